What follows belongs to an exercise in optimizing a design on an open flow for small area; a production flow would make more cautious choices. RTL that was checked went through simulation tests only; none was proved equivalent to the original. Order is by start time. A run may have started before the one above it ended, and the first run may already hold edits. The series may have gaps, and a smaller design here may also do less where the tests do not look. The RTL of run 6 was laid out without a check of its function. No activity file was given, so power comes from the tool's default toggle rates.

<file path="flow/constraint.sdc">
create_clock -name core_clock -period 8.0 [get_ports {clk}]
set_input_delay 1.6000 -clock core_clock [delete_from_list [all_inputs] [get_ports {clk}]]
set_output_delay 1.6000 -clock core_clock [all_outputs]
set_load 0.01 [all_outputs]
</file>
<file path="flow/config.mk">
export PLATFORM = sky130hd
export DESIGN_NAME = ring_buffer_ctrl
export DESIGN_NICKNAME = ring_buffer_ctrl
export VERILOG_FILES = /design/flow/design.v
export SDC_FILE = /design/flow/constraint.sdc
export NUM_CORES = 4
export LEC_CHECK = 0
export CAP_MARGIN = 20
export CORE_MARGIN = 2
export CORE_UTILIZATION = 25
export SLEW_MARGIN = 20
</file>
<file path="flow/run.sh">
#!/bin/bash
# synth_recipe.tcl (not shown) runs the flow's synth.tcl, then flattens the netlist and writes it again
# the make line also repeats each setting of config.mk as NAME=value (left out here)
make -C /OpenROAD-flow-scripts/flow DESIGN_CONFIG=/design/flow/config.mk WORK_HOME=/design/flow/orfs CLKGATE_MAP_FILE= SYNTH_SCRIPT=/design/flow/synth_recipe.tcl finish
</file>
<file path="flow/design.v">
module ring_buffer_ctrl (
    input  wire                         clk,
    input  wire                         rst,         
    input  wire                         cmd_valid,
    input  wire [3:0]                   cmd_op,
    input  wire [7:0]                   cmd_data,
    input  wire [7:0]                   cmd_count,   
    output wire                         rsp_valid,
    output reg  [2:0]                   rsp_status,
    output wire [7:0]                   rsp_data,
    output reg  [6:0]                   rsp_value,   
    output wire [511:0]                 rsp_seq,     
    output wire [7:0]                   rsp_len
);
    localparam CAPACITY = 64;
    localparam OP_RESET    = 4'h1;
    localparam OP_PUT      = 4'h2;
    localparam OP_TRY_PUT  = 4'h3;
    localparam OP_GET      = 4'h4;
    localparam OP_PEEK     = 4'h5;
    localparam OP_EMPTY    = 4'h8;
    localparam OP_FULL     = 4'h9;
    localparam OP_SIZE     = 4'hA;
    localparam OP_CAPACITY = 4'hB;
    localparam ST_OK                = 3'd0;
    localparam ST_BUFFER_FULL       = 3'd1;
    localparam ST_BUFFER_EMPTY      = 3'd2;
    localparam ST_INSUFFICIENT_DATA = 3'd3;
    localparam ST_ILLEGAL_CMD       = 3'd4;
    reg [511:0] slots;           
    reg [6:0]   size;            
    wire full     = size[6];
    wire is_empty = (size == 7'd0);
    wire cmd = cmd_valid && !rst;
    wire do_reset = cmd && (cmd_op == OP_RESET);
    wire do_put   = cmd && (cmd_op == OP_PUT);
    wire do_try   = cmd && (cmd_op == OP_TRY_PUT) && !full;
    wire do_get   = cmd && (cmd_op == OP_GET) && !is_empty;
    wire do_write = do_put || do_try;
    wire shift  = do_get || (do_put && full);
    wire append = do_write;
    always @(posedge clk) begin
        if (rst || do_reset)
            size <= 7'd0;
        else if (do_write && !full)
            size <= size + 7'd1;
        else if (do_get)
            size <= size - 7'd1;
    end
    wire [519:0] shifted = {cmd_data, slots};
    genvar j;
    generate
        for (j = 0; j < CAPACITY; j = j + 1) begin : g_slot
            wire wr = append && (size[5:0] == j);
            always @(posedge clk) begin
                if (shift)
                    slots[8*j +: 8] <= shifted[8*(j+1) +: 8];
                else if (wr)
                    slots[8*j +: 8] <= cmd_data;
            end
        end
    endgenerate
    assign rsp_valid = cmd;
    always @(*) begin
        case (cmd_op)
            OP_RESET:    rsp_status = ST_OK;
            OP_PUT:      rsp_status = ST_OK;
            OP_TRY_PUT:  rsp_status = full ? ST_BUFFER_FULL : ST_OK;
            OP_GET:      rsp_status = is_empty ? ST_BUFFER_EMPTY : ST_OK;
            OP_PEEK:     rsp_status = ({1'b0, size} < cmd_count) ? ST_INSUFFICIENT_DATA : ST_OK;
            OP_EMPTY:    rsp_status = ST_OK;
            OP_FULL:     rsp_status = ST_OK;
            OP_SIZE:     rsp_status = ST_OK;
            OP_CAPACITY: rsp_status = ST_OK;
            default:     rsp_status = ST_ILLEGAL_CMD;
        endcase
    end
    always @(*) begin
        case (cmd_op)
            OP_EMPTY:    rsp_value = {6'd0, is_empty};
            OP_FULL:     rsp_value = {6'd0, full};
            OP_SIZE:     rsp_value = size;
            OP_CAPACITY: rsp_value = CAPACITY;
            default:     rsp_value = 7'd0;
        endcase
    end
    assign rsp_data = slots[7:0];
    assign rsp_len  = cmd_count;
    assign rsp_seq  = slots;
endmodule
</file>
==> results of run 1 <==
==> power by group through the flow <==
stage               registers (W)  clock network [W]  logic [W]
finish                    0.00301            0.00278   0.000284
global route              0.00301            0.00293   0.000310
CTS                       0.00301            0.00284   0.000289
detailed placement        0.00307                  0   0.000286
global placement          0.00307                  0   0.000278
floorplan                 0.00307                  0   0.000197
==> registers in the layout (all words and copies together), names as in the netlist <==
register,count
size,7
slots,512
==> metrics by stage <==
step                cells  utilization [%]  setup slack [ns]
floorplan            1374                -              3.77
global placement     2970             32.1              2.61
detailed placement   2970             32.1              2.64
CTS                  3081             34.3              2.64
global route         3082             34.4              2.56
finish               3083             34.4              2.59
==> cell usage in the layout, fill, tap and decap left out, drive strengths merged, types with 3 or more instances in the layout <==
master / count
a211oi: 3
a21o: 506
a21oi: 5
and2: 13
buf: 23
bufinv: 7
clkbuf: 72
clkdlybuf4s50: 561
clkinv: 21
clkinvlp: 6
dfxtp: 7
edfxtp: 512
ha: 12
inv: 15
mux2i: 4
nand2: 22
nand2b: 6
nand3: 5
nand3b: 3
nor2: 25
o21ai: 68
o21bai: 3
xor2: 5
==> worst max path at each step <==
stage                     slack, ns  cells past startpoint       endpoint
after global placement         2.61                      9  rsp_status[1]
after detailed placement       2.64                      6     slots[402]
after CTS                      2.64                      9  rsp_status[1]
after floorplan                3.77                      7  rsp_status[1]
after global routing           2.56                      9  rsp_status[1]
final                          2.59                      9  rsp_status[1]
==> per-layer routing <==
layer / vias up / share of wire, % / GRT usage [%]
met2: 748 / 47 / 30.3
met5: - / 0 / 0
met4: 0 / 2.7 / 5.25
li1: 6262 / - / -
met1: 7482 / 41 / 24.1
met3: 122 / 9.2 / 5.81
==> critical path, cell delays in order <==
cell,delay (ns)
clkdlybuf4s50_1,0.48
inv_1,0.05
ha_1,0.30
a21o_1,0.18
a21oi_1,0.15
o2111ai_1,0.12
a21oi_1,0.22
o21bai_1,0.15
clkdlybuf4s50_1,0.55
==> kinds of logic after synthesis <==
kind of cell    Yosys count  share of synthesized area, %
simple gates             85                          1.96
fa+ha+maj                13                         0.775
xor+xnor                  5                         0.199
flops                   519                          70.7
mux                       4                         0.182
compound gates          596                          19.7
buf+inv                 152                          6.55
==> cell type report <==
class,count,area share [%]
Multi-Input combinational cell,703,16.9
Clock buffer,72,5.25
Timing Repair Buffer,584,19.5
Inverter,10,0.126
Antenna cell,1,0.00838
Clock inverter,39,1.35
Tap cell,1155,4.84
Sequential cell,519,52.0
==> run_results.csv, run 1 <==
group,metric,value,unit
global_route,grt-ovfl-total,0,
yosys,synth.most_common_cell,"edfxtp_1",
yosys,synth_warnings,1,
floorplanning,start_util,25.3,%
clock_network,clk_pin_slew,0.06,ns
sta,slew_headroom,23.5,%
sta,post-route-period-util,67.7,%
setup_path,worstPathRequired,6.40,ns
sta,worstMarginPinSlew,1.14,ns
sta,period_minus_slack,5.41,ns
yosys,synth_edf_count,512,
global_route,grt_pass1_vias,14892,
layout,seq_area,15500,um2
power_and_ir_drop,power,0.00607,W
power_and_ir_drop,pwr-share-comb,4.7,%
placed_design,dp_hpwl,63200,um
setup_path,r2r-start,"size[0]",
yosys,syn_nets,1410,
sta,finalHoldViolCount,0,
yosys,postSynthCellCount,1374,
clock_network,clk_latency,0.63,ns
yosys,postSynthAreaPerCell,16.0,um2
detailed_routing,num_vias,14614,
setup_path,worstSetupPathType,"input port to primary output",
power_and_ir_drop,power.leakage,12.1,nW
clock_network,ctsHoldBuffers,0,
clock_network,cts_resized,0,
power_and_ir_drop,p_clk_share,45.7,%
floorplanning,ios,562,
yosys,synth_area_leader_cell,"edfxtp_1",
yosys,yosysSeqAreaShare,70.7,%
yosys,synth_top_area_share,70.0,%
detailed_routing,routed_wl,87700,um
power_and_ir_drop,p_sw_share,21.8,%
layout,final_area,29800,um2
sta,fin_hold_ws,0.545,ns
sta,fin_skew,0.0283,ns
yosys,synth_cell_types,45,
setup_path,r2r_end,"slots[143]",
setup_path,reg2reg_depth,6,
clock_network,cts.path.max_buffers,3,
setup_path,worst_setup_path_start_kind,"input port",
layout,drive_gt1_share,6.90,%
job,maxCapViolations,0,
sta,slew_viol_final,0,
detailed_routing,route.detailed.drc,0,
sta,finalSetupTns,0,ns
detailed_routing,drtPass1Iterations,6,
global_route,grt_max_degree,154,
worst_hold_path,holdPathEnd,"slots[85]",
global_route,antenna_found_initial,5,
detailed_routing,ant_nets,0,
placed_design,io_buffer_count,561,
layout,multi_input_area,5050,um2
floorplanning,die-area,90200,um2
worst_hold_path,whs_path_depth,1,
yosys,synthTopCellsByArea,"edfxtp_1 (70%), a21o_1 (17%), buf_6 (4.9%), o21ai_1 (1.3%), buf_4 (0.82%)",
worst_hold_path,hp-start,"slots[93]",
global_route,grt.total_usage,18.7,%
sta,rsz0062_at_grt,"no",
clock_network,cts.sinks,519,
power_and_ir_drop,internal-power,0.00475,W
layout,fin_nets,1915,
floorplanning,coreArea,86900,um2
setup_path,cp_max_fo,2,
yosys,syn_area,22000,um2
power_and_ir_drop,switching_power,0.00133,W
status,status,"no timing/DRC/antenna violations",
detailed_routing,vias_per_cell,4.74,
yosys,synth_flop_cell,"edfxtp_1",
setup_path,cp-end-kind,"primary output",
floorplanning,die_h,300,um
power_and_ir_drop,power_frac_seq,49.6,%
yosys,synthArstFlopShare,0,%
power_and_ir_drop,vdd_drop_max,0.145,mV
layout,fill_cells,8389,
yosys,synthTopCellsByCount,"edfxtp_1 (512), a21o_1 (506), buf_6 (96)",
placed_design,gp_routability_congestion,0.871,
floorplanning,dieWidth,300,um
sta,max_freq,185,MHz
detailed_routing,routedWlPerCell,28.4,um
setup_path,worstPathArrival,3.81,ns
clock_network,cts_tree,"built",
clock_network,cts_setup_buffers,0,
setup_path,ff2ff_setup_slack,4.25,ns
detailed_routing,drt-initial-drc-count,1135,
layout,area_growth,36.0,%
floorplanning,fp-row-count,108,
global_route,grt_pass1_wl,119000,um
clock_network,clock-root-buffer,"clkbuf_16",
setup_path,startpoint,"cmd_count[5]",
sta,setup_violations,0,
clock_network,cts_made_buffers,61,
power_and_ir_drop,powerDensity,203,nW/um2
worst_hold_path,hold_path.class,"flip-flop to flip-flop",
yosys,ys_ff_latch,519,
placed_design,placed_area,27900,um2
clock_network,htreeDepth,2,
==> inputs of run 2 (changes only) <==
--- a/flow/config.mk
+++ b/flow/config.mk
@@ -5,7 +5,8 @@
 export SDC_FILE = /design/flow/constraint.sdc
 export NUM_CORES = 4
 export LEC_CHECK = 0
+export ABC_AREA = 1
 export CAP_MARGIN = 20
 export CORE_MARGIN = 2
-export CORE_UTILIZATION = 25
+export CORE_UTILIZATION = 55
 export SLEW_MARGIN = 20
==> run_results.csv, run 2 <==
group,metric,value,unit
status,status,"no timing/DRC/antenna violations",
layout,area_growth,32.3,%
global_route,grt_pass1_wl,104000,um
layout,layout_common_cells,"clkdlybuf4s50_1 (561), inv_1 (533), edfxtp_1 (512)",
worst_hold_path,holdPathEnd,"slots[360]",
worst_hold_path,whs_path_depth,2,
placed_design,dp_cells,2902,
global_route,grt_max_degree,154,
setup_path,cp_max_fo,2,
yosys,synth_cell_types,34,
sta,fin_skew,0.0289,ns
global_route,grt_pass1_vias,15643,
yosys,postSynthAreaPerCell,11.7,um2
detailed_routing,routed_wl,72700,um
sta,setup_violations,0,
clock_network,cts.path.max_buffers,3,
setup_path,worst_setup_path_start_kind,"input port",
sta,post-route-period-util,64.6,%
yosys,synth_warnings,1,
yosys,yosysSeqAreaShare,69.4,%
clock_network,cts_resized,0,
setup_path,r2r_end,"slots[219]",
layout,reg_top3,"slots x512, size x7",
clock_network,ctsHoldBuffers,0,
yosys,synth-compound-area-share,13.8,%
setup_path,ff2ff_setup_slack,4.33,ns
detailed_routing,routedWlPerCell,24.3,um
floorplanning,dieWidth,206,um
global_route,antenna_found_initial,0,
yosys,syn_nets,1943,
layout,drive_gt1_share,6.56,%
detailed_routing,route.detailed.drc,0,
yosys,yosys.area_share.adder,0.761,%
detailed_routing,drtPass1Iterations,6,
setup_path,worstPathRequired,6.40,ns
setup_path,cp-end-kind,"primary output",
yosys,ys_ff_latch,519,
sta,period_minus_slack,5.17,ns
sta,finalSetupTns,0,ns
yosys,synth_mux_area_share,0,%
clock_network,cts_tree,"built",
clock_network,clk_pin_slew,0.06,ns
floorplanning,start_util,56.0,%
placed_design,gp_routability_congestion,0.910,
sta,max_freq,193,MHz
yosys,synth_edf_count,512,
job,maxCapViolations,0,
clock_network,clock-root-buffer,"clkbuf_16",
detailed_routing,drt-initial-drc-count,1465,
sta,slew_headroom,27.7,%
placed_design,dp_hpwl,51100,um
setup_path,worstSetupPathType,"input port to primary output",
floorplanning,die-area,42300,um2
sta,rsz0062_at_grt,"no",
yosys,synth_xor_area_share,0.118,%
power_and_ir_drop,powerDensity,185,nW/um2
clock_network,clk_latency,0.59,ns
clock_network,cts_setup_buffers,0,
floorplanning,fp-row-count,73,
setup_path,reg2reg_depth,10,
layout,n_antenna_cell,0,
layout,finalNonFillerCells,2994,
yosys,synth_area_leader_cell,"edfxtp_1",
layout,utilization,74.1,%
worst_hold_path,hp-start,"slots[368]",
detailed_routing,ant_nets,0,
yosys,synthTopCellsByArea,"edfxtp_1 (69%), o21ai_0 (11%), inv_1 (8.9%), buf_6 (2.1%), o21ai_1 (1.3%)",
layout,fin_nets,2466,
detailed_routing,vias_per_cell,5.55,
worst_hold_path,hold_path.class,"flip-flop to flip-flop",
placed_design,io_buffer_count,561,
sta,worstMarginPinSlew,1.08,ns
global_route,grt-ovfl-total,0,
setup_path,worstPathArrival,3.57,ns
sta,slew_viol_final,0,
yosys,synthArstFlopShare,0,%
setup_path,r2r-start,"size[4]",
clock_network,htreeDepth,2,
global_route,grt.total_usage,34.1,%
yosys,syn_area,22400,um2
floorplanning,ios,562,
yosys,synth_simple_gate_area_share,2.68,%
yosys,synthTopCellsByCount,"inv_1 (533), edfxtp_1 (512), o21ai_0 (484)",
layout,mostFrequentLayoutCell,"clkdlybuf4s50_1",
yosys,synth_flop_cell,"edfxtp_1",
yosys,synth.most_common_cell,"inv_1",
floorplanning,die_h,206,um
power_and_ir_drop,vdd_drop_max,0.156,mV
yosys,synth_comb_area_leader,"compound AO/OA/AOI/OAI gates",
clock_network,cts_made_buffers,50,
detailed_routing,num_vias,16612,
floorplanning,coreArea,39900,um2
yosys,postSynthCellCount,1907,
layout,largest_register_ffs,512,
power_and_ir_drop,power.leakage,11.8,nW
layout,top_register,"slots",
yosys,synth_top_area_share,68.8,%
sta,finalHoldViolCount,0,
clock_network,cts.sinks,519,
## run 2: cell types whose count changed in the layout (fill, tap and decap cells not counted), sizes merged, moves of 13 or more
cell   previous run  this run
o21ai            68       573
inv              15       535
nand2            22        56
a21o            506         0
and2             13         0
buf              23        42
## run 2: metrics by stage
stage	area, um2	total power [W]	hold WS (ns)	setup slack, ns
floorplan	22400	0.00320	0.516	3.94
global placement	28000	0.00326	0.586	2.87
detailed placement	28000	0.00327	0.592	2.85
CTS	29600	0.00549	0.602	2.84
global route	29600	0.00560	0.642	2.67
finish	29600	0.00548	0.603	2.83
## run 2: kinds of logic after synthesis
group                    count (synthesis)
buffers and inverters                  668
AO/OA/AOI/OAI                          590
flip-flops                             519
AND/OR/NAND/NOR                        114
adder cells (fa/ha/maj)                 13
XOR/XNOR                                 3
## run 2: where the power goes
part	switching, W	internal, W	total, W
sequential	0.00000836	0.00300	0.00301
combinational	0.000140	0.0000710	0.000211
clock	0.00101	0.00125	0.00226
total	0.00116	0.00432	0.00548
## run 2: cell type report
class,count,area [um2]
inverters,535,2010
repair buffers,604,5960
well taps,525,657
flip-flops and latches,519,15500
clock buffers,62,1300
fillers,2809,10300
clock inverters,29,224
multi-input cells,720,3910
## run 2: worst max-delay path, cell delays in order
cell and delay, ns:
clkdlybuf4s50_1 0.48, inv_1 0.05, ha_1 0.29, a21oi_1 0.16, nor2_1 0.06, a211oi_1 0.17, nand2_1 0.10, o21ai_0 0.10
clkdlybuf4s50_1 0.57
## run 2: how the worst max path moves through the flow
stage | slack [ns] | cells past startpoint | start | end
floorplan | 3.94 | 7 | cmd_count[5] | rsp_status[0]
global route | 2.67 | 9 | cmd_count[5] | rsp_status[0]
detailed placement | 2.85 | 9 | cmd_count[5] | rsp_status[0]
global placement | 2.87 | 9 | cmd_count[5] | rsp_status[0]
CTS | 2.84 | 9 | cmd_count[5] | rsp_status[0]
finish | 2.83 | 9 | cmd_count[5] | rsp_status[0]
## run 2: routing by layer
metal	GRT usage, %	up-vias	part of all wire (%)	wire length [um]
met3	8.79	137	11	8240
met4	11.7	0	3.3	2420
met5	0	-	0	0
met1	44.5	8150	37	27100
met2	55.6	979	48	35000
li1	-	7346	-	-
==> inputs of run 3 (changes only) <==
--- a/flow/design.v
+++ b/flow/design.v
@@ -51,13 +51,16 @@
     genvar j;
     generate
         for (j = 0; j < CAPACITY; j = j + 1) begin : g_slot
-            wire wr = append && (size[5:0] == j);
-            always @(posedge clk) begin
-                if (shift)
-                    slots[8*j +: 8] <= shifted[8*(j+1) +: 8];
-                else if (wr)
-                    slots[8*j +: 8] <= cmd_data;
-            end
+            wire wr   = append && !shift && (size[5:0] == j);
+            wire hold = !shift && !wr;
+            wire [7:0] nxt;
+            slot_next u_next (
+                .hold(hold), .shift(shift), .wr(wr),
+                .q(slots[8*j +: 8]), .up(shifted[8*(j+1) +: 8]), .data(cmd_data),
+                .nxt(nxt)
+            );
+            always @(posedge clk)
+                slots[8*j +: 8] <= nxt;
         end
     endgenerate
     assign rsp_valid = cmd;
@@ -88,3 +91,14 @@
     assign rsp_len  = cmd_count;
     assign rsp_seq  = slots;
 endmodule
+module slot_next (
+    input  wire       hold,
+    input  wire       shift,
+    input  wire       wr,
+    input  wire [7:0] q,
+    input  wire [7:0] up,
+    input  wire [7:0] data,
+    output wire [7:0] nxt
+);
+    assign nxt = ({8{hold}} & q) | ({8{shift}} & up) | ({8{wr}} & data);
+endmodule
==> flow/flow/run.sh (new file) <==
#!/bin/bash
# Standard ORFS layout; only the cell used to buffer the ports changes
# (sky130_fd_sc_hd__buf_1 instead of the default pick).
set -euo pipefail
bash standard.sh "BUFFER_PORTS_ARGS=-buffer_cell sky130_fd_sc_hd__buf_1" finish > make_finish.log 2>&1
==> flow/standard.sh (new file) <==
#!/bin/bash
# synth_recipe.tcl (not shown) runs the flow's synth.tcl, then flattens the netlist and writes it again
# the make line also repeats each setting of config.mk as NAME=value (left out here)
make -C /OpenROAD-flow-scripts/flow DESIGN_CONFIG=/design/flow/config.mk WORK_HOME=/design/flow/orfs CLKGATE_MAP_FILE= SYNTH_SCRIPT=/design/flow/synth_recipe.tcl "${@:-finish}"
--- a/flow/config.mk
+++ b/flow/config.mk
@@ -5,8 +5,9 @@
 export SDC_FILE = /design/flow/constraint.sdc
 export NUM_CORES = 4
 export LEC_CHECK = 0
-export ABC_AREA = 1
 export CAP_MARGIN = 20
 export CORE_MARGIN = 2
-export CORE_UTILIZATION = 55
+export CORE_UTILIZATION = 25
 export SLEW_MARGIN = 20
+export SYNTH_HIERARCHICAL = 1
+export SYNTH_MINIMUM_KEEP_SIZE = 0
removed: flow/run.sh
==> run_results.csv, run 3 <==
group,metric,value,unit
setup_path,crit_family,"compound AO/OA/AOI/OAI gates",
power_and_ir_drop,power.leakage,12.1,nW
clock_network,clock-root-buffer,"clkbuf_16",
placed_design,placed_area,22400,um2
sta,period_minus_slack,5.14,ns
setup_path,worstSetupPathType,"input port to primary output",
detailed_routing,drtPass1Iterations,15,
setup_path,cp_max_fo,2,
floorplanning,coreArea,78600,um2
layout,top_register,"slots",
power_and_ir_drop,vdd_drop_max,0.187,mV
yosys,ys_ff_latch,519,
sta,slew_viol_final,0,
global_route,use_met1,23.2,%
setup_path,ff2ff_setup_slack,4.40,ns
setup_path,worstPathRequired,6.40,ns
layout,drive_gt1_share,4.98,%
setup_path,crit_chain,"buf_1 -> inv_1 -> ha_1 -> a21o_1 -> a21oi_1 -> o2111ai_1 -> a21oi_1 -> o21bai_1 -> buf_1",
setup_path,worstPathArrival,3.54,ns
job,maxCapViolations,0,
setup_path,critPathCapture,"rsp_status[1]",
clock_network,cts_made_buffers,55,
yosys,synthArstFlopShare,0,%
setup_path,worstSetupPathDepth,9,
global_route,met3_usage,4.61,%
clock_network,cts.sinks,519,
layout,mostFrequentLayoutCell,"buf_1",
setup_path,worst_setup_path_start_kind,"input port",
setup_path,r2r_end,"slots[348]",
layout,reg_top3,"slots x512, size x7",
clock_network,cts.path.max_buffers,3,
detailed_routing,routed_wl,80500,um
clock_network,cts_tree,"built",
global_route,grt_max_degree,153,
floorplanning,die_h,285,um
floorplanning,ios,562,
layout,layout_common_cells,"buf_1 (553), inv_1 (525), dfxtp_1 (519)",
yosys,synth_area_leader_cell,"dfxtp_1",
yosys,synth_flop_cell,"dfxtp_1",
setup_path,cp.buffers_inverters,3,
sta,post-route-period-util,64.3,%
clock_network,ctsHoldBuffers,0,
detailed_routing,vias_per_cell,5.34,
yosys,postSynthCellCount,1965,
detailed_routing,route.detailed.drc,0,
yosys,postSynthAreaPerCell,10.0,um2
layout,utilization,30.9,%
placed_design,io_buffer_count,561,
global_route,grt_pass1_wl,115000,um
yosys,synth.most_common_cell,"inv_1",
global_route,grt_pass1_vias,17116,
global_route,antenna_found_initial,5,
layout,final_area,24300,um2
worst_hold_path,hold_path.class,"flip-flop to flip-flop",
yosys,synth_top_area_share,52.6,%
clock_network,clk_pin_slew,0.06,ns
yosys,synth_cell_types,48,
placed_design,gp_routability_congestion,0.872,
global_route,grt.total_usage,18.3,%
yosys,syn_area,19700,um2
worst_hold_path,hp-start,"slots[70]",
clock_network,cts_setup_buffers,0,
placed_design,dp_hpwl,55500,um
power_and_ir_drop,powerDensity,229,nW/um2
layout,fill_cells,8246,
yosys,synthTopCellsByCount,"inv_1 (525), dfxtp_1 (519), a222oi_1 (512)",
yosys,syn_nets,2001,
floorplanning,dieWidth,285,um
layout,fin_nets,2467,
setup_path,slowest_stage,"buf_1",
sta,finalSetupTns,0,ns
setup_path,slowest_delay,0.46,ns
status,status,"no timing/DRC/antenna violations",
global_route,grt-ovfl-total,0,
sta,max_freq,194,MHz
clock_network,htreeDepth,2,
detailed_routing,routedWlPerCell,22.8,um
layout,area_growth,22.9,%
sta,rsz0062_at_grt,"no",
layout,largest_register_ffs,512,
yosys,synth_warnings,7,
global_route,met2_usage,30.0,%
yosys,yosysSeqAreaShare,52.6,%
yosys,synthTopCellsByArea,"dfxtp_1 (53%), a222oi_1 (26%), inv_1 (10%), clkbuf_2 (3.2%), nor2_1 (2.6%)",
floorplanning,start_util,25.1,%
floorplanning,fp-row-count,103,
sta,finalHoldViolCount,0,
floorplanning,die-area,81200,um2
sta,worstMarginPinSlew,1.15,ns
clock_network,cts_resized,0,
setup_path,reg2reg_depth,8,
sta,fin_skew,0.0135,ns
sta,slew_headroom,23.1,%
global_route,top_usage_layer,"met2",
setup_path,r2r-start,"size[3]",
sta,setup_violations,0,
setup_path,cp-end-kind,"primary output",
clock_network,clk_latency,0.61,ns
yosys,synth_edf_count,0,
detailed_routing,drt-initial-drc-count,3695,
setup_path,startpoint,"cmd_count[5]",
detailed_routing,num_vias,18828,
detailed_routing,ant_nets,0,
==> run 3: cell count changes after synthesis, moves of 106 or more <==
cell / before / now
clkbuf_2: 15 / 128
a222oi_1: 0 / 512
edfxtp_1: 512 / 0
o21ai_0: 484 / 3
dfxtp_1: 7 / 519
nor2_1: 33 / 139
==> run 3: cells by family after synthesis <==
logic type                 share of synthesized area [%]
adders and majority gates                          0.862
and+or+nand+nor                                     4.77
buffers and inverters                               14.5
DFF                                                 52.6
AOI/OAI and AO/OA                                   26.9
xor gates and xnor gates                           0.177
muxes                                              0.152
==> run 3: through the flow <==
stage | setup WS, ns | hold WS [ns] | total power, W | instances
finish | 2.86 | 0.501 | 0.00554 | 3525
global route | 2.67 | 0.526 | 0.00572 | 3523
CTS | 2.91 | 0.499 | 0.00560 | 3522
detailed placement | 2.58 | 0.486 | 0.00299 | 3424
global placement | 2.66 | 0.475 | 0.00299 | 3424
floorplan | 2.87 | 0.524 | 0.00286 | 1965
==> run 3: layer usage <==
metal / vias to the layer above / share of wire, % / wire, um
met2: 1042 / 47 / 38100
met3: 126 / 9.2 / 7420
met5: - / 0.036 / 29
met4: 4 / 3.2 / 2540
met1: 9208 / 40 / 32400
li1: 8448 / - / -
==> run 3: Yosys stat by module, one instance, submodules excluded <==
module	cell area [um2]	cells
slot_next	120	18
ring_buffer_ctrl	12100	813
==> run 3: final cells by class <==
class	instances	area, um2	share of cell area [%]
inverter	525	1970	8.12
tap	1050	1310	5.42
clock buffer	83	1650	6.82
timing repair buffer	571	2250	9.27
sequential	519	10400	42.8
antenna	3	7.51	0.0309
clock inverter	15	170	0.701
multi-input combinational	759	6500	26.8
==> run 3: report_power, final <==
group	internal (W)	switching [W]
Sequential	0.00263	0.0000481
Clock	0.00152	0.00109
Combinational	0.0000815	0.000178
Total	0.00423	0.00132
==> run 3: worst register-to-register path: stages (launching register included) <==
cell and delay (ns):
dfxtp_1 0.63, or4_4 0.34, or3_1 0.13, a21oi_1 0.10
nor2_4 0.70, buf_12 0.44, nor2_1 0.65, a222oi_1 0.42
inv_1 0.08
==> run 3: worst min-delay path by stage <==
stage / to / slack (ns) / cells after the start
after floorplan: slots[102] / 0.52 / 2
after global placement: slots[86] / 0.48 / 2
after detailed placement: slots[286] / 0.49 / 2
after CTS: slots[273] / 0.50 / 2
after global routing: slots[30] / 0.53 / 2
final: slots[62] / 0.50 / 2
==> inputs of run 4 (changes only) <==
--- a/flow/config.mk
+++ b/flow/config.mk
@@ -8,6 +8,7 @@
 export CAP_MARGIN = 20
 export CORE_MARGIN = 2
 export CORE_UTILIZATION = 25
+export CTS_BUF_LIST = sky130_fd_sc_hd__clkbuf_4
 export SLEW_MARGIN = 20
 export SYNTH_HIERARCHICAL = 1
 export SYNTH_MINIMUM_KEEP_SIZE = 0
==> run_results.csv, run 4 <==
group,metric,value,unit
sta,setup_slack,2.85,ns
power_and_ir_drop,powerDensity,225,nW/um2
layout,fin_nets,2558,
setup_path,cp-end-kind,"primary output",
global_route,grt_max_degree,153,
yosys,postSynthCellCount,1965,
floorplanning,die_h,285,um
sta,finalHoldViolCount,0,
setup_path,worstPathRequired,6.40,ns
setup_path,worstPathArrival,3.55,ns
yosys,synth_mux_area_share,0.152,%
layout,reg_top3,"slots x512, size x7",
status,status,"no timing/DRC/antenna violations",
clock_network,cts_resized,0,
clock_network,cts_setup_buffers,0,
detailed_routing,routedWlPerCell,22.0,um
yosys,yosys.area_share.adder,0.862,%
yosys,synth_comb_area_leader,"compound AO/OA/AOI/OAI gates",
global_route,grt.total_usage,18.7,%
layout,layout_common_cells,"buf_1 (553), inv_1 (525), dfxtp_1 (519)",
clock_network,cts_made_buffers,146,
layout,mostFrequentLayoutCell,"buf_1",
sta,setup_violations,0,
floorplanning,coreArea,78600,um2
yosys,synth_flop_cell,"dfxtp_1",
floorplanning,fp-row-count,103,
sta,worstMarginPinSlew,1.15,ns
setup_path,worstSetupPathType,"input port to primary output",
global_route,grt_pass1_vias,17855,
floorplanning,start_util,25.1,%
layout,top_register,"slots",
yosys,yosysSeqAreaShare,52.6,%
clock_network,cts_tree,"built",
placed_design,placed_area,22400,um2
floorplanning,ios,562,
yosys,syn_area,19700,um2
floorplanning,die-area,81200,um2
clock_network,htreeDepth,4,
yosys,syn_nets,2001,
yosys,synth_top_area_share,52.6,%
placed_design,dp_hpwl,55500,um
sta,slew_viol_final,0,
sta,fin_skew,0.0526,ns
placed_design,gp_routability_congestion,0.872,
worst_hold_path,hold_path.class,"flip-flop to flip-flop",
yosys,synth_xor_area_share,0.177,%
yosys,ys_ff_latch,519,
yosys,synthArstFlopShare,0,%
yosys,synth_edf_count,0,
floorplanning,dieWidth,285,um
yosys,synthTopCellsByArea,"dfxtp_1 (53%), a222oi_1 (26%), inv_1 (10%), clkbuf_2 (3.2%), nor2_1 (2.6%)",
sta,finalSetupTns,0,ns
yosys,postSynthAreaPerCell,10.0,um2
clock_network,clk_latency,0.92,ns
detailed_routing,drt-initial-drc-count,3647,
placed_design,io_buffer_count,561,
clock_network,clk_pin_slew,0.06,ns
yosys,synth.most_common_cell,"inv_1",
detailed_routing,routed_wl,80800,um
sta,max_freq,194,MHz
job,maxCapViolations,0,
clock_network,ctsHoldBuffers,0,
detailed_routing,vias_per_cell,5.29,
global_route,grt-ovfl-total,0,
yosys,synthTopCellsByCount,"inv_1 (525), dfxtp_1 (519), a222oi_1 (512)",
clock_network,clock-root-buffer,"clkbuf_4",
power_and_ir_drop,power.leakage,12.3,nW
layout,fill_cells,8336,
global_route,grt_pass1_wl,116000,um
layout,final_area,24300,um2
sta,post-route-period-util,64.3,%
yosys,synth_warnings,7,
detailed_routing,route.detailed.drc,0,
global_route,antenna_found_initial,6,
yosys,synth_area_leader_cell,"dfxtp_1",
detailed_routing,ant_nets,0,
clock_network,cts.path.max_buffers,3,
yosys,synth_simple_gate_area_share,4.77,%
yosys,synth_cell_types,48,
setup_path,worst_setup_path_start_kind,"input port",
layout,area_growth,23.3,%
layout,drive_gt1_share,10.4,%
detailed_routing,num_vias,19468,
layout,largest_register_ffs,512,
detailed_routing,drtPass1Iterations,11,
power_and_ir_drop,power,0.00547,W
sta,period_minus_slack,5.15,ns
placed_design,preCtsSetupSlack,2.58,ns
power_and_ir_drop,vdd_drop_max,0.0983,mV
setup_path,cp_max_fo,2,
sta,rsz0062_at_grt,"no",
sta,slew_headroom,23.6,%
clock_network,cts.sinks,519,
yosys,synth-compound-area-share,26.9,%
## run 4: cell types whose count changed in the layout (fill, tap and decap cells not counted)
cell	before	now
bufinv_16	3	4
clkbuf_1	13	0
clkbuf_16	57	0
clkbuf_4	8	225
clkbuf_8	13	0
clkinv_1	0	14
clkinv_2	6	4
clkinv_4	1	4
clkinvlp_4	2	3
diode_2	3	4
## run 4: layout make-up
type	count	area (um2)	share of cell area (%)
Clock buffer	217	1630	6.69
Multi-Input combinational cell	759	6500	26.7
Sequential cell	519	10400	42.7
Clock inverter	32	277	1.14
Inverter	525	1970	8.10
Tap cell	1050	1310	5.40
Antenna cell	4	10.0	0.0411
Timing Repair Buffer	571	2250	9.24
## run 4: report_power, final
| part | switching [W] | total [W] | internal, W |
|---|---|---|---|
| combinational | 0.000179 | 0.000260 | 0.0000815 |
| clock | 0.00116 | 0.00253 | 0.00137 |
| sequential | 0.0000484 | 0.00268 | 0.00263 |
| total | 0.00139 | 0.00547 | 0.00408 |
## run 4: critical path, cell delays in order
cell,delay (ns)
buf_1,0.24
inv_1,0.08
ha_1,0.32
a21o_1,0.16
a21oi_1,0.14
o2111ai_1,0.11
a21oi_1,0.24
o21bai_1,0.16
buf_1,0.49
## run 4: final timing paths
path                start            end  slack [ns]  cells after the start
max          cmd_count[5]  rsp_status[1]        2.85                      9
min             slots[78]      slots[70]        0.46                      2
max reg2reg       size[2]     slots[442]        4.29                      6
min reg2reg     slots[78]      slots[70]        0.46                      2
## run 4: Yosys stat by module, one instance, submodules excluded
module,flip-flops and latches,cells,times used,area (um2)
ring_buffer_ctrl,519,813,1,12100
slot_next,0,18,64,120
## run 4: cell families after synthesis
logic type | Yosys count
compound gates | 539
mux | 3
buf+inv | 687
simple gates | 200
fa+ha+maj | 13
flops | 519
xor+xnor | 4
## run 4: routing by layer
layer / wire, um / global-route usage (%) / share of wire [%] / vias up
li1: - / - / - / 8733
met1: 32000 / 23.1 / 40 / 9421
met2: 38000 / 30.0 / 47 / 1133
met3: 8000 / 5.80 / 9.9 / 175
met4: 2760 / 8.38 / 3.4 / 6
met5: 42 / 0 / 0.052 / -
## run 4: through the flow
step,hold WS [ns],utilization [%],cells
final,0.457,31.0,3677
after detailed placement,0.486,28.5,3424
after CTS,0.454,31.0,3673
after global placement,0.475,28.5,3424
after floorplan,0.524,-,1965
after global routing,0.496,31.0,3675
==> inputs of run 5 (changes only) <==
--- a/flow/design.v
+++ b/flow/design.v
@@ -47,12 +47,14 @@
         else if (do_get)
             size <= size - 7'd1;
     end
-    wire [519:0] shifted = {cmd_data, slots};
+    wire clr  = rst || do_reset;
+    wire hold = !shift && !clr;
+    wire [7:0] top = cmd_op[2] ? 8'd0 : cmd_data;    
+    wire [519:0] shifted = {top, slots};
     genvar j;
     generate
         for (j = 0; j < CAPACITY; j = j + 1) begin : g_slot
-            wire wr   = append && !shift && (size[5:0] == j);
-            wire hold = !shift && !wr;
+            wire wr   = append && !full && (size[5:0] == j);
             wire [7:0] nxt;
             slot_next u_next (
                 .hold(hold), .shift(shift), .wr(wr),
==> flow/flow/run.sh (replaced) <==
#!/bin/bash
# Standard ORFS layout with two changes:
#  - the ports are buffered with sky130_fd_sc_hd__buf_1;
#  - clock tree synthesis clusters more sinks per leaf buffer and inserts
#    no dummy loads.
set -euo pipefail
CTS="-sink_clustering_enable -repair_clock_nets -dont_use_dummy_load"
CTS="$CTS -sink_clustering_size 30 -sink_clustering_max_diameter 100"
CTS="$CTS -buf_list sky130_fd_sc_hd__clkbuf_16"
bash standard.sh \
    "BUFFER_PORTS_ARGS=-buffer_cell sky130_fd_sc_hd__buf_1" \
    "CTS_ARGS=$CTS" \
    finish > make_finish.log 2>&1
--- a/flow/config.mk
+++ b/flow/config.mk
@@ -8,7 +8,6 @@
 export CAP_MARGIN = 20
 export CORE_MARGIN = 2
 export CORE_UTILIZATION = 25
-export CTS_BUF_LIST = sky130_fd_sc_hd__clkbuf_4
 export SLEW_MARGIN = 20
 export SYNTH_HIERARCHICAL = 1
 export SYNTH_MINIMUM_KEEP_SIZE = 0
==> run_results.csv, run 5 <==
group,metric,value,unit
yosys,synth_edf_count,0,
setup_path,worstPathArrival,3.12,ns
floorplanning,die-area,95200,um2
yosys,syn_nets,2442,
global_route,antenna_found_initial,1,
worst_hold_path,whs_path_depth,2,
yosys,synth_area_leader_cell,"dfxtp_1",
layout,layout_common_cells,"buf_1 (553), inv_1 (521), dfxtp_1 (519)",
yosys,synthArstFlopShare,0,%
setup_path,r2r_end,"slots[284]",
setup_path,slowest_stage,"ha_1",
detailed_routing,drt-initial-drc-count,3786,
yosys,synthTopCellsByCount,"buf_4 (528), inv_1 (521), dfxtp_1 (519)",
sta,worstMarginPinSlew,1.16,ns
yosys,synth-compound-area-share,22.9,%
detailed_routing,route.detailed.drc,0,
detailed_routing,routed_wl,86500,um
yosys,postSynthCellCount,2407,
yosys,synthTopCellsByArea,"dfxtp_1 (45%), a222oi_1 (22%), buf_4 (17%), inv_1 (8.4%), clkbuf_2 (2.8%)",
sta,fin_skew,0.0557,ns
sta,slew_headroom,22.8,%
setup_path,ff2ff_setup_slack,4.17,ns
layout,utilization,25.1,%
layout,top_register,"slots",
detailed_routing,ant_nets,0,
floorplanning,coreArea,91800,um2
placed_design,io_buffer_count,561,
sta,setup_slack,3.28,ns
placed_design,preCtsSetupSlack,3.10,ns
setup_path,r2r-start,"size[0]",
power_and_ir_drop,power.leakage,11.5,nW
layout,drive_gt1_share,2.69,%
setup_path,worstPathRequired,6.40,ns
setup_path,crit_family,"compound AO/OA/AOI/OAI gates",
layout,fin_nets,2382,
yosys,synth_simple_gate_area_share,2.64,%
yosys,synth_mux_area_share,0.216,%
layout,area_growth,-0.502,%
setup_path,slowest_delay,0.30,ns
floorplanning,die_h,309,um
global_route,grt_pass1_vias,16214,
worst_hold_path,hp-start,"slots[99]",
power_and_ir_drop,powerDensity,180,nW/um2
clock_network,htreeDepth,1,
yosys,syn_area,23200,um2
sta,setup_violations,0,
global_route,grt_max_degree,208,
placed_design,dp_hpwl,61300,um
layout,reg_top3,"slots x512, size x7",
detailed_routing,drtPass1Iterations,15,
sta,max_freq,212,MHz
detailed_routing,num_vias,18435,
sta,finalSetupTns,0,ns
setup_path,worstSetupPathType,"input port to primary output",
setup_path,reg2reg_depth,8,
yosys,synth_top_area_share,44.8,%
yosys,synth_cell_types,42,
sta,rsz0062_at_grt,"no",
floorplanning,fp-row-count,111,
yosys,synth_flop_cell,"dfxtp_1",
sta,fin_hold_ws,0.475,ns
layout,largest_register_ffs,512,
global_route,grt_pass1_wl,119000,um
clock_network,cts_tree,"built",
sta,finalHoldViolCount,0,
detailed_routing,routedWlPerCell,24.1,um
clock_network,cts.sinks,519,
global_route,grt.total_usage,16.7,%
setup_path,cp_common_cell,"buf_1",
power_and_ir_drop,power,0.00415,W
setup_path,worstSetupPathDepth,8,
job,maxCapViolations,0,
setup_path,cp_max_fo,2,
yosys,synth_xor_area_share,0.189,%
layout,fill_cells,9944,
sta,post-route-period-util,58.9,%
yosys,yosysSeqAreaShare,44.8,%
clock_network,cts_made_buffers,24,
floorplanning,ios,562,
yosys,synth.most_common_cell,"buf_4",
setup_path,crit_chain,"buf_1 -> inv_1 -> ha_1 -> a21o_1 -> a211o_1 -> a21oi_1 -> a41o_1 -> buf_1",
setup_path,cp.buffers_inverters,3,
floorplanning,start_util,25.3,%
clock_network,cts_setup_buffers,0,
clock_network,ctsHoldBuffers,0,
detailed_routing,vias_per_cell,5.14,
sta,slew_viol_final,0,
yosys,synth_warnings,7,
layout,mostFrequentLayoutCell,"buf_1",
yosys,yosys.area_share.adder,0.680,%
yosys,postSynthAreaPerCell,9.64,um2
global_route,grt-ovfl-total,0,
yosys,ys_ff_latch,519,
worst_hold_path,hold_path.class,"flip-flop to flip-flop",
clock_network,clk_latency,0.60,ns
clock_network,cts_resized,0,
setup_path,cp-end-kind,"primary output",
status,status,"no timing/DRC/antenna violations",
clock_network,cts.path.max_buffers,3,
power_and_ir_drop,vdd_drop_max,0.157,mV
floorplanning,dieWidth,309,um
setup_path,worst_setup_path_start_kind,"input port",
yosys,synth_comb_area_leader,"buffers and inverters",
sta,period_minus_slack,4.72,ns
clock_network,clock-root-buffer,"clkbuf_16",
worst_hold_path,holdPathEnd,"slots[91]",
clock_network,clk_pin_slew,0.11,ns
placed_design,gp_routability_congestion,0.796,
## run 5: cell count changes in the layout (fill, tap and decap cells not counted), moves of 4 or more
cell / previous run / this run
clkinv_2: 4 / 0
nor2_1: 138 / 83
buf_4: 7 / 18
a21oi_1: 9 / 4
bufinv_16: 4 / 0
nor2b_1: 3 / 12
clkbuf_16: 0 / 24
clkinv_4: 4 / 0
clkinv_1: 14 / 0
inv_1: 525 / 521
clkbuf_4: 225 / 8
nor2_4: 11 / 1
## run 5: cells by family after synthesis
family,after synthesis
buf+inv,1191
compound gates,539
flops,519
simple gates,136
fa+ha+maj,12
xor+xnor,5
mux,5
## run 5: final cells by class
cell class / instances / area, um2 / area share [%]
sequential: 519 / 10400 / 45.0
clock buffer: 24 / 601 / 2.60
antenna: 2 / 5.00 / 0.0217
inverter: 521 / 1960 / 8.47
multi-input combinational: 697 / 6200 / 26.9
timing repair buffer: 584 / 2370 / 10.3
tap: 1243 / 1560 / 6.74
## run 5: per-layer routing
metal  routed length, um  global-route usage [%]
met3                7230                    3.10
met1               36500                    22.7
met4                1800                    3.71
met2               40900                    27.4
met5                   0                       0
## run 5: metrics by stage
stage	area, um2	cells
floorplan	23200	2407
global placement	22500	3564
detailed placement	22500	3564
CTS	23100	3588
global route	23100	3588
finish	23100	3590
## run 5: how the worst max path moves through the flow
stage | endpoint | from
global route | rsp_status[0] | cmd_count[1]
finish | rsp_status[0] | cmd_count[1]
detailed placement | slots[331] | cmd_op[2]
global placement | slots[397] | cmd_op[2]
floorplan | slots[0] | rst
CTS | rsp_value[0] | size[0]
## run 5: modules after synthesis (local to each module, per instance)
module / cells inside / flip-flops and latches / cell area [um2]
ring_buffer_ctrl: 1255 / 519 / 15500
slot_next: 18 / 0 / 120
## run 5: worst register-to-register path, cell delays in order, from the launching register on
cell	delay [ns]
dfxtp_1	0.46
or4_1	0.88
o211ai_2	0.36
o21ai_4	0.08
buf_4	0.33
nor2_4	0.39
buf_12	0.49
a222oi_1	0.68
inv_1	0.10
## run 5: report_power, final
part	internal (W)	total, W	switching (W)
sequential	0.00259	0.00259	0.00000468
clock	0.000538	0.00138	0.000842
combinational	0.0000337	0.000181	0.000147
==> inputs of run 6 (changes only) <==
--- a/flow/design.v
+++ b/flow/design.v
@@ -39,22 +39,49 @@
     wire do_write = do_put || do_try;
     wire shift  = do_get || (do_put && full);
     wire append = do_write;
+    wire inc = do_write && !full;
+    wire dec = do_get;
+    wire [6:0] all1, all0;
+    assign all1[0] = 1'b1;
+    assign all0[0] = 1'b1;
+    genvar b;
+    generate
+        for (b = 1; b < 7; b = b + 1) begin : g_cnt
+            assign all1[b] = all1[b-1] & size[b-1];
+            assign all0[b] = all0[b-1] & ~size[b-1];
+        end
+    endgenerate
+    wire [6:0] flip = ({7{inc}} & all1) | ({7{dec}} & all0);
     always @(posedge clk) begin
         if (rst || do_reset)
             size <= 7'd0;
-        else if (do_write && !full)
-            size <= size + 7'd1;
-        else if (do_get)
-            size <= size - 7'd1;
+        else
+            size <= size ^ flip;
     end
     wire clr  = rst || do_reset;
     wire hold = !shift && !clr;
     wire [7:0] top = cmd_op[2] ? 8'd0 : cmd_data;    
     wire [519:0] shifted = {top, slots};
+    wire [7:0] gt;
+    assign gt[0] = cmd_count[0] & ~size[0];
+    generate
+        for (b = 1; b < 7; b = b + 1) begin : g_cmp
+            assign gt[b] = (cmd_count[b] & ~size[b]) | (~(cmd_count[b] ^ size[b]) & gt[b-1]);
+        end
+    endgenerate
+    wire peek_fail = cmd_count[7] | gt[6];
+    wire [7:0] wr_lo, wr_hi;
+    genvar r;
+    generate
+        for (r = 0; r < 8; r = r + 1) begin : g_pre
+            assign wr_lo[r] = inc && (size[2:0] == r);
+            assign wr_hi[r] = (size[5:3] == r);
+        end
+    endgenerate
     genvar j;
     generate
         for (j = 0; j < CAPACITY; j = j + 1) begin : g_slot
-            wire wr   = append && !full && (size[5:0] == j);
+            wire wr   = wr_lo[j % 8] && wr_hi[j / 8];
             wire [7:0] nxt;
             slot_next u_next (
                 .hold(hold), .shift(shift), .wr(wr),
@@ -72,7 +99,7 @@
             OP_PUT:      rsp_status = ST_OK;
             OP_TRY_PUT:  rsp_status = full ? ST_BUFFER_FULL : ST_OK;
             OP_GET:      rsp_status = is_empty ? ST_BUFFER_EMPTY : ST_OK;
-            OP_PEEK:     rsp_status = ({1'b0, size} < cmd_count) ? ST_INSUFFICIENT_DATA : ST_OK;
+            OP_PEEK:     rsp_status = peek_fail ? ST_INSUFFICIENT_DATA : ST_OK;
             OP_EMPTY:    rsp_status = ST_OK;
             OP_FULL:     rsp_status = ST_OK;
             OP_SIZE:     rsp_status = ST_OK;
@@ -81,12 +108,11 @@
         endcase
     end
     always @(*) begin
-        case (cmd_op)
-            OP_EMPTY:    rsp_value = {6'd0, is_empty};
-            OP_FULL:     rsp_value = {6'd0, full};
-            OP_SIZE:     rsp_value = size;
-            OP_CAPACITY: rsp_value = CAPACITY;
-            default:     rsp_value = 7'd0;
+        case (cmd_op[1:0])
+            2'd0:    rsp_value = {6'd0, is_empty};
+            2'd1:    rsp_value = {6'd0, full};
+            2'd2:    rsp_value = size;
+            default: rsp_value = CAPACITY;
         endcase
     end
     assign rsp_data = slots[7:0];
--- a/flow/config.mk
+++ b/flow/config.mk
@@ -5,9 +5,9 @@
 export SDC_FILE = /design/flow/constraint.sdc
 export NUM_CORES = 4
 export LEC_CHECK = 0
-export CAP_MARGIN = 20
+export CAP_MARGIN = 0
 export CORE_MARGIN = 2
-export CORE_UTILIZATION = 25
-export SLEW_MARGIN = 20
+export CORE_UTILIZATION = 40
+export SLEW_MARGIN = 0
 export SYNTH_HIERARCHICAL = 1
 export SYNTH_MINIMUM_KEEP_SIZE = 0
==> run_results.csv, run 6 <==
group,metric,value,unit
status,status,"no timing/DRC/antenna violations",
setup_path,startpoint,"cmd_op[2]",
sta,worstMarginPinSlew,1.35,ns
detailed_routing,drt-initial-drc-count,3793,
sta,setup_violations,0,
yosys,synth_warnings,7,
layout,multi_input_area,6160,um2
global_route,antenna_found_initial,0,
detailed_routing,route.detailed.drc,0,
layout,fin_nets,2358,
clock_network,cts_made_buffers,25,
setup_path,r2r-start,"size[4]",
setup_path,crit_chain,"buf_1 -> inv_1 -> o21a_1 -> a311oi_1 -> buf_1",
detailed_routing,num_vias,18429,
layout,mostFrequentLayoutCell,"buf_1",
yosys,ys_ff_latch,519,
placed_design,preCtsSetupSlack,2.72,ns
clock_network,cts.path.max_buffers,3,
floorplanning,die_h,244,um
setup_path,r2r_end,"slots[224]",
yosys,yosysSeqAreaShare,44.9,%
worst_hold_path,whs_path_depth,2,
placed_design,io_buffer_count,561,
setup_path,cp-end-kind,"primary output",
layout,area_growth,-3.40,%
global_route,grt.total_usage,23.3,%
setup_path,cp_common_cell,"buf_1",
placed_design,gp_routability_congestion,0.877,
layout,fill_cells,5832,
sta,max_freq,201,MHz
layout,reg_top3,"slots x512, size x7",
sta,fin_hold_ws,0.483,ns
sta,slew_viol_final,0,
floorplanning,fp-row-count,88,
yosys,synth_cell_types,43,
global_route,grt-ovfl-total,0,
yosys,synthTopCellsByCount,"buf_4 (528), dfxtp_1 (519), inv_1 (519)",
layout,drive_gt1_share,2.54,%
clock_network,clock-root-buffer,"clkbuf_16",
layout,layout_common_cells,"buf_1 (553), dfxtp_1 (519), inv_1 (518)",
setup_path,slowest_delay,0.56,ns
worst_hold_path,hp-start,"slots[198]",
layout,n_antenna_cell,0,
floorplanning,ios,562,
yosys,postSynthAreaPerCell,9.65,um2
clock_network,cts_tree,"built",
floorplanning,start_util,40.2,%
sta,fin_skew,0.0714,ns
yosys,synthTopCellsByArea,"dfxtp_1 (45%), a222oi_1 (22%), buf_4 (17%), inv_1 (8.4%), clkbuf_2 (2.8%)",
power_and_ir_drop,vdd_drop_max,0.143,mV
power_and_ir_drop,powerDensity,184,nW/um2
clock_network,cts_resized,0,
yosys,syn_area,23100,um2
yosys,postSynthCellCount,2397,
clock_network,ctsHoldBuffers,0,
detailed_routing,vias_per_cell,5.96,
detailed_routing,drtPass1Iterations,15,
yosys,syn_nets,2426,
setup_path,ff2ff_setup_slack,4.44,ns
detailed_routing,ant_nets,0,
placed_design,dp_hpwl,50600,um
sta,rsz0062_at_grt,"no",
sta,finalHoldViolCount,0,
power_and_ir_drop,power.leakage,11.3,nW
yosys,synthArstFlopShare,0,%
layout,utilization,38.9,%
clock_network,clk_latency,0.59,ns
worst_hold_path,holdPathEnd,"slots[190]",
setup_path,worstPathArrival,3.38,ns
yosys,synth_area_leader_cell,"dfxtp_1",
sta,post-route-period-util,62.2,%
worst_hold_path,hold_path.class,"flip-flop to flip-flop",
yosys,synth_top_area_share,44.9,%
floorplanning,coreArea,57500,um2
detailed_routing,routedWlPerCell,24.5,um
global_route,grt_max_degree,234,
setup_path,cp_max_fo,15,
global_route,grt_pass1_vias,16044,
layout,top_register,"slots",
sta,setup_slack,3.02,ns
job,maxCapViolations,0,
layout,largest_register_ffs,512,
clock_network,htreeDepth,1,
yosys,synth.most_common_cell,"buf_4",
detailed_routing,routed_wl,75700,um
setup_path,worstSetupPathType,"input port to primary output",
global_route,grt_pass1_wl,108000,um
setup_path,worst_setup_path_start_kind,"input port",
floorplanning,die-area,59800,um2
sta,period_minus_slack,4.98,ns
setup_path,worstPathRequired,6.40,ns
clock_network,cts.sinks,519,
yosys,synth_edf_count,0,
power_and_ir_drop,power,0.00411,W
setup_path,reg2reg_depth,7,
clock_network,clk_pin_slew,0.11,ns
floorplanning,dieWidth,244,um
yosys,synth_flop_cell,"dfxtp_1",
layout,seq_area,10400,um2
setup_path,slowest_stage,"buf_1",
clock_network,cts_setup_buffers,0,
sta,slew_headroom,9.84,%
[run 6: how the worst max path moves through the flow]
stage	cells past startpoint	end
5_1_grt	5	rsp_status[0]
6_report	5	rsp_status[0]
3_5_place_dp	8	slots[403]
2_1_floorplan	7	slots[102]
3_3_place_gp	8	slots[413]
4_1_cts	5	rsp_status[0]
[run 6: per-stage QoR]
stage	instance area, um2	TNS, ns	instances
global route	22300	0	3092
floorplan	23200	-166.78	2397
finish	22300	0	3092
global placement	21700	0	3067
detailed placement	21700	0	3067
CTS	22300	0	3092
[run 6: per-layer routing]
metal | GRT usage (%) | routed length, um
met1 | 31.2 | 30300
met2 | 38.6 | 36100
met3 | 4.59 | 7490
met4 | 5.27 | 1890
met5 | 0 | 0
[run 6: per-module statistics from Yosys, one instance, submodules excluded]
module | cells inside | flip-flops and latches | area (um2)
ring_buffer_ctrl | 1245 | 519 | 15400
slot_next | 18 | 0 | 120
[run 6: cell type report]
class	instances	area share, %
repair buffers	574	10.1
clock buffers	25	2.80
flip-flops and latches	519	46.5
inverters	520	8.73
well taps	765	4.28
multi-input cells	689	27.6
[run 6: worst max-delay path: cells and delay by family]
kind | cells | cell delay [ns]
AO/OA/AOI/OAI | 2 | 0.67
buffers and inverters | 3 | 1.10
[run 6: cells by family (layout without fill, tap and decap cells)]
logic type | after synthesis | count (layout) | share of synthesized area, %
buffers and inverters | 1189 | 1119 | 28.6
AOI/OAI and AO/OA | 536 | 536 | 22.9
DFF | 519 | 519 | 44.9
and+or+nand+nor | 142 | 142 | 3.08
adders and majority gates | 6 | 6 | 0.325
muxes | 5 | 5 | 0.216
[run 6: power by group]
group	internal, W	switching (W)
sequential	0.00258	0.00000204
clock	0.000559	0.000818
combinational	0.0000236	0.000129
==> inputs of run 7 (changes only) <==
==> flow/design.v: back to that of run 5 <==
==> run_results.csv, run 7 <==
group,metric,value,unit
worst_hold_path,hp-start,"slots[78]",
detailed_routing,vias_per_cell,5.90,
yosys,synthTopCellsByCount,"buf_4 (528), inv_1 (521), dfxtp_1 (519)",
detailed_routing,routedWlPerCell,24.3,um
floorplanning,dieWidth,245,um
global_route,grt_pass1_vias,16442,
clock_network,cts.sinks,519,
clock_network,cts_made_buffers,23,
yosys,syn_area,23200,um2
sta,post-route-period-util,60.5,%
placed_design,placed_area,21800,um2
clock_network,cts_resized,0,
floorplanning,start_util,40.4,%
global_route,grt-ovfl-total,0,
layout,drive_gt1_share,2.02,%
yosys,synth.most_common_cell,"buf_4",
sta,finalHoldViolCount,0,
yosys,synth_edf_count,0,
placed_design,dp_cells,3072,
clock_network,cts.path.max_buffers,3,
global_route,grt_pass1_wl,108000,um
yosys,postSynthAreaPerCell,9.64,um2
status,status,"no timing/DRC/antenna violations",
layout,finalNonFillerCells,3098,
worst_hold_path,holdPathEnd,"slots[70]",
detailed_routing,num_vias,18284,
sta,rsz0062_at_grt,"no",
placed_design,io_buffer_count,561,
detailed_routing,drt-initial-drc-count,3589,
setup_path,slowest_stage,"buf_1",
yosys,syn_nets,2442,
setup_path,cp-end-kind,"primary output",
yosys,synth_top_area_share,44.8,%
floorplanning,coreArea,57500,um2
layout,fill_cells,5866,
setup_path,cp_max_fo,6,
yosys,synthArstFlopShare,0,%
setup_path,reg2reg_depth,7,
power_and_ir_drop,power.leakage,11.4,nW
layout,top_register,"slots",
sta,slew_viol_final,0,
floorplanning,fp-row-count,88,
worst_hold_path,hold_path.class,"flip-flop to flip-flop",
layout,fin_nets,2367,
clock_network,clk_latency,0.60,ns
clock_network,cts_setup_buffers,0,
setup_path,worstSetupPathType,"input port to primary output",
layout,mostFrequentLayoutCell,"buf_1",
power_and_ir_drop,powerDensity,184,nW/um2
setup_path,worstPathArrival,3.24,ns
sta,setup_violations,0,
floorplanning,die_h,245,um
global_route,grt.total_usage,23.2,%
setup_path,crit_chain,"buf_1 -> inv_1 -> nor2_1 -> o2111ai_1 -> a21oi_1 -> a41o_1 -> buf_1",
yosys,synth_warnings,7,
placed_design,dp_hpwl,50600,um
detailed_routing,drtPass1Iterations,12,
job,maxCapViolations,0,
layout,layout_common_cells,"buf_1 (553), inv_1 (521), dfxtp_1 (519)",
setup_path,r2r_end,"slots[504]",
clock_network,ctsHoldBuffers,0,
setup_path,worst_setup_path_start_kind,"input port",
floorplanning,die-area,59900,um2
setup_path,ff2ff_setup_slack,3.98,ns
yosys,synth_area_leader_cell,"dfxtp_1",
setup_path,worstPathRequired,6.40,ns
yosys,yosysSeqAreaShare,44.8,%
global_route,antenna_found_initial,2,
floorplanning,ios,562,
sta,period_minus_slack,4.84,ns
placed_design,gp_routability_congestion,0.902,
detailed_routing,ant_nets,0,
yosys,postSynthCellCount,2407,
layout,area_growth,-3.73,%
sta,worstMarginPinSlew,1.29,ns
layout,largest_register_ffs,512,
clock_network,clock-root-buffer,"clkbuf_16",
power_and_ir_drop,vdd_drop_max,0.135,mV
layout,seq_area,10400,um2
layout,final_area,22300,um2
global_route,grt_max_degree,254,
layout,multi_input_area,6200,um2
clock_network,cts_tree,"built",
setup_path,r2r-start,"size[0]",
sta,max_freq,207,MHz
worst_hold_path,whs_path_depth,2,
sta,slew_headroom,13.8,%
detailed_routing,route.detailed.drc,0,
sta,fin_skew,0.0465,ns
yosys,synthTopCellsByArea,"dfxtp_1 (45%), a222oi_1 (22%), buf_4 (17%), inv_1 (8.4%), clkbuf_2 (2.8%)",
clock_network,htreeDepth,1,
yosys,synth_flop_cell,"dfxtp_1",
setup_path,cp_common_cell,"buf_1",
yosys,synth_cell_types,42,
setup_path,slowest_delay,0.32,ns
detailed_routing,routed_wl,75300,um
layout,reg_top3,"slots x512, size x7",
yosys,ys_ff_latch,519,
clock_network,clk_pin_slew,0.11,ns
[run 7: cell types whose count changed after synthesis, moves of 3 or more]
cell / previous run / this run
a21o_1: 0 / 3
buf_2: 0 / 3
clkbuf_1: 12 / 9
ha_1: 6 / 11
nand3_1: 13 / 9
nand4_1: 9 / 1
nor2_1: 71 / 85
or3_1: 4 / 1
xor2_1: 0 / 5
[run 7: how the worst max path moves through the flow]
stage / startpoint / endpoint / slack (ns) / cells after the start
final: cmd_op[0] / rsp_status[0] / 3.16 / 7
after global routing: cmd_op[0] / rsp_status[0] / 2.99 / 7
after CTS: cmd_op[2] / rsp_status[1] / 3.18 / 4
after detailed placement: cmd_op[2] / slots[322] / 2.87 / 8
after global placement: cmd_op[2] / slots[346] / 3.02 / 8
after floorplan: rst / slots[0] / -0.28 / 6
[run 7: cells by family (layout without fill, tap and decap cells)]
logic type | Yosys count | in the layout | share of synthesized area [%]
AOI/OAI and AO/OA | 539 | 539 | 22.9
xor gates and xnor gates | 5 | 5 | 0.189
adders and majority gates | 12 | 12 | 0.680
buffers and inverters | 1191 | 1114 | 28.6
DFF | 519 | 519 | 44.8
muxes | 5 | 5 | 0.216
other | 0 | 3 | 0
and+or+nand+nor | 136 | 136 | 2.64
[run 7: layer usage]
| layer | vias up | track usage [%] | wire length, um |
|---|---|---|---|
| met5 | - | 0 | 0 |
| met4 | 0 | 6.22 | 1920 |
| met3 | 95 | 5.40 | 7970 |
| met2 | 1021 | 38.7 | 35800 |
| met1 | 9055 | 30.0 | 29600 |
| li1 | 8113 | - | - |
[run 7: area by class of cell]
cell class | count | share of cell area (%)
diodes | 3 | 0.0336
multi-input cells | 697 | 27.8
well taps | 765 | 4.29
flip-flops and latches | 519 | 46.5
repair buffers | 570 | 10.1
clock buffers | 23 | 2.58
inverters | 521 | 8.76
[run 7: power by group]
group	total, W	internal (W)	switching (W)
combinational	0.000169	0.0000296	0.000139
clock	0.00134	0.000518	0.000822
sequential	0.00259	0.00258	0.00000459
[run 7: Yosys stat by module (local to each module, per instance)]
module	flip-flops and latches	cells	area, um2
ring_buffer_ctrl	519	1255	15500
slot_next	0	18	120
[run 7: stage by stage]
step	hold slack (ns)	setup WS, ns	total power, W	setup TNS (ns)	utilization, %
6_report	0.467	3.16	0.00410	0	38.9
5_1_grt	0.499	2.99	0.00422	0	38.9
4_1_cts	0.471	3.18	0.00413	0	38.8
3_5_place_dp	0.479	2.87	0.00281	0	37.8
3_3_place_gp	0.476	3.02	0.00281	0	37.8
2_1_floorplan	0.460	-0.277	0.00272	-61.45	-
[run 7: critical path: cells and delay by family]
kind	cells	cell delay, ns
AOI/OAI and AO/OA	3	0.55
buffers and inverters	3	0.78
and+or+nand+nor	1	0.31
==> inputs of run 8 (changes only) <==
--- a/flow/config.mk
+++ b/flow/config.mk
@@ -5,9 +5,9 @@
 export SDC_FILE = /design/flow/constraint.sdc
 export NUM_CORES = 4
 export LEC_CHECK = 0
-export CAP_MARGIN = 0
+export CAP_MARGIN = 20
 export CORE_MARGIN = 2
-export CORE_UTILIZATION = 40
-export SLEW_MARGIN = 0
+export CORE_UTILIZATION = 55
+export SLEW_MARGIN = 20
 export SYNTH_HIERARCHICAL = 1
 export SYNTH_MINIMUM_KEEP_SIZE = 0
==> run_results.csv, run 8 <==
group,metric,value,unit
status,status,"no timing/DRC/antenna violations",
detailed_routing,num_vias,18165,
layout,fin_nets,2366,
detailed_routing,route.detailed.drc,0,
yosys,synth_cell_types,42,
setup_path,worstSetupPathType,"input port to primary output",
detailed_routing,top_layer_used,"met4",
yosys,synth_flop_cell,"dfxtp_1",
yosys,synth_warnings,7,
yosys,syn_nets,2442,
global_route,grt.total_usage,30.1,%
setup_path,worstPathRequired,6.40,ns
yosys,ys_ff_latch,519,
layout,reg_top3,"slots x512, size x7",
placed_design,preCtsSetupSlack,2.83,ns
setup_path,worst_setup_path_start_kind,"input port",
sta,fin_skew,0.0540,ns
detailed_routing,drt-initial-drc-count,3996,
clock_network,cts_tree,"built",
global_route,grt_pass1_wl,103000,um
sta,max_freq,218,MHz
sta,rsz0062_at_grt,"no",
clock_network,clock-root-buffer,"clkbuf_16",
setup_path,crit_chain,"buf_1 -> inv_1 -> ha_1 -> a21o_1 -> a211o_1 -> a21oi_1 -> a21o_1 -> buf_1",
sta,finalHoldViolCount,0,
clock_network,cts.sinks,519,
floorplanning,die-area,43800,um2
detailed_routing,dr_wl_met3,7760,um
worst_hold_path,hold_path.class,"flip-flop to flip-flop",
job,maxCapViolations,0,
yosys,postSynthAreaPerCell,9.64,um2
yosys,postSynthCellCount,2407,
clock_network,cts_resized,0,
yosys,synth_top_area_share,44.8,%
yosys,synthArstFlopShare,0,%
clock_network,cts_setup_buffers,0,
clock_network,clk_latency,0.58,ns
yosys,synth_edf_count,0,
sta,setup_violations,0,
yosys,yosysSeqAreaShare,44.8,%
detailed_routing,drtPass1Iterations,17,
sta,slew_headroom,27.9,%
detailed_routing,routedWlPerCell,24.8,um
yosys,synth.most_common_cell,"buf_4",
detailed_routing,drt-met1-wl,28000,um
clock_network,ctsHoldBuffers,0,
sta,period_minus_slack,4.59,ns
placed_design,gp_routability_congestion,0.885,
clock_network,clk_pin_slew,0.11,ns
worst_hold_path,hp-start,"slots[469]",
global_route,grt-ovfl-total,0,
setup_path,r2r-start,"size[0]",
global_route,grt_max_degree,227,
sta,worstMarginPinSlew,1.08,ns
layout,largest_register_ffs,512,
global_route,grt_pass1_vias,16331,
power_and_ir_drop,power.leakage,11.4,nW
layout,area_growth,-5.05,%
layout,fill_cells,3982,
sta,post-route-period-util,57.3,%
power_and_ir_drop,powerDensity,183,nW/um2
clock_network,cts_made_buffers,21,
detailed_routing,ant_nets,0,
detailed_routing,wl_met2,32900,um
sta,setup_slack,3.41,ns
detailed_routing,routed_wl,71100,um
placed_design,io_buffer_count,561,
layout,layout_common_cells,"buf_1 (553), inv_1 (521), dfxtp_1 (519)",
floorplanning,coreArea,41800,um2
floorplanning,start_util,55.6,%
setup_path,cp-end-kind,"primary output",
clock_network,htreeDepth,1,
setup_path,worstPathArrival,2.99,ns
clock_network,cts.path.max_buffers,3,
yosys,synth_area_leader_cell,"dfxtp_1",
sta,fin_hold_ws,0.481,ns
setup_path,slowest_stage,"a211o_1",
power_and_ir_drop,vdd_drop_max,0.140,mV
layout,top_register,"slots",
floorplanning,die_h,209,um
setup_path,startpoint,"cmd_count[1]",
placed_design,dp_hpwl,47200,um
global_route,antenna_found_initial,0,
yosys,syn_area,23200,um2
floorplanning,dieWidth,209,um
yosys,synthTopCellsByArea,"dfxtp_1 (45%), a222oi_1 (22%), buf_4 (17%), inv_1 (8.4%), clkbuf_2 (2.8%)",
yosys,synthTopCellsByCount,"buf_4 (528), inv_1 (521), dfxtp_1 (519)",
setup_path,slowest_delay,0.30,ns
floorplanning,ios,562,
detailed_routing,vias_per_cell,6.33,
layout,mostFrequentLayoutCell,"buf_1",
layout,drive_gt1_share,2.02,%
layout,n_antenna_cell,0,
setup_path,cp_max_fo,2,
floorplanning,fp-row-count,75,
sta,slew_viol_final,0,
## run 8: changes by cell type in the layout (fill, tap and decap cells not counted), sizes merged
cell / before / now
clkbuf: 28 / 29
buf: 565 / 563
diode: 3 / 0
## run 8: logic make-up after synthesis
family          share of synthesized area (%)
fa+ha+maj                               0.680
flops                                    44.8
buf+inv                                  28.6
compound gates                           22.9
mux                                     0.216
xor+xnor                                0.189
simple gates                             2.64
## run 8: per-layer routing
| metal | vias to the layer above | global-route usage [%] |
|---|---|---|
| met5 | - | 0 |
| met3 | 107 | 7.65 |
| met2 | 1006 | 48.7 |
| met1 | 8961 | 39.6 |
| met4 | 0 | 9.61 |
| li1 | 8091 | - |
## run 8: modules after synthesis, one instance, submodules excluded
module / cells inside / area [um2] / flip-flops and latches / copies in the design
ring_buffer_ctrl: 1255 / 15500 / 519 / 1
slot_next: 18 / 120 / 0 / 64
## run 8: path summary, 6_finish.rpt
check,endpoint,slack [ns],cells after the start
setup / recovery,rsp_status[1],3.41,8
setup reg to reg,slots[20],4.25,7
hold / removal,slots[461],0.48,2
hold reg to reg,slots[461],0.48,2
## run 8: per-stage QoR
stage                     utilization [%]  setup TNS (ns)  std cells  cell area, um2  total power, W
after global placement               51.5               0       2847           21500         0.00281
after CTS                            52.7               0       2868           22000         0.00405
after detailed placement             51.5               0       2847           21500         0.00281
final                                52.7               0       2868           22000         0.00402
after floorplan                         -          -61.45       2407           23200         0.00272
after global routing                 52.7               0       2868           22000         0.00415
## run 8: layout make-up
type                    count  area [um2]  area share, %
clock buffers              21         526           2.39
inverters                 521        1960           8.88
multi-input cells         697        6200           28.2
flip-flops and latches    519       10400           47.2
well taps                 539         674           3.06
repair buffers            571        2280           10.3
## run 8: power breakdown
group / leakage [nW] / internal (W) / switching, W
Sequential: 4.18 / 0.00259 / 0.00000443
Clock: 0.259 / 0.000477 / 0.000790
Combinational: 6.94 / 0.0000310 / 0.000134
Total: 11.4 / 0.00309 / 0.000929
## run 8: worst max-delay path, delay by kind of cell
kind	cells	cell delay, ns
buffers and inverters	3	0.30
adder cells (fa/ha/maj)	1	0.28
AO/OA/AOI/OAI	4	0.81
==> inputs of run 9 (changes only) <==
--- a/flow/flow/run.sh
+++ b/flow/flow/run.sh
@@ -5,8 +5,8 @@
 #    no dummy loads.
 set -euo pipefail
 CTS="-sink_clustering_enable -repair_clock_nets -dont_use_dummy_load"
-CTS="$CTS -sink_clustering_size 30 -sink_clustering_max_diameter 100"
-CTS="$CTS -buf_list sky130_fd_sc_hd__clkbuf_16"
+CTS="$CTS -sink_clustering_size 16 -sink_clustering_max_diameter 100"
+CTS="$CTS -buf_list sky130_fd_sc_hd__clkbuf_8"
 bash standard.sh \
     "BUFFER_PORTS_ARGS=-buffer_cell sky130_fd_sc_hd__buf_1" \
     "CTS_ARGS=$CTS" \
--- a/flow/config.mk
+++ b/flow/config.mk
@@ -5,9 +5,9 @@
 export SDC_FILE = /design/flow/constraint.sdc
 export NUM_CORES = 4
 export LEC_CHECK = 0
-export CAP_MARGIN = 20
+export CAP_MARGIN = 0
 export CORE_MARGIN = 2
 export CORE_UTILIZATION = 55
-export SLEW_MARGIN = 20
+export SLEW_MARGIN = 10
 export SYNTH_HIERARCHICAL = 1
 export SYNTH_MINIMUM_KEEP_SIZE = 0
==> run_results.csv, run 9 <==
group,metric,value,unit
power_and_ir_drop,powerDensity,182,nW/um2
sta,slew_viol_final,0,
clock_network,cts.sinks,519,
floorplanning,dieWidth,209,um
layout,utilization,52.7,%
setup_path,reg2reg_depth,7,
power_and_ir_drop,vdd_drop_max,0.148,mV
yosys,ys_ff_latch,519,
power_and_ir_drop,power,0.00401,W
floorplanning,ios,562,
layout,layout_common_cells,"buf_1 (553), inv_1 (521), dfxtp_1 (519)",
sta,fin_skew,0.0416,ns
layout,reg_top3,"slots x512, size x7",
sta,finalHoldViolCount,0,
setup_path,crit_chain,"buf_1 -> nor4b_1 -> o211ai_2 -> o21ai_4 -> buf_12 -> buf_4 -> a222oi_1 -> inv_1",
clock_network,cts.path.max_buffers,3,
yosys,postSynthAreaPerCell,9.64,um2
setup_path,worst_setup_path_start_kind,"input port",
global_route,grt_pass1_wl,104000,um
yosys,syn_nets,2442,
clock_network,htreeDepth,2,
sta,max_freq,216,MHz
yosys,postSynthCellCount,2407,
floorplanning,coreArea,41800,um2
layout,drive_gt1_share,2.69,%
layout,finalNonFillerCells,2885,
placed_design,io_buffer_count,561,
clock_network,cts_made_buffers,38,
floorplanning,die-area,43800,um2
placed_design,dp_cells,2847,
yosys,synth_edf_count,0,
detailed_routing,dr_wl_met3,8110,um
setup_path,cp-end-kind,"flip-flop",
floorplanning,die_h,209,um
global_route,grt_max_degree,227,
clock_network,clock-root-buffer,"clkbuf_8",
yosys,synth_warnings,7,
setup_path,r2r-start,"size[0]",
sta,worstMarginPinSlew,1.18,ns
job,maxCapViolations,0,
yosys,synthArstFlopShare,0,%
setup_path,slowest_stage,"buf_4",
worst_hold_path,hold_path.class,"flip-flop to flip-flop",
power_and_ir_drop,power.leakage,11.4,nW
placed_design,dp_hpwl,47200,um
setup_path,r2r_end,"slots[320]",
sta,slew_headroom,21.2,%
clock_network,cts_tree,"built",
setup_path,startpoint,"cmd_op[2]",
yosys,synthTopCellsByCount,"buf_4 (528), inv_1 (521), dfxtp_1 (519)",
sta,post-route-period-util,57.7,%
detailed_routing,routedWlPerCell,24.9,um
sta,period_minus_slack,4.62,ns
detailed_routing,ant_nets,0,
detailed_routing,drt-met1-wl,28200,um
detailed_routing,top_layer_used,"met4",
clock_network,clk_latency,0.61,ns
setup_path,worstPathRequired,8.54,ns
layout,top_register,"slots",
yosys,syn_area,23200,um2
detailed_routing,num_vias,18192,
global_route,grt-ovfl-total,0,
yosys,synth_cell_types,42,
clock_network,cts_setup_buffers,0,
detailed_routing,drt-initial-drc-count,3778,
yosys,synth_flop_cell,"dfxtp_1",
setup_path,worstPathArrival,5.16,ns
detailed_routing,drtPass1Iterations,13,
setup_path,critPathCapture,"slots[320]",
setup_path,worstSetupPathType,"input port to flip-flop",
sta,fin_hold_ws,0.485,ns
layout,mostFrequentLayoutCell,"buf_1",
status,status,"no timing/DRC/antenna violations",
global_route,grt_pass1_vias,16543,
setup_path,slowest_delay,1.03,ns
floorplanning,fp-row-count,75,
layout,largest_register_ffs,512,
detailed_routing,route.detailed.drc,0,
layout,fin_nets,2383,
global_route,grt.total_usage,30.6,%
clock_network,ctsHoldBuffers,0,
layout,area_growth,-5.09,%
yosys,synthTopCellsByArea,"dfxtp_1 (45%), a222oi_1 (22%), buf_4 (17%), inv_1 (8.4%), clkbuf_2 (2.8%)",
global_route,antenna_found_initial,0,
detailed_routing,routed_wl,71900,um
clock_network,cts_resized,0,
sta,rsz0062_at_grt,"no",
yosys,synth_area_leader_cell,"dfxtp_1",
yosys,synth_top_area_share,44.8,%
yosys,synth.most_common_cell,"buf_4",
layout,n_antenna_cell,0,
placed_design,gp_routability_congestion,0.885,
clock_network,clk_pin_slew,0.10,ns
setup_path,ff2ff_setup_slack,4.25,ns
setup_path,cp_max_fo,226,
sta,setup_violations,0,
layout,fill_cells,4014,
detailed_routing,vias_per_cell,6.31,
yosys,yosysSeqAreaShare,44.8,%
detailed_routing,wl_met2,32900,um
floorplanning,start_util,55.6,%
## run 9: cell count changes in the layout (fill, tap and decap cells not counted)
cell | before | now
clkbuf_8 | 0 | 38
nor2_1 | 83 | 84
buf_6 | 1 | 0
clkbuf_16 | 21 | 0
buf_4 | 4 | 5
nor2_2 | 1 | 0
## run 9: modules after synthesis (local to each module, per instance)
module,cell area [um2],copies in the design,cells inside
slot_next,120,64,18
ring_buffer_ctrl,15500,1,1255
## run 9: kinds of logic (layout without fill, tap and decap cells)
kind of cell	Yosys count	after routing	share of synthesized area, %
fa+ha+maj	12	12	0.680
compound gates	539	539	22.9
buf+inv	1191	1130	28.6
xor+xnor	5	5	0.189
mux	5	5	0.216
flops	519	519	44.8
simple gates	136	136	2.64
## run 9: stage by stage
step / instance area [um2] / setup WS [ns] / TNS, ns
5_1_grt: 22000 / 3.11 / 0
6_report: 22000 / 3.38 / 0
2_1_floorplan: 23200 / -0.277 / -61.45
3_3_place_gp: 21500 / 2.94 / 0
3_5_place_dp: 21500 / 2.83 / 0
4_1_cts: 22000 / 3.41 / 0
## run 9: power by group
part           switching [W]  leakage, nW  internal [W]  total [W]
clock               0.000821        0.273      0.000430    0.00125
sequential        0.00000445         4.18       0.00258    0.00259
combinational       0.000135         6.94     0.0000310   0.000166
total               0.000961         11.4       0.00304    0.00401
## run 9: layout make-up
type	instances	area, um2	area share (%)
Tap cell	539	674	3.06
Inverter	521	1960	8.88
Timing Repair Buffer	571	2270	10.3
Clock buffer	38	523	2.38
Multi-Input combinational cell	697	6200	28.2
Sequential cell	519	10400	47.2
## run 9: per-layer routing
layer  up-vias  global-route usage [%]
met1      8937                    39.5
met3       119                    8.51
met5         -                       0
met2      1026                    48.9
li1       8110                       -
met4         0                    11.7
## run 9: worst min-delay path by stage
stage                 end  startpoint  cells after the start  slack [ns]
3_5_place_dp   slots[310]  slots[318]                      2        0.48
2_1_floorplan  slots[102]  slots[110]                      2        0.46
5_1_grt        slots[461]  slots[469]                      2        0.49
6_report       slots[461]  slots[469]                      2        0.48
3_3_place_gp   slots[454]  slots[462]                      2        0.48
4_1_cts        slots[461]  slots[469]                      2        0.49
## run 9: worst max-delay path, delay by kind of cell
family / cells / cell delay [ns]
buffers and inverters: 4 / 2.28
AO/OA/AOI/OAI: 3 / 0.63
AND/OR/NAND/NOR: 1 / 0.55
==> inputs of run 10 (changes only) <==
--- a/flow/flow/run.sh
+++ b/flow/flow/run.sh
@@ -5,7 +5,7 @@
 #    no dummy loads.
 set -euo pipefail
 CTS="-sink_clustering_enable -repair_clock_nets -dont_use_dummy_load"
-CTS="$CTS -sink_clustering_size 16 -sink_clustering_max_diameter 100"
+CTS="$CTS -sink_clustering_size 18 -sink_clustering_max_diameter 100"
 CTS="$CTS -buf_list sky130_fd_sc_hd__clkbuf_8"
 bash standard.sh \
     "BUFFER_PORTS_ARGS=-buffer_cell sky130_fd_sc_hd__buf_1" \
==> run_results.csv, run 10 <==
group,metric,value,unit
status,status,"no timing/DRC/antenna violations",
sta,period_minus_slack,4.65,ns
detailed_routing,vias_per_cell,6.30,
setup_path,r2r-start,"size[0]",
layout,drive_gt1_share,2.52,%
sta,setup_violations,0,
floorplanning,ios,562,
sta,post-route-period-util,58.1,%
yosys,synth_area_leader_cell,"dfxtp_1",
clock_network,clk_latency,0.64,ns
detailed_routing,num_vias,18151,
setup_path,cp-end-kind,"flip-flop",
placed_design,placed_area,21500,um2
layout,utilization,52.6,%
yosys,synthTopCellsByCount,"buf_4 (528), inv_1 (521), dfxtp_1 (519)",
yosys,postSynthAreaPerCell,9.64,um2
setup_path,cp_max_fo,226,
layout,largest_register_ffs,512,
sta,worstMarginPinSlew,1.17,ns
setup_path,worstSetupPathType,"input port to flip-flop",
placed_design,dp_hpwl,47200,um
floorplanning,fp-row-count,75,
global_route,antenna_found_initial,0,
yosys,synthArstFlopShare,0,%
floorplanning,dieWidth,209,um
layout,area_growth,-5.32,%
setup_path,ff2ff_setup_slack,4.19,ns
yosys,synth_cell_types,42,
global_route,grt.total_usage,30.6,%
setup_path,startpoint,"cmd_op[2]",
layout,mostFrequentLayoutCell,"buf_1",
yosys,synth.most_common_cell,"buf_4",
power_and_ir_drop,powerDensity,180,nW/um2
floorplanning,coreArea,41800,um2
detailed_routing,route.detailed.drc,0,
detailed_routing,routed_wl,71700,um
clock_network,clock-root-buffer,"clkbuf_8",
yosys,synthTopCellsByArea,"dfxtp_1 (45%), a222oi_1 (22%), buf_4 (17%), inv_1 (8.4%), clkbuf_2 (2.8%)",
yosys,postSynthCellCount,2407,
global_route,grt_pass1_wl,104000,um
floorplanning,die-area,43800,um2
sta,finalHoldViolCount,0,
sta,fin_hold_ws,0.501,ns
clock_network,clk_pin_slew,0.12,ns
layout,fin_nets,2379,
floorplanning,start_util,55.6,%
yosys,synth_flop_cell,"dfxtp_1",
placed_design,preCtsSetupSlack,2.83,ns
sta,rsz0062_at_grt,"no",
setup_path,worstPathArrival,5.21,ns
global_route,grt_pass1_vias,16485,
layout,fill_cells,4008,
sta,slew_viol_final,0,
setup_path,worst_setup_path_start_kind,"input port",
clock_network,cts_made_buffers,34,
clock_network,cts_resized,0,
layout,final_area,22000,um2
layout,top_register,"slots",
detailed_routing,ant_nets,0,
layout,layout_common_cells,"buf_1 (553), inv_1 (521), dfxtp_1 (519)",
detailed_routing,drt-initial-drc-count,3962,
setup_path,r2r_end,"slots[301]",
yosys,syn_area,23200,um2
sta,slew_headroom,21.6,%
floorplanning,die_h,209,um
yosys,syn_nets,2442,
placed_design,gp_routability_congestion,0.885,
power_and_ir_drop,power.leakage,11.4,nW
detailed_routing,routedWlPerCell,24.9,um
placed_design,io_buffer_count,561,
clock_network,cts.sinks,519,
yosys,synth_top_area_share,44.8,%
clock_network,htreeDepth,2,
yosys,yosysSeqAreaShare,44.8,%
layout,n_antenna_cell,0,
sta,finalSetupTns,0,ns
clock_network,cts_setup_buffers,0,
worst_hold_path,hold_path.class,"flip-flop to flip-flop",
clock_network,cts_tree,"built",
setup_path,worstPathRequired,8.56,ns
global_route,grt_max_degree,227,
yosys,synth_edf_count,0,
detailed_routing,drtPass1Iterations,14,
layout,reg_top3,"slots x512, size x7",
sta,setup_slack,3.35,ns
setup_path,critPathCapture,"slots[301]",
setup_path,reg2reg_depth,7,
yosys,ys_ff_latch,519,
job,maxCapViolations,0,
global_route,grt-ovfl-total,0,
yosys,synth_warnings,7,
sta,max_freq,215,MHz
sta,fin_skew,0.0307,ns
clock_network,cts.path.max_buffers,3,
clock_network,ctsHoldBuffers,0,
power_and_ir_drop,vdd_drop_max,0.156,mV
[run 10: logic make-up after synthesis]
kind of cell	after synthesis	share of synthesized area (%)
buffers and inverters	1191	28.6
AOI/OAI and AO/OA	539	22.9
DFF	519	44.8
and+or+nand+nor	136	2.64
adders and majority gates	12	0.680
xor gates and xnor gates	5	0.189
muxes	5	0.216
[run 10: how the worst min path moves through the flow]
stage / startpoint / end / depth (start not counted)
after floorplan: slots[110] / slots[102] / 2
after global placement: slots[462] / slots[454] / 2
after detailed placement: slots[318] / slots[310] / 2
after CTS: slots[474] / slots[466] / 2
after global routing: slots[474] / slots[466] / 2
final: slots[474] / slots[466] / 2
[run 10: final cells by class]
type                            instances  area [um2]  area share [%]
Sequential cell                       519       10400            47.3
Multi-Input combinational cell        697        6200            28.2
Timing Repair Buffer                  571        2270            10.4
Inverter                              521        1960            8.90
Tap cell                              539         674            3.07
Clock buffer                           34         468            2.13
[run 10: Yosys stat by module, one instance, submodules excluded]
module            cells  times used
slot_next            18          64
ring_buffer_ctrl   1255           1
[run 10: report_power, final]
part	total, W	internal [W]	switching, W
clock	0.00120	0.000387	0.000817
sequential	0.00259	0.00258	0.00000445
combinational	0.000166	0.0000310	0.000135
total	0.00396	0.00300	0.000957
[run 10: per-stage QoR]
step	power, W	cells
6_report	0.00396	2881
3_5_place_dp	0.00281	2847
2_1_floorplan	0.00272	2407
5_1_grt	0.00408	2881
3_3_place_gp	0.00281	2847
4_1_cts	0.00399	2881
[run 10: worst max-delay path, cell delays in order]
cell and delay [ns]:
buf_1 0.45, nor4b_1 0.55, o211ai_2 0.24, o21ai_4 0.15, buf_12 0.72, buf_4 1.05
a222oi_1 0.24, inv_1 0.11
[run 10: routing by layer]
metal / track usage [%] / part of all wire (%)
met1: 39.7 / 40
met4: 12.1 / 3.7
met2: 48.8 / 46
met3: 7.93 / 11
met5: 0 / 0

## re-timing with driven ports
In the flow no input, the clock included, has a driving cell. The finished layouts below were timed again as built, in two steps.
Step 1, drivers: a clkbuf_16 drives clk and a buf_2 each remaining input, both assumed.
Step 2 moves the port delays by t, midway between the first and last clock arrival at a register: inputs arrive t later, outputs are due t later. That takes back most of the time a late clock gives input paths.
Three values: ideal ports, drivers, drivers and shift; two values: the first two.
run | t (ns) | slack for setup (ns) | worst setup path at the end | slew at the worst register clock pin (ns) | worst slew at a driven data input, ns
run 1 | 0.667 | 2.587 / 2.561 / 2.561 | input to output | 0.07 / 0.07 | 0.07
run 2 | 0.637 | 2.830 / 2.803 / 2.803 | input to output | 0.07 / 0.07 | 0.08
run 3 | 0.663 | 2.856 / 2.829 / 2.567 | input to register | 0.07 / 0.07 | 0.15
run 4 | 0.945 | 2.855 / 2.828 / 2.560 | input to register | 0.07 / 0.07 | 0.16
run 5 | 0.636 | 3.285 / 3.227 / 2.869 | input to register | 0.12 / 0.12 | 0.10
run 6 | 0.615 | 3.025 / 2.943 / 2.662 | input to register | 0.12 / 0.12 | 0.09
run 7 | 0.629 | 3.159 / 3.117 / 2.674 | input to register | 0.12 / 0.12 | 0.07
run 8 | 0.617 | 3.412 / 3.380 / 3.029 | input to register | 0.12 / 0.12 | 0.04
run 9 | 0.657 | 3.380 / 3.379 / 2.740 | input to register | 0.11 / 0.11 | 0.04
run 10 | 0.676 | 3.354 / 3.373 / 2.697 | input to register | 0.12 / 0.12 | 0.04
After both steps every run listed still meets setup and hold. The setup slack of run 10, which loses most, moves by +0.019 ns with the drivers and by -0.657 ns with both steps.
